What follows belongs to an exercise in optimizing a design on an open flow for small area; a production flow would make more cautious choices.
Only simulation tests tie the RTL to the original design; equivalence was not proved.
Order is by start time. A run may have started before the one above it ended, and the first run may already hold edits.
Not every run is shown, and edits may drop behaviour that the tests do not exercise.
Power figures rest on the tool's default switching activity, not on a simulated workload.

==> design.v <==
module onepin_pri (
    input  wire        clk,
    input  wire        rst,
    input  wire [31:0] now,        
    input  wire        line,       
    input  wire        h_we,       
    input  wire [3:0]  h_addr,     
    input  wire [31:0] h_wdata,
    output reg  [31:0] h_rdata,    
    output reg         pad_low,    
    output wire        irq
);
    localparam [31:0] LAT_SW = 32'd2;    
    localparam [31:0] LAT_WR = 32'd2;    
    localparam [7:0]  CAL_N_SWITCH = 8'd64;
    localparam [7:0]  CAL_N_WRITE  = 8'd128;
    localparam [3:0] E_ILLEGAL = 4'd1, E_BUSY = 4'd2, E_NOTREADY = 4'd3,
                     E_CFG = 4'd4, E_CAL = 4'd5;
    localparam [1:0] C_INIT = 2'd0, C_RESET = 2'd1, C_WRITE = 2'd2, C_READ = 2'd3;
    localparam [1:0] EF_NONE = 2'd0, EF_LOW = 2'd1, EF_REL = 2'd2;
    localparam [4:0] S_IDLE    = 5'd0,
                     S_START   = 5'd1,
                     S_I_T0    = 5'd2,
                     S_I_SW    = 5'd3,
                     S_I_WR    = 5'd4,
                     S_R_LOW   = 5'd5,
                     S_R_REL   = 5'd6,
                     S_R_SAMP  = 5'd7,
                     S_R_OUT   = 5'd8,
                     S_R_END   = 5'd9,
                     S_W_LOW   = 5'd10,
                     S_W_HIGH  = 5'd11,
                     S_W_NEXT  = 5'd12,
                     S_RD_LOW  = 5'd13,
                     S_RD_REL  = 5'd14,
                     S_RD_SAMP = 5'd15,
                     S_RD_OUT  = 5'd16,
                     S_RD_END  = 5'd17;
    reg [15:0] cfg_t;
    reg [5:0]  cfg_p2s;
    reg [5:0]  cfg_s2p;
    reg [31:0] txdata;
    reg [31:0] rxdata;
    reg [1:0]  ie;
    reg        busy, ready, presence, done, err;
    reg [3:0]  lasterr;
    reg [4:0]  st;
    reg [31:0] cnt;         
    reg [1:0]  eff;         
    reg [1:0]  cmd;
    reg        skip;
    reg [31:0] txsnap;
    reg [31:0] rxacc;
    reg [5:0]  slot;
    reg [7:0]  loopn;
    reg [31:0] cal_t0, cal_t1;
    reg [31:0] sw_lat, wr_lat;
    wire [31:0] t32        = {16'd0, cfg_t};
    wire [31:0] t3         = t32 * 32'd3;
    wire [31:0] reset_sig  = t32 * 32'd5;
    wire [31:0] reset_smp  = t32;
    wire [31:0] reset_set  = t3 >> 1;
    wire [31:0] w1_act     = t32 >> 1;
    wire [31:0] w1_pause   = t32 - w1_act;
    wire [31:0] w0_act     = t3 >> 1;
    wire [31:0] w0_pause   = (t32 * 32'd2) - w0_act;
    wire [31:0] rd_act     = (t32 * 32'd5) >> 1;
    wire [31:0] rd_hold    = t32;
    wire [31:0] rd_smp     = rd_hold >> 1;
    wire [31:0] rd_pause   = t32;
    wire        wbit     = txsnap[slot[4:0]];
    wire [31:0] w_act    = wbit ? w1_act : w0_act;
    wire [31:0] w_pause  = wbit ? w1_pause : w0_pause;
    wire [31:0] w_pz     = w_pause - wr_lat;
    wire [31:0] rd_sd    = rd_smp - sw_lat;
    wire [31:0] cal_sw   = (cal_t1 - cal_t0) >> 6;
    wire [31:0] cal_wr   = (now - cal_t1) >> 7;
    wire        cal_ok   = (cal_wr <= w1_act) && (cal_wr <= w1_pause) &&
                           (cal_wr <= w0_act) && (cal_wr <= w0_pause) &&
                           (cal_sw <= reset_smp) && (cal_sw <= reset_set) &&
                           (cal_sw <= rd_smp) && (cal_sw <= rd_pause);
    wire act = (st != S_IDLE) && (cnt == 32'd0);
    reg fin;
    always @(*) begin
        fin = 1'b0;
        if (act) begin
            case (st)
                S_I_WR:   fin = (loopn + 8'd1 == CAL_N_WRITE);
                S_R_END:  fin = (cmd == C_RESET) || !presence;
                S_W_HIGH: fin = (w_pz == 32'd0) && (slot + 6'd1 == cfg_p2s);
                S_W_NEXT: fin = (slot + 6'd1 == cfg_p2s);
                S_RD_END: fin = (slot + 6'd1 == cfg_s2p);
                default:  fin = 1'b0;
            endcase
        end
    end
    wire busy_post  = busy && !fin;
    wire ready_post = ready || (act && st == S_I_WR && fin && cal_ok);
    wire [3:0] op       = h_wdata[3:0];
    wire       op_skip  = h_wdata[4];
    wire       illegal  = (h_wdata[31:5] != 27'd0) || (op == 4'd0) || (op > 4'd4) ||
                          (op_skip && (op == 4'd1 || op == 4'd2));
    wire       cfg_good = (cfg_t != 16'd0) &&
                          (cfg_p2s >= 6'd1) && (cfg_p2s <= 6'd32) &&
                          (cfg_s2p >= 6'd1) && (cfg_s2p <= 6'd32);
    task issue(input [31:0] d, input [1:0] e);
        begin
            cnt <= d - 32'd1;
            if (d == 32'd1) begin
                if (e == EF_LOW) pad_low <= 1'b1;
                if (e == EF_REL) pad_low <= 1'b0;
                eff <= EF_NONE;
            end else begin
                eff <= e;
            end
        end
    endtask
    task complete;
        begin
            st   <= S_IDLE;
            busy <= 1'b0;
            done <= 1'b1;
        end
    endtask
    always @(posedge clk) begin
        if (rst) begin
            cfg_t    <= 16'd80;
            cfg_p2s  <= 6'd0;
            cfg_s2p  <= 6'd0;
            txdata   <= 32'd0;
            rxdata   <= 32'd0;
            ie       <= 2'd0;
            busy     <= 1'b0;
            ready    <= 1'b0;
            presence <= 1'b0;
            done     <= 1'b0;
            err      <= 1'b0;
            lasterr  <= 4'd0;
            st       <= S_IDLE;
            cnt      <= 32'd0;
            eff      <= EF_NONE;
            cmd      <= C_INIT;
            skip     <= 1'b0;
            txsnap   <= 32'd0;
            rxacc    <= 32'd0;
            slot     <= 6'd0;
            loopn    <= 8'd0;
            cal_t0   <= 32'd0;
            cal_t1   <= 32'd0;
            sw_lat   <= 32'd0;
            wr_lat   <= 32'd0;
            pad_low  <= 1'b0;
        end else begin
            if (st != S_IDLE && cnt != 32'd0) begin
                cnt <= cnt - 32'd1;
                if (cnt == 32'd1) begin
                    if (eff == EF_LOW) pad_low <= 1'b1;
                    if (eff == EF_REL) pad_low <= 1'b0;
                    eff <= EF_NONE;
                end
            end else if (act) begin
                case (st)
                    S_START: begin
                        if (cmd == C_INIT) begin
                            issue(LAT_SW, EF_NONE);           
                            st <= S_I_T0;
                        end else if (cmd == C_RESET || !skip) begin
                            issue(LAT_WR, EF_LOW);            
                            st <= S_R_LOW;
                        end else begin
                            slot <= 6'd0;
                            issue(LAT_WR, EF_LOW);
                            st <= (cmd == C_WRITE) ? S_W_LOW : S_RD_LOW;
                        end
                    end
                    S_I_T0: begin
                        cal_t0 <= now;
                        loopn  <= 8'd0;
                        issue(LAT_SW, EF_NONE);
                        st <= S_I_SW;
                    end
                    S_I_SW: begin
                        if (loopn + 8'd1 == CAL_N_SWITCH) begin
                            cal_t1 <= now;
                            loopn  <= 8'd0;
                            issue(LAT_WR, EF_NONE);
                            st <= S_I_WR;
                        end else begin
                            loopn <= loopn + 8'd1;
                            issue(LAT_SW, EF_NONE);
                        end
                    end
                    S_I_WR: begin
                        if (loopn + 8'd1 == CAL_N_WRITE) begin
                            sw_lat <= cal_sw;
                            wr_lat <= cal_wr;
                            if (cal_ok) begin
                                ready <= 1'b1;
                            end else begin
                                err     <= 1'b1;
                                lasterr <= E_CAL;
                            end
                            complete;
                        end else begin
                            loopn <= loopn + 8'd1;
                            issue(LAT_WR, EF_NONE);
                        end
                    end
                    S_R_LOW: begin
                        issue(reset_sig + LAT_SW, EF_REL);      
                        st <= S_R_REL;
                    end
                    S_R_REL: begin
                        issue(reset_smp - sw_lat, EF_NONE);
                        st <= S_R_SAMP;
                    end
                    S_R_SAMP: begin
                        presence <= !line;                     
                        issue(LAT_SW, EF_NONE);                
                        st <= S_R_OUT;
                    end
                    S_R_OUT: begin
                        issue(reset_set - sw_lat, EF_NONE);
                        st <= S_R_END;
                    end
                    S_R_END: begin
                        if (cmd == C_RESET) begin
                            complete;
                        end else if (!presence) begin
                            if (cmd == C_READ) rxdata <= 32'hFFFF_FFFF;
                            complete;
                        end else begin
                            slot <= 6'd0;
                            issue(LAT_WR, EF_LOW);
                            st <= (cmd == C_WRITE) ? S_W_LOW : S_RD_LOW;
                        end
                    end
                    S_W_LOW: begin
                        issue(w_act - wr_lat + LAT_WR, EF_REL);  
                        st <= S_W_HIGH;
                    end
                    S_W_HIGH: begin
                        if (w_pz != 32'd0) begin
                            issue(w_pz, EF_NONE);
                            st <= S_W_NEXT;
                        end else if (slot + 6'd1 == cfg_p2s) begin
                            complete;
                        end else begin
                            slot <= slot + 6'd1;
                            issue(LAT_WR, EF_LOW);
                            st <= S_W_LOW;
                        end
                    end
                    S_W_NEXT: begin
                        if (slot + 6'd1 == cfg_p2s) begin
                            complete;
                        end else begin
                            slot <= slot + 6'd1;
                            issue(LAT_WR, EF_LOW);
                            st <= S_W_LOW;
                        end
                    end
                    S_RD_LOW: begin
                        issue(rd_act + LAT_SW, EF_REL);       
                        st <= S_RD_REL;
                    end
                    S_RD_REL: begin
                        if (rd_sd != 32'd0) begin
                            issue(rd_sd, EF_NONE);
                            st <= S_RD_SAMP;
                        end else begin
                            rxacc[slot[4:0]] <= line;
                            issue(LAT_SW, EF_NONE);
                            st <= S_RD_OUT;
                        end
                    end
                    S_RD_SAMP: begin
                        rxacc[slot[4:0]] <= line;
                        issue(LAT_SW, EF_NONE);
                        st <= S_RD_OUT;
                    end
                    S_RD_OUT: begin
                        issue(rd_pause - sw_lat, EF_NONE);
                        st <= S_RD_END;
                    end
                    S_RD_END: begin
                        if (slot + 6'd1 == cfg_s2p) begin
                            rxdata <= rxacc;
                            complete;
                        end else begin
                            slot <= slot + 6'd1;
                            issue(LAT_WR, EF_LOW);
                            st <= S_RD_LOW;
                        end
                    end
                    default: st <= S_IDLE;
                endcase
            end
            if (h_we) begin
                case (h_addr)
                    4'h0: begin
                        if (illegal) begin
                            err <= 1'b1; lasterr <= E_ILLEGAL;
                        end else if (busy_post) begin
                            err <= 1'b1; lasterr <= E_BUSY;
                        end else if (op != 4'd1 && !ready_post) begin
                            err <= 1'b1; lasterr <= E_NOTREADY;
                        end else if (op == 4'd1 && !cfg_good) begin
                            err <= 1'b1; lasterr <= E_CFG;
                        end else begin
                            busy  <= 1'b1;
                            done  <= 1'b0;
                            cmd   <= op[1:0] - 2'd1;
                            skip  <= op_skip;
                            st    <= S_START;
                            cnt   <= 32'd0;
                            eff   <= EF_NONE;
                            rxacc <= 32'd0;
                            if (op == 4'd1) ready  <= 1'b0;
                            if (op == 4'd3) txsnap <= txdata;
                        end
                    end
                    4'h1: begin
                        if (h_wdata[3]) done <= 1'b0;
                        if (h_wdata[4]) begin
                            err <= 1'b0; lasterr <= 4'd0;
                        end
                    end
                    4'h2: begin
                        if (busy_post) begin
                            err <= 1'b1; lasterr <= E_BUSY;
                        end else begin
                            cfg_t   <= h_wdata[15:0];
                            cfg_p2s <= h_wdata[21:16];
                            cfg_s2p <= h_wdata[29:24];
                            ready   <= 1'b0;
                        end
                    end
                    4'h3: txdata <= h_wdata;
                    4'h6: ie <= h_wdata[1:0];
                    default: ;
                endcase
            end
        end
    end
    assign irq = (done && ie[0]) || (err && ie[1]);
    wire [15:0] cal_sw_sat = (sw_lat > 32'h0000_FFFF) ? 16'hFFFF : sw_lat[15:0];
    wire [15:0] cal_wr_sat = (wr_lat > 32'h0000_FFFF) ? 16'hFFFF : wr_lat[15:0];
    always @(*) begin
        case (h_addr)
            4'h1:    h_rdata = {20'd0, lasterr, 3'd0, err, done, presence, ready, busy};
            4'h2:    h_rdata = {2'd0, cfg_s2p, 2'd0, cfg_p2s, cfg_t};
            4'h3:    h_rdata = txdata;
            4'h4:    h_rdata = rxdata;
            4'h5:    h_rdata = {cal_wr_sat, cal_sw_sat};
            4'h6:    h_rdata = {30'd0, ie};
            4'h7:    h_rdata = now;
            default: h_rdata = 32'd0;
        endcase
    end
endmodule
module onepin_sec (
    input  wire        clk,
    input  wire        rst,
    input  wire [31:0] now,        
    input  wire        line,       
    input  wire        line_prev,  
    input  wire        h_we,       
    input  wire [3:0]  h_addr,     
    input  wire [31:0] h_wdata,
    output reg  [31:0] h_rdata,    
    output reg         pad_low,    
    output wire        irq
);
    localparam [31:0] LAT_SW   = 32'd1;    
    localparam [31:0] LAT_WR   = 32'd1;    
    localparam [1:0]  ISR_LAT  = 2'd2;     
    localparam [1:0]  POLL_LAT = 2'd3;     
    localparam [2:0]  FIFO_DEPTH = 3'd4;
    localparam [3:0] E_ILLEGAL = 4'd1, E_BUSY = 4'd2, E_CFG = 4'd4;
    localparam [1:0] EF_NONE = 2'd0, EF_LOW = 2'd1, EF_REL = 2'd2;
    localparam [1:0] R_IDLE = 2'd0, R_OUT = 2'd1, R_LVL = 2'd2, R_REL = 2'd3;
    reg [15:0] cfg_t;
    reg [5:0]  cfg_p2s;
    reg [5:0]  cfg_s2p;
    reg [31:0] txnext;
    reg [2:0]  ie;
    reg        active, rxovf, err;
    reg [3:0]  lasterr;
    reg        timing;
    reg        pending;
    reg [31:0] start;
    reg [31:0] duration;
    reg        irq_latch;
    reg [1:0]  isr_cnt;
    reg [1:0]  poll_cnt;
    reg [1:0]  rst_st;
    reg        r_reset;      
    reg        r_level;      
    reg [31:0] cnt;
    reg [1:0]  eff;
    reg [5:0]  bitidx;
    reg [31:0] acc;
    reg [31:0] sendbuf;
    reg [31:0] fifo_mem [0:3];
    reg [1:0]  fifo_rp, fifo_wp;
    reg [2:0]  fifo_cnt;
    wire [31:0] t32        = {16'd0, cfg_t};
    wire [31:0] reset_pres = (t32 * 32'd3) >> 1;
    wire [31:0] w1_ceil    = t32;
    wire [31:0] w0_ceil    = t32 * 32'd2;
    wire [31:0] rd_ceil    = t32 * 32'd3;
    wire [31:0] rd_hold    = t32;
    wire edge_req = active && (line != line_prev) && !irq_latch;
    wire isr_go   = irq_latch && (isr_cnt == 2'd0);
    wire isr_start = isr_go && !pending && !timing && !line;
    wire isr_end   = isr_go && !pending && timing;
    wire poll   = pending && (rst_st == R_IDLE) && (poll_cnt == 2'd0);
    wire ev_b1  = duration <= w1_ceil;
    wire ev_b0  = !ev_b1 && (duration <= w0_ceil);
    wire ev_rd  = !ev_b1 && !ev_b0 && (duration <= rd_ceil);
    wire ev_rs  = !ev_b1 && !ev_b0 && !ev_rd;
    wire        wr_take  = poll && (ev_b1 || ev_b0) && (bitidx < cfg_p2s);
    wire [31:0] acc_new  = acc | ({31'd0, ev_b1} << bitidx);
    wire [5:0]  idx_new  = bitidx + 6'd1;
    wire        deliver  = wr_take && (idx_new == cfg_p2s);
    wire        push_ok  = deliver && (fifo_cnt < FIFO_DEPTH);
    wire [31:0] sb_cur   = (bitidx == 6'd0) ? txnext : sendbuf;
    wire        rd_reply = poll && ev_rd && (bitidx < cfg_s2p);
    wire        act      = (rst_st != R_IDLE) && (cnt == 32'd0);
    wire        clr_now  = (poll && (ev_b1 || ev_b0 || (ev_rd && !rd_reply))) ||
                           (act && rst_st == R_REL);
    wire        pending_post = (pending && !clr_now) || isr_end;
    wire [2:0]  cnt_post = fifo_cnt + {2'd0, push_ok};
    wire [3:0] op       = h_wdata[3:0];
    wire       illegal  = (h_wdata[31:4] != 28'd0) || !(op == 4'd1 || op == 4'd2);
    wire       cfg_good = (cfg_t != 16'd0) &&
                          (cfg_p2s >= 6'd1) && (cfg_p2s <= 6'd32) &&
                          (cfg_s2p >= 6'd1) && (cfg_s2p <= 6'd32);
    wire       do_pop   = h_we && (h_addr == 4'h0) && !illegal && (op == 4'd2) &&
                          (cnt_post != 3'd0);
    task issue(input [31:0] d, input [1:0] e);
        begin
            cnt <= d - 32'd1;
            if (d == 32'd1) begin
                if (e == EF_LOW) pad_low <= 1'b1;
                if (e == EF_REL) pad_low <= 1'b0;
                eff <= EF_NONE;
            end else begin
                eff <= e;
            end
        end
    endtask
    integer i;
    always @(posedge clk) begin
        if (rst) begin
            cfg_t     <= 16'd80;
            cfg_p2s   <= 6'd0;
            cfg_s2p   <= 6'd0;
            txnext    <= 32'd0;
            ie        <= 3'd0;
            active    <= 1'b0;
            rxovf     <= 1'b0;
            err       <= 1'b0;
            lasterr   <= 4'd0;
            timing    <= 1'b0;
            pending   <= 1'b0;
            start     <= 32'd0;
            duration  <= 32'd0;
            irq_latch <= 1'b0;
            isr_cnt   <= 2'd0;
            poll_cnt  <= 2'd0;
            rst_st    <= R_IDLE;
            r_reset   <= 1'b0;
            r_level   <= 1'b1;
            cnt       <= 32'd0;
            eff       <= EF_NONE;
            bitidx    <= 6'd0;
            acc       <= 32'd0;
            sendbuf   <= 32'd0;
            fifo_rp   <= 2'd0;
            fifo_wp   <= 2'd0;
            fifo_cnt  <= 3'd0;
            pad_low   <= 1'b0;
            for (i = 0; i < 4; i = i + 1) fifo_mem[i] <= 32'd0;
        end else begin
            if (edge_req) begin
                irq_latch <= 1'b1;
                isr_cnt   <= ISR_LAT - 2'd1;
            end else if (irq_latch) begin
                if (isr_cnt != 2'd0) begin
                    isr_cnt <= isr_cnt - 2'd1;
                end else begin
                    irq_latch <= 1'b0;
                end
            end
            if (isr_start) begin
                start  <= now;
                timing <= 1'b1;
            end
            if (isr_end) begin
                duration <= now - start;
                pending  <= 1'b1;
                timing   <= 1'b0;
                poll_cnt <= POLL_LAT - 2'd1;
            end else if (pending && poll_cnt != 2'd0) begin
                poll_cnt <= poll_cnt - 2'd1;
            end
            if (rst_st != R_IDLE && cnt != 32'd0) begin
                cnt <= cnt - 32'd1;
                if (cnt == 32'd1) begin
                    if (eff == EF_LOW) pad_low <= 1'b1;
                    if (eff == EF_REL) pad_low <= 1'b0;
                    eff <= EF_NONE;
                end
            end else if (act) begin
                case (rst_st)
                    R_OUT: begin
                        issue(LAT_WR, r_level ? EF_NONE : EF_LOW);    
                        rst_st <= R_LVL;
                    end
                    R_LVL: begin
                        issue((r_reset ? reset_pres : rd_hold) + LAT_SW, EF_REL);
                        rst_st <= R_REL;
                    end
                    R_REL: begin
                        if (r_reset) begin
                            bitidx <= 6'd0;
                            acc    <= 32'd0;
                        end else begin
                            bitidx <= bitidx + 6'd1;
                        end
                        rst_st <= R_IDLE;
                    end
                    default: rst_st <= R_IDLE;
                endcase
            end else if (poll) begin
                if (ev_b1 || ev_b0) begin
                    if (wr_take) begin
                        acc    <= acc_new;
                        bitidx <= idx_new;
                        if (deliver) begin
                            if (push_ok) begin
                                fifo_mem[fifo_wp] <= acc_new;
                                fifo_wp <= fifo_wp + 2'd1;
                            end else begin
                                rxovf <= 1'b1;
                            end
                        end
                    end
                end else if (ev_rd) begin
                    if (bitidx == 6'd0) sendbuf <= txnext;
                    if (rd_reply) begin
                        r_reset <= 1'b0;
                        r_level <= sb_cur[bitidx[4:0]];
                        issue(LAT_SW, EF_NONE);                       
                        rst_st <= R_OUT;
                    end
                end else begin
                    r_reset <= 1'b1;
                    r_level <= 1'b0;
                    issue(LAT_SW, EF_NONE);                           
                    rst_st <= R_OUT;
                end
            end
            if (clr_now) pending <= 1'b0;
            fifo_cnt <= cnt_post - {2'd0, do_pop};
            if (do_pop) fifo_rp <= fifo_rp + 2'd1;
            if (h_we) begin
                case (h_addr)
                    4'h0: begin
                        if (illegal) begin
                            err <= 1'b1; lasterr <= E_ILLEGAL;
                        end else if (op == 4'd1) begin
                            if (pending_post) begin
                                err <= 1'b1; lasterr <= E_BUSY;
                            end else if (!cfg_good) begin
                                err <= 1'b1; lasterr <= E_CFG;
                            end else begin
                                timing    <= 1'b0;
                                irq_latch <= 1'b0;
                                bitidx    <= 6'd0;
                                acc       <= 32'd0;
                                sendbuf   <= 32'd0;
                                fifo_rp   <= 2'd0;
                                fifo_wp   <= 2'd0;
                                fifo_cnt  <= 3'd0;
                                rxovf     <= 1'b0;
                                active    <= 1'b1;
                            end
                        end
                    end
                    4'h1: begin
                        if (h_wdata[4]) rxovf <= 1'b0;
                        if (h_wdata[5]) begin
                            err <= 1'b0; lasterr <= 4'd0;
                        end
                    end
                    4'h2: begin
                        if (pending_post) begin
                            err <= 1'b1; lasterr <= E_BUSY;
                        end else begin
                            cfg_t     <= h_wdata[15:0];
                            cfg_p2s   <= h_wdata[21:16];
                            cfg_s2p   <= h_wdata[29:24];
                            active    <= 1'b0;
                            irq_latch <= 1'b0;
                            timing    <= 1'b0;
                        end
                    end
                    4'h3: txnext <= h_wdata;
                    4'h6: ie <= h_wdata[2:0];
                    default: ;
                endcase
            end
        end
    end
    wire rxvalid = (fifo_cnt != 3'd0);
    assign irq = (rxvalid && ie[0]) || (rxovf && ie[1]) || (err && ie[2]);
    always @(*) begin
        case (h_addr)
            4'h1:    h_rdata = {2'd0, 3'd0, fifo_cnt, 2'd0, bitidx, 4'd0, lasterr,
                                2'd0, err, rxovf, rxvalid, timing, pending, active};
            4'h2:    h_rdata = {2'd0, cfg_s2p, 2'd0, cfg_p2s, cfg_t};
            4'h3:    h_rdata = txnext;
            4'h4:    h_rdata = rxvalid ? fifo_mem[fifo_rp] : 32'd0;
            4'h5:    h_rdata = duration;
            4'h6:    h_rdata = {29'd0, ie};
            4'h7:    h_rdata = acc;
            4'h8:    h_rdata = sendbuf;
            4'h9:    h_rdata = start;
            4'hA:    h_rdata = now;
            default: h_rdata = 32'd0;
        endcase
    end
endmodule
module onepin_link (
    input  wire        clk,
    input  wire        rst,         
    input  wire        h_bank,
    input  wire [3:0]  h_addr,      
    input  wire        h_we,
    input  wire [31:0] h_wdata,
    output wire [31:0] h_rdata,
    input  wire        ext_low,
    output wire        line_o,
    output wire        p_irq,
    output wire        s_irq
);
    reg  [31:0] now;
    reg         line_prev;
    wire        p_low, s_low;
    wire [31:0] p_rdata, s_rdata;
    wire line = !(p_low || s_low || ext_low);
    always @(posedge clk) begin
        if (rst) begin
            now       <= 32'd0;
            line_prev <= 1'b1;
        end else begin
            now       <= now + 32'd1;
            line_prev <= line;
        end
    end
    onepin_pri u_pri (
        .clk     (clk),
        .rst     (rst),
        .now     (now),
        .line    (line),
        .h_we    (h_we && !h_bank),
        .h_addr  (h_addr),
        .h_wdata (h_wdata),
        .h_rdata (p_rdata),
        .pad_low (p_low),
        .irq     (p_irq)
    );
    onepin_sec u_sec (
        .clk       (clk),
        .rst       (rst),
        .now       (now),
        .line      (line),
        .line_prev (line_prev),
        .h_we      (h_we && h_bank),
        .h_addr    (h_addr),
        .h_wdata   (h_wdata),
        .h_rdata   (s_rdata),
        .pad_low   (s_low),
        .irq       (s_irq)
    );
    assign h_rdata = h_bank ? s_rdata : p_rdata;
    assign line_o  = line;
endmodule
==> run.sh <==
#!/bin/bash
# synth_recipe.tcl (not shown) runs the flow's synth.tcl, then flattens the netlist and writes it again
# the make line also repeats each setting of config.mk as NAME=value (left out here)
make -C /OpenROAD-flow-scripts/flow DESIGN_CONFIG=/design/flow/config.mk WORK_HOME=/design/flow/orfs CLKGATE_MAP_FILE= SYNTH_SCRIPT=/design/flow/synth_recipe.tcl finish
==> config.mk <==
export PLATFORM = sky130hd
export DESIGN_NAME = onepin_link
export DESIGN_NICKNAME = onepin_link
export VERILOG_FILES = /design/flow/design.v
export SDC_FILE = /design/flow/constraint.sdc
export NUM_CORES = 4
export LEC_CHECK = 0
export CAP_MARGIN = 20
export CORE_MARGIN = 2
export CORE_UTILIZATION = 40
export PLACE_DENSITY = 0.6
export SLEW_MARGIN = 20
==> constraint.sdc <==
create_clock -name core_clock -period 12.0 [get_ports {clk}]
set_input_delay 2.4000 -clock core_clock [delete_from_list [all_inputs] [get_ports {clk}]]
set_output_delay 2.4000 -clock core_clock [all_outputs]
set_load 0.01 [all_outputs]
==> results of run 1 <==
==> final cells by class <==
cell class,count,area [µm²],share of cell area (%)
multi-input combinational,6266,42100,62.4
clock inverter,43,616,0.913
clock buffer,126,2550,3.78
tap,2030,2540,3.77
sequential,755,16400,24.3
timing repair buffer,224,1920,2.85
inverter,351,1320,1.96
antenna,6,15.0,0.0223
==> state kept, by name, summed over array words and instances (netlist names), 8 cells and up <==
register	flops
now	32
u_pri.cal_t0	32
u_pri.cal_t1	32
u_pri.cfg_t	16
u_pri.cnt	32
u_pri.loopn	8
u_pri.rxacc	32
u_pri.rxdata	32
u_pri.sw_lat	26
u_pri.txdata	32
u_pri.txsnap	32
u_pri.wr_lat	25
u_sec.acc	32
u_sec.cfg_t	16
u_sec.cnt	32
u_sec.duration	32
u_sec.fifo_mem	128
u_sec.sendbuf	32
u_sec.start	32
u_sec.txnext	32
==> cells in the final DEF (no fill, tap or decap), types with 28 or more instances in the layout <==
master and n:
dfxtp_1 626, or3_1 83, ha_1 524, nand4_1 99, clkdlybuf4s50_1 74, a222oi_1 28
inv_1 342, a21oi_1 704, o31ai_1 36, xnor2_1 283, mux2i_1 169, clkbuf_16 91
o221a_2 37, o22ai_1 59, edfxtp_1 128, a211oi_1 84, and3_1 85, nand3_1 196
buf_4 144, o211ai_1 47, nor2_1 807, nand2b_1 95, and2_1 57, nor3_1 232
mux4_2 63, a22oi_1 152, a31oi_1 64, nor4_1 70, nand2_1 832, a21o_1 110
nor2b_1 78, o21ai_0 379, nor3b_1 28, o21a_1 98, or2_2 47, xor2_1 165
a221oi_1 45
==> stage by stage <==
| stage | instances | setup WS [ns] |
|---|---|---|
| after floorplan | 7777 | 3.82 |
| after global placement | 9624 | 1.21 |
| after detailed placement | 9625 | 1.06 |
| after CTS | 9794 | 0.998 |
| after global routing | 9798 | 0.0930 |
| final | 9801 | 0.843 |
==> final timing paths <==
check / to / slack, ns / from / depth (start not counted)
max: u_pri.cnt[29]$_SDFF_PP0_ / 0.84 / u_pri.cfg_t[2]$_SDFFE_PP0P_ / 40
min: u_pri.wr_lat[16]$_SDFFE_PP0P_ / 0.45 / u_pri.wr_lat[16]$_SDFFE_PP0P_ / 2
max reg2reg: u_pri.cnt[29]$_SDFF_PP0_ / 0.84 / u_pri.cfg_t[2]$_SDFFE_PP0P_ / 40
min reg2reg: u_pri.wr_lat[16]$_SDFFE_PP0P_ / 0.45 / u_pri.wr_lat[16]$_SDFFE_PP0P_ / 2
==> cell families after synthesis <==
| kind of cell | Yosys count |
|---|---|
| xor+xnor | 452 |
| fa+ha+maj | 541 |
| mux | 239 |
| simple gates | 2868 |
| flops | 755 |
| buf+inv | 756 |
| compound gates | 2166 |
==> layer usage <==
layer	up-vias	track usage [%]	wire (µm)
met5	-	0	210
met4	32	17.5	16300
met3	634	6.86	25500
met2	3067	50.1	115000
met1	29900	44.5	113000
li1	28300	-	-
==> worst register-to-register path, delay by kind of cell, from the launching register on <==
family	cells	cell delay (ns)
AO/OA/AOI/OAI	24	5.88
adder cells (fa/ha/maj)	4	1.59
AND/OR/NAND/NOR	6	1.52
buffers and inverters	4	0.94
flip-flops	1	0.68
XOR/XNOR	2	0.37
==> power groups by stage <==
stage               registers [mW]  clock network [mW]  logic [mW]
floorplan                     2.65                   0       0.804
global placement              2.66                   0        1.25
detailed placement            2.66                   0        1.25
CTS                           2.60                3.01        1.25
global route                  2.61                3.11        1.36
finish                        2.60                2.97        1.28
==> flow_summary_export.csv, run 1 <==
group,metric,value,unit
clocking,cts_setup_buffers,0,
logic_synthesis,synth_comb_area_leader,"compound AO/OA/AOI/OAI gates",
logic_synthesis,synth_compound_area_share,23.3,%
logic_synthesis,synth_cell_types,133,
detailed_routing,drc,0,
final_layout,fillCellCount,15400,
clocking,clk_latency,0.74,ns
logic_synthesis,avgSynthCellArea,7.88,µm²
logic_synthesis,syn-cell-area,61300,µm²
final_layout,fin_area,67500,µm²
logic_synthesis,synth_seq_cells,755,
floorplanning,die_x,395,µm
power,p_total,6.86,mW
logic_synthesis,synth_edf_count,128,
final_layout,syn2layout_area_growth,10.1,%
power,clock_power_share,43.4,%
detailed_routing,vias,61900,
run_status,status,"no timing/DRC/antenna violations",
floorplanning,pin_count,76,
critical_path,max_stage_delay,0.68,ns
final_layout,nets,8264,
logic_synthesis,syn_nets,8352,
power,p_per_area,102,nW/µm²
clocking,clkTransAtPathRegs,0.06,ns
logic_synthesis,post_synth_inst_count,7777,
global_route,grt_max_degree,144,
timing,finalSetupViolations,0,
critical_path,crit_top_cell,"o21ai_0",
timing,finalCriticalPeriod,11.16,ns
logic_synthesis,synth_warnings,3,
clocking,ctsHoldBuffers,0,
clocking,cts.sinks,755,
timing,finalClockSkew,0.0552,ns
global_route,antenna_found_initial,28,
logic_synthesis,synthMuxAreaShare,5.23,%
power,max-vdd-ir-drop,126,µV
critical_path,cp_top_family,"compound AO/OA/AOI/OAI gates",
critical_path,critical_path_class,"flop to flop",
logic_synthesis,yosysMostFrequentCell,"nand2_1",
power,pwr-share-seq,38.0,%
global_route,grt_pass1_vias,57300,
floorplanning,die_h,395,µm
floorplanning,dieArea,156000,µm²
detailed_routing,routed_wl,270000,µm
detailed_routing,avgRoutedWirePerCell,27.6,µm
timing,drv_slew,0,
placed_design,port_buffers,75,
clocking,cts_max_level,3,
critical_path,crit_slowest_cell,"dfxtp_1",
logic_synthesis,yosysSeqAreaShare,26.8,%
detailed_routing,first_iter_violations,7450,
placed_design,placedInstanceArea,64200,µm²
timing,min_period_over_period,93.0,%
placed_design,place_hpwl,209000,µm
floorplanning,design.core.area,152000,µm²
logic_synthesis,synth_common_cells,"835 x nand2_1, 819 x nor2_1, 704 x a21oi_1",
logic_synthesis,yosysTopAreaCellShare,20.5,%
power,swShare,30.8,%
logic_synthesis,synthXorXnorAreaFrac,6.54,%
detailed_routing,viasPerCell,6.32,
timing,hold_violations,0,
flow_run,max_cap_viol_count,0,
logic_synthesis,ys_top_cells_by_area,"dfxtp_1 20%, ha_1 11%, edfxtp_1 6.3%, a21oi_1 5.8%, nand2_1 5.1%",
clocking,numCtsBuffers,91,
timing,slew_headroom,17.1,%
logic_synthesis,synthSimpleGateAreaFrac,22.2,%
power,p_switching,2.11,mW
power,p_leak,25.7,nW
floorplanning,num_rows,143,
clocking,clockBufferDepth,3,
critical_path,end_kind,"flop",
critical_path,cp_max_fo,33,
timing,rsz0062_at_grt,"false",
logic_synthesis,synth_fa_ha_area_share,11.1,%
global_route,track_usage,33.2,%
global_route,grt_pass1_wl,390000,µm
global_route,overflow,0,
critical_path,required,12.56,ns
worst_hold_path,min_path_type,"flop to flop",
critical_path,critical_path_arrival,11.71,ns
placed_design,gp_congestion,1.03,
timing,max_freq,0.0896,GHz
clocking,cts_root_buf,"clkbuf_16",
detailed_routing,ant_nets,0,
final_layout,post-route-util,44.4,%
critical_path,worst_setup_path_start_kind,"flop",
logic_synthesis,synthArstFlopShare,0,%
final_layout,drive_gt1_share,7.34,%
timing,worstMarginPinSlew,1.24,ns
timing,holdWs,0.452,ns
clocking,cts-resized-gates,0,
timing,setup_tns,0,ns
floorplanning,initial_core_util,40.3,%
logic_synthesis,synth-main-ff-cell,"dfxtp_1",
power,intPower,4.74,mW
logic_synthesis,synth_largest_area_cell,"dfxtp_1",
clocking,cts_tree,"built",
detailed_routing,drtPass1Iterations,8,
power,combPwrFrac,18.7,%
critical_path,cp.buffers_inverters,4,
==> run 2: changes to the inputs <==
==> design.v (replaced) <==
module onepin_pri (
    input  wire        clk,
    input  wire        rst,
    input  wire [31:0] now,        
    input  wire        line,       
    input  wire        h_we,       
    input  wire [3:0]  h_addr,     
    input  wire [31:0] h_wdata,
    output reg  [31:0] h_rdata,    
    output reg         pad_low,    
    output wire        irq
);
    localparam [2:0] E_ILLEGAL = 3'd1, E_BUSY = 3'd2, E_NOTREADY = 3'd3,
                     E_CFG = 3'd4, E_CAL = 3'd5;
    localparam [1:0] C_INIT = 2'd0, C_RESET = 2'd1, C_WRITE = 2'd2, C_READ = 2'd3;
    localparam [3:0] S_IDLE = 4'd0,
                     S_INIT = 4'd1,    
                     S_PRE  = 4'd2,    
                     S_RB   = 4'd3,    
                     S_RC   = 4'd4,    
                     S_RD   = 4'd5,    
                     S_RE   = 4'd6,    
                     S_RF   = 4'd7,    
                     S_W1A  = 4'd8,    
                     S_W1B  = 4'd9,    
                     S_W2   = 4'd10,   
                     S_R1C  = 4'd11,   
                     S_R1T  = 4'd12,   
                     S_R1H  = 4'd13,   
                     S_R2   = 4'd14,   
                     S_R3   = 4'd15;   
    reg [15:0] cfg_t;
    reg [5:0]  cfg_p2s;
    reg [5:0]  cfg_s2p;
    reg [31:0] txdata;
    reg [31:0] rxdata;
    reg [1:0]  ie;
    reg        ready, presence, done, err, calib;
    reg [2:0]  lasterr;
    reg [3:0]  st;
    reg [15:0] cnt;
    reg [2:0]  rep;         
    reg [1:0]  cmd;
    reg        skip;
    reg [31:0] sbuf;        
    reg [4:0]  slot;
    wire        busy  = (st != S_IDLE);
    wire [15:0] half  = {1'b0, cfg_t[15:1]};
    wire        odd   = cfg_t[0];
    wire        wlast = ({1'b0, slot} + 6'd1 == cfg_p2s);
    wire        rlast = ({1'b0, slot} + 6'd1 == cfg_s2p);
    wire        rfin  = (cmd == C_RESET) || !presence;
    reg [1:0] endv;
    always @(*) begin
        case (st)
            S_RC, S_R1T: endv = 2'd1;
            S_RD, S_R2:  endv = 2'd2;
            S_RF:        endv = rfin ? 2'd1 : 2'd0;
            S_W2:        endv = wlast ? (2'd2 - {1'b0, odd}) : (2'd1 - {1'b0, odd});
            S_R3:        endv = rlast ? 2'd1 : 2'd0;
            default:     endv = 2'd1;
        endcase
    end
    wire act = busy && (cnt[15:2] == 14'd0) && (cnt[1:0] == endv);
    reg fin;
    always @(*) begin
        case (st)
            S_INIT:  fin = act;
            S_RF:    fin = act && rfin;
            S_W2:    fin = act && wlast;
            S_R3:    fin = act && rlast;
            default: fin = 1'b0;
        endcase
    end
    wire cal_ok     = (cfg_t[15:2] != 14'd0);
    wire busy_post  = busy && !fin;
    wire ready_post = ready || (st == S_INIT && act && cal_ok);
    wire [3:0] op       = h_wdata[3:0];
    wire       op_skip  = h_wdata[4];
    wire       illegal  = (h_wdata[31:5] != 27'd0) || (op == 4'd0) || (op > 4'd4) ||
                          (op_skip && (op == 4'd1 || op == 4'd2));
    wire       cfg_good = (cfg_t != 16'd0) &&
                          (cfg_p2s >= 6'd1) && (cfg_p2s <= 6'd32) &&
                          (cfg_s2p >= 6'd1) && (cfg_s2p <= 6'd32);
    wire       accept   = h_we && (h_addr == 4'h0) && !illegal && !busy_post &&
                          !(op != 4'd1 && !ready_post) && !(op == 4'd1 && !cfg_good);
    always @(posedge clk) begin
        cnt <= cnt - 16'd1;
        if (act) begin
            case (st)
                S_PRE: begin
                    cnt <= (cmd == C_RESET || !skip) ? 16'd2 :
                           (cmd == C_WRITE) ? half : 16'd2;
                end
                S_RB: begin
                    cnt <= cfg_t;
                    rep <= 3'd4;
                end
                S_RC: begin
                    cnt <= cfg_t;
                    rep <= rep - 3'd1;
                end
                S_RD:  cnt <= cfg_t;
                S_RE:  cnt <= half;
                S_RF:  cnt <= (cmd == C_WRITE) ? half : 16'd2;
                S_W1A: cnt <= sbuf[slot] ? half : cfg_t;
                S_W1B: cnt <= half;
                S_W2: begin
                    cnt  <= half;
                    slot <= slot + 5'd1;
                end
                S_R1C: begin
                    cnt <= cfg_t;
                    rep <= 3'd1;
                end
                S_R1T: begin
                    cnt <= (rep == 3'd0) ? half : cfg_t;
                    rep <= rep - 3'd1;
                end
                S_R1H: cnt <= half;
                S_R2: begin
                    cnt        <= cfg_t;
                    sbuf[slot] <= line;
                end
                S_R3: begin
                    cnt  <= 16'd2;
                    slot <= slot + 5'd1;
                end
                default: ;
            endcase
        end
        if (accept) begin
            cnt  <= (op == 4'd1) ? 16'd387 : 16'd2;
            cmd  <= op[1:0] - 2'd1;
            skip <= op_skip;
            slot <= 5'd0;
            sbuf <= (op == 4'd3) ? txdata : 32'd0;
        end
    end
    always @(posedge clk) begin
        if (rst) begin
            cfg_t    <= 16'd80;
            cfg_p2s  <= 6'd0;
            cfg_s2p  <= 6'd0;
            txdata   <= 32'd0;
            rxdata   <= 32'd0;
            ie       <= 2'd0;
            ready    <= 1'b0;
            presence <= 1'b0;
            done     <= 1'b0;
            err      <= 1'b0;
            lasterr  <= 3'd0;
            calib    <= 1'b0;
            st       <= S_IDLE;
            pad_low  <= 1'b0;
        end else begin
            if (act) begin
                case (st)
                    S_INIT: begin
                        calib <= 1'b1;
                        if (cal_ok) begin
                            ready <= 1'b1;
                        end else begin
                            err     <= 1'b1;
                            lasterr <= E_CAL;
                        end
                        done <= 1'b1;
                        st   <= S_IDLE;
                    end
                    S_PRE: begin
                        pad_low <= 1'b1;
                        st <= (cmd == C_RESET || !skip) ? S_RB :
                              (cmd == C_WRITE) ? S_W1A : S_R1C;
                    end
                    S_RB: st <= S_RC;
                    S_RC: begin
                        if (rep == 3'd0) begin
                            pad_low <= 1'b0;
                            st <= S_RD;
                        end
                    end
                    S_RD: begin
                        presence <= !line;
                        st <= S_RE;
                    end
                    S_RE: st <= S_RF;
                    S_RF: begin
                        if (rfin) begin
                            if (cmd == C_READ) rxdata <= 32'hFFFF_FFFF;
                            done <= 1'b1;
                            st   <= S_IDLE;
                        end else begin
                            pad_low <= 1'b1;
                            st <= (cmd == C_WRITE) ? S_W1A : S_R1C;
                        end
                    end
                    S_W1A: begin
                        if (sbuf[slot]) begin
                            pad_low <= 1'b0;
                            st <= S_W2;
                        end else begin
                            st <= S_W1B;
                        end
                    end
                    S_W1B: begin
                        pad_low <= 1'b0;
                        st <= S_W2;
                    end
                    S_W2: begin
                        if (wlast) begin
                            done <= 1'b1;
                            st   <= S_IDLE;
                        end else begin
                            pad_low <= 1'b1;
                            st <= S_W1A;
                        end
                    end
                    S_R1C: st <= S_R1T;
                    S_R1T: if (rep == 3'd0) st <= S_R1H;
                    S_R1H: begin
                        pad_low <= 1'b0;
                        st <= S_R2;
                    end
                    S_R2: st <= S_R3;
                    S_R3: begin
                        if (rlast) begin
                            rxdata <= sbuf;
                            done   <= 1'b1;
                            st     <= S_IDLE;
                        end else begin
                            pad_low <= 1'b1;
                            st <= S_R1C;
                        end
                    end
                    default: st <= S_IDLE;
                endcase
            end
            if (h_we) begin
                case (h_addr)
                    4'h0: begin
                        if (illegal) begin
                            err <= 1'b1; lasterr <= E_ILLEGAL;
                        end else if (busy_post) begin
                            err <= 1'b1; lasterr <= E_BUSY;
                        end else if (op != 4'd1 && !ready_post) begin
                            err <= 1'b1; lasterr <= E_NOTREADY;
                        end else if (op == 4'd1 && !cfg_good) begin
                            err <= 1'b1; lasterr <= E_CFG;
                        end else begin
                            done <= 1'b0;
                            st   <= (op == 4'd1) ? S_INIT : S_PRE;
                            if (op == 4'd1) ready <= 1'b0;
                        end
                    end
                    4'h1: begin
                        if (h_wdata[3]) done <= 1'b0;
                        if (h_wdata[4]) begin
                            err <= 1'b0; lasterr <= 3'd0;
                        end
                    end
                    4'h2: begin
                        if (busy_post) begin
                            err <= 1'b1; lasterr <= E_BUSY;
                        end else begin
                            cfg_t   <= h_wdata[15:0];
                            cfg_p2s <= h_wdata[21:16];
                            cfg_s2p <= h_wdata[29:24];
                            ready   <= 1'b0;
                        end
                    end
                    4'h3: txdata <= h_wdata;
                    4'h6: ie <= h_wdata[1:0];
                    default: ;
                endcase
            end
        end
    end
    assign irq = (done && ie[0]) || (err && ie[1]);
    always @(*) begin
        case (h_addr)
            4'h1:    h_rdata = {20'd0, 1'b0, lasterr, 3'd0, err, done, presence, ready, busy};
            4'h2:    h_rdata = {2'd0, cfg_s2p, 2'd0, cfg_p2s, cfg_t};
            4'h3:    h_rdata = txdata;
            4'h4:    h_rdata = rxdata;
            4'h5:    h_rdata = {14'd0, calib, 15'd0, calib, 1'b0};
            4'h6:    h_rdata = {30'd0, ie};
            4'h7:    h_rdata = now;
            default: h_rdata = 32'd0;
        endcase
    end
endmodule
module onepin_sec (
    input  wire        clk,
    input  wire        rst,
    input  wire [31:0] now,        
    input  wire        line,       
    input  wire        line_prev,  
    input  wire        h_we,       
    input  wire [3:0]  h_addr,     
    input  wire [31:0] h_wdata,
    output reg  [31:0] h_rdata,    
    output reg         pad_low,    
    output wire        irq
);
    localparam [2:0]  FIFO_DEPTH = 3'd4;
    localparam [1:0] L_ILLEGAL = 2'd1, L_BUSY = 2'd2, L_CFG = 2'd3;
    localparam [2:0] R_IDLE = 3'd0,
                     R_OUT  = 3'd1,    
                     R_H1   = 3'd2,    
                     R_H2   = 3'd3,    
                     R_REL  = 3'd4;    
    reg [15:0] cfg_t;
    reg [5:0]  cfg_p2s;
    reg [5:0]  cfg_s2p;
    reg [31:0] txnext;
    reg [2:0]  ie;
    reg        active, rxovf, err;
    reg [1:0]  lerr;
    reg        timing;
    reg        pending;
    reg [31:0] start;
    reg [31:0] duration;
    reg        irq_latch;
    reg        isr_cnt;
    reg [1:0]  poll_cnt;
    reg [2:0]  rs;
    reg        r_reset;      
    reg        r_level;      
    reg [15:0] cnt;
    reg [5:0]  bitidx;
    reg [31:0] acc;
    reg [31:0] sendbuf;
    reg [31:0] fifo_mem [0:3];
    reg [1:0]  fifo_rp;
    reg [2:0]  fifo_cnt;
    wire [1:0] fifo_wp = fifo_rp + fifo_cnt[1:0];
    wire [31:0] t32        = {16'd0, cfg_t};
    wire [31:0] w1_ceil    = t32;
    wire [31:0] w0_ceil    = t32 * 32'd2;
    wire [31:0] rd_ceil    = t32 * 32'd3;
    wire [15:0] half       = {1'b0, cfg_t[15:1]};
    wire edge_req = active && (line != line_prev) && !irq_latch;
    wire isr_go   = irq_latch && !isr_cnt;
    wire isr_start = isr_go && !pending && !timing && !line;
    wire isr_end   = isr_go && !pending && timing;
    wire poll   = pending && (rs == R_IDLE) && (poll_cnt == 2'd0);
    wire ev_b1  = duration <= w1_ceil;
    wire ev_b0  = !ev_b1 && (duration <= w0_ceil);
    wire ev_rd  = !ev_b1 && !ev_b0 && (duration <= rd_ceil);
    wire        wr_take  = poll && (ev_b1 || ev_b0) && (bitidx < cfg_p2s);
    wire [31:0] acc_new  = acc | ({31'd0, ev_b1} << bitidx);
    wire [5:0]  idx_new  = bitidx + 6'd1;
    wire        deliver  = wr_take && (idx_new == cfg_p2s);
    wire        push_ok  = deliver && (fifo_cnt < FIFO_DEPTH);
    wire [31:0] sb_cur   = (bitidx == 6'd0) ? txnext : sendbuf;
    wire        rd_reply = poll && ev_rd && (bitidx < cfg_s2p);
    wire        hit      = (cnt[15:1] == 15'd0) &&
                           (cnt[0] == (rs == R_H1 && r_reset));
    wire        clr_now  = (poll && (ev_b1 || ev_b0 || (ev_rd && !rd_reply))) ||
                           (rs == R_REL);
    wire        pending_post = (pending && !clr_now) || isr_end;
    wire [2:0]  cnt_post = fifo_cnt + {2'd0, push_ok};
    wire [3:0] op       = h_wdata[3:0];
    wire       illegal  = (h_wdata[31:4] != 28'd0) || !(op == 4'd1 || op == 4'd2);
    wire       cfg_good = (cfg_t != 16'd0) &&
                          (cfg_p2s >= 6'd1) && (cfg_p2s <= 6'd32) &&
                          (cfg_s2p >= 6'd1) && (cfg_s2p <= 6'd32);
    wire       do_pop   = h_we && (h_addr == 4'h0) && !illegal && (op == 4'd2) &&
                          (cnt_post != 3'd0);
    always @(posedge clk) begin
        cnt <= cnt - 16'd1;
        if (rs == R_OUT) cnt <= cfg_t;
        if (rs == R_H1 && hit) cnt <= half;
        if (push_ok) fifo_mem[fifo_wp] <= acc_new;
        if (rs == R_IDLE && poll && !(ev_b1 || ev_b0)) begin
            r_reset <= !ev_rd;
            r_level <= ev_rd ? sb_cur[bitidx[4:0]] : 1'b0;
        end
    end
    always @(posedge clk) begin
        if (rst) begin
            cfg_t     <= 16'd80;
            cfg_p2s   <= 6'd0;
            cfg_s2p   <= 6'd0;
            txnext    <= 32'd0;
            ie        <= 3'd0;
            active    <= 1'b0;
            rxovf     <= 1'b0;
            err       <= 1'b0;
            lerr      <= 2'd0;
            timing    <= 1'b0;
            pending   <= 1'b0;
            start     <= 32'd0;
            duration  <= 32'd0;
            irq_latch <= 1'b0;
            isr_cnt   <= 1'b0;
            poll_cnt  <= 2'd0;
            rs        <= R_IDLE;
            bitidx    <= 6'd0;
            acc       <= 32'd0;
            sendbuf   <= 32'd0;
            fifo_rp   <= 2'd0;
            fifo_cnt  <= 3'd0;
            pad_low   <= 1'b0;
        end else begin
            if (edge_req) begin
                irq_latch <= 1'b1;
                isr_cnt   <= 1'b1;
            end else if (irq_latch) begin
                if (isr_cnt) begin
                    isr_cnt <= 1'b0;
                end else begin
                    irq_latch <= 1'b0;
                end
            end
            if (isr_start) begin
                start  <= now;
                timing <= 1'b1;
            end
            if (isr_end) begin
                duration <= now - start;
                pending  <= 1'b1;
                timing   <= 1'b0;
                poll_cnt <= 2'd2;
            end else if (pending && poll_cnt != 2'd0) begin
                poll_cnt <= poll_cnt - 2'd1;
            end
            if (rs != R_IDLE) begin
                case (rs)
                    R_OUT: begin
                        if (!r_level) pad_low <= 1'b1;                
                        rs <= R_H1;
                    end
                    R_H1: begin
                        if (hit) begin
                            if (r_reset) begin
                                rs <= R_H2;
                            end else begin
                                pad_low <= 1'b0;
                                rs <= R_REL;
                            end
                        end
                    end
                    R_H2: begin
                        if (hit) begin
                            pad_low <= 1'b0;
                            rs <= R_REL;
                        end
                    end
                    default: begin
                        if (r_reset) begin
                            bitidx <= 6'd0;
                            acc    <= 32'd0;
                        end else begin
                            bitidx <= bitidx + 6'd1;
                        end
                        rs <= R_IDLE;
                    end
                endcase
            end else if (poll) begin
                if (ev_b1 || ev_b0) begin
                    if (wr_take) begin
                        acc    <= acc_new;
                        bitidx <= idx_new;
                        if (deliver && !push_ok) rxovf <= 1'b1;
                    end
                end else if (ev_rd) begin
                    if (bitidx == 6'd0) sendbuf <= txnext;
                    if (rd_reply) rs <= R_OUT;                        
                end else begin
                    rs <= R_OUT;                                      
                end
            end
            if (clr_now) pending <= 1'b0;
            fifo_cnt <= cnt_post - {2'd0, do_pop};
            if (do_pop) fifo_rp <= fifo_rp + 2'd1;
            if (h_we) begin
                case (h_addr)
                    4'h0: begin
                        if (illegal) begin
                            err <= 1'b1; lerr <= L_ILLEGAL;
                        end else if (op == 4'd1) begin
                            if (pending_post) begin
                                err <= 1'b1; lerr <= L_BUSY;
                            end else if (!cfg_good) begin
                                err <= 1'b1; lerr <= L_CFG;
                            end else begin
                                timing    <= 1'b0;
                                irq_latch <= 1'b0;
                                bitidx    <= 6'd0;
                                acc       <= 32'd0;
                                sendbuf   <= 32'd0;
                                fifo_rp   <= 2'd0;
                                fifo_cnt  <= 3'd0;
                                rxovf     <= 1'b0;
                                active    <= 1'b1;
                            end
                        end
                    end
                    4'h1: begin
                        if (h_wdata[4]) rxovf <= 1'b0;
                        if (h_wdata[5]) begin
                            err <= 1'b0; lerr <= 2'd0;
                        end
                    end
                    4'h2: begin
                        if (pending_post) begin
                            err <= 1'b1; lerr <= L_BUSY;
                        end else begin
                            cfg_t     <= h_wdata[15:0];
                            cfg_p2s   <= h_wdata[21:16];
                            cfg_s2p   <= h_wdata[29:24];
                            active    <= 1'b0;
                            irq_latch <= 1'b0;
                            timing    <= 1'b0;
                        end
                    end
                    4'h3: txnext <= h_wdata;
                    4'h6: ie <= h_wdata[2:0];
                    default: ;
                endcase
            end
        end
    end
    wire       rxvalid = (fifo_cnt != 3'd0);
    wire [3:0] lasterr = {1'b0, lerr == L_CFG, lerr == L_BUSY, lerr == L_ILLEGAL};
    assign irq = (rxvalid && ie[0]) || (rxovf && ie[1]) || (err && ie[2]);
    always @(*) begin
        case (h_addr)
            4'h1:    h_rdata = {2'd0, 3'd0, fifo_cnt, 2'd0, bitidx, 4'd0, lasterr,
                                2'd0, err, rxovf, rxvalid, timing, pending, active};
            4'h2:    h_rdata = {2'd0, cfg_s2p, 2'd0, cfg_p2s, cfg_t};
            4'h3:    h_rdata = txnext;
            4'h4:    h_rdata = rxvalid ? fifo_mem[fifo_rp] : 32'd0;
            4'h5:    h_rdata = duration;
            4'h6:    h_rdata = {29'd0, ie};
            4'h7:    h_rdata = acc;
            4'h8:    h_rdata = sendbuf;
            4'h9:    h_rdata = start;
            4'hA:    h_rdata = now;
            default: h_rdata = 32'd0;
        endcase
    end
endmodule
module onepin_link (
    input  wire        clk,
    input  wire        rst,         
    input  wire        h_bank,
    input  wire [3:0]  h_addr,      
    input  wire        h_we,
    input  wire [31:0] h_wdata,
    output wire [31:0] h_rdata,
    input  wire        ext_low,
    output wire        line_o,
    output wire        p_irq,
    output wire        s_irq
);
    reg  [31:0] now;
    reg         line_prev;
    wire        p_low, s_low;
    wire [31:0] p_rdata, s_rdata;
    wire line = !(p_low || s_low || ext_low);
    always @(posedge clk) begin
        if (rst) begin
            now       <= 32'd0;
            line_prev <= 1'b1;
        end else begin
            now       <= now + 32'd1;
            line_prev <= line;
        end
    end
    onepin_pri u_pri (
        .clk     (clk),
        .rst     (rst),
        .now     (now),
        .line    (line),
        .h_we    (h_we && !h_bank),
        .h_addr  (h_addr),
        .h_wdata (h_wdata),
        .h_rdata (p_rdata),
        .pad_low (p_low),
        .irq     (p_irq)
    );
    onepin_sec u_sec (
        .clk       (clk),
        .rst       (rst),
        .now       (now),
        .line      (line),
        .line_prev (line_prev),
        .h_we      (h_we && h_bank),
        .h_addr    (h_addr),
        .h_wdata   (h_wdata),
        .h_rdata   (s_rdata),
        .pad_low   (s_low),
        .irq       (s_irq)
    );
    assign h_rdata = h_bank ? s_rdata : p_rdata;
    assign line_o  = line;
endmodule
==> run 2 against run 1 <==
Effect of this change: first-iteration DRC count is 54% lower; critical endpoint is now h_rdata[16]; non-clock buffer count is 88 lower; via count is 54% lower; die area is 49% lower; largest cell class unchanged; total power is 38% lower; final area is 48% lower; setup slack better by 2.3 ns; maximum frequency is 25% higher; synthesized cell count is 55% lower; final cell count is 53% lower; clock skew is 0.033 ns lower; sequential share of layout area is 13 points higher; highest routed layer unchanged.
==> flow_summary_export.csv, run 2 <==
group,metric,value,unit
worst_hold_path,min_path_type,"flop to flop",
clocking,cts-resized-gates,0,
detailed_routing,avgRoutedWirePerCell,26.2,µm
global_route,grt_pass1_vias,25600,
floorplanning,design.core.area,77100,µm²
final_layout,largest_reg_flops,128,
timing,drv_slew,0,
clocking,cts.sinks,562,
clocking,clkTransAtPathRegs,0.06,ns
run_status,status,"no timing/DRC/antenna violations",
critical_path,critical_path_class,"input port to primary output",
global_route,overflow,0,
placed_design,gp_congestion,1.01,
logic_synthesis,ys_top_cells_by_area,"dfxtp_1 25%, edfxtp_1 16%, nand2_1 5.7%, ha_1 5.5%, a21oi_1 5.2%",
logic_synthesis,synth_warnings,3,
clocking,cts_tree,"built",
timing,finalSetupViolations,0,
clocking,ctsHoldBuffers,0,
logic_synthesis,synth-main-ff-cell,"dfxtp_1",
critical_path,critical_path_arrival,6.51,ns
global_route,track_usage,29.4,%
clocking,clk_latency,0.62,ns
logic_synthesis,syn_nets,3677,
final_layout,diodes,0,
logic_synthesis,post_synth_inst_count,3497,
final_layout,drive_gt1_share,7.59,%
final_layout,layout_commonest_cell,"nand2_1",
final_layout,syn2layout_area_growth,12.8,%
logic_synthesis,yosysMostFrequentCell,"nand2_1",
logic_synthesis,synthArstFlopShare,0,%
detailed_routing,viasPerCell,6.19,
timing,slew_headroom,24.3,%
placed_design,place_hpwl,85600,µm
logic_synthesis,synth_edf_count,168,
power,p_leak,12.2,nW
detailed_routing,drc,0,
logic_synthesis,yosysTopAreaCellShare,25.4,%
detailed_routing,routed_wl,119000,µm
final_layout,regMostFlops,"u_sec.fifo_mem",
floorplanning,num_rows,102,
floorplanning,pin_count,76,
logic_synthesis,syn-cell-area,31000,µm²
logic_synthesis,yosysSeqAreaShare,41.7,%
final_layout,fillCellCount,7531,
power,max-vdd-ir-drop,120,µV
clocking,cts_max_level,3,
timing,setup_tns,0,ns
global_route,grt_max_degree,197,
floorplanning,die_h,282,µm
logic_synthesis,synth_cell_types,83,
global_route,antenna_found_initial,1,
critical_path,end_kind,"primary output",
floorplanning,dieArea,79700,µm²
timing,finalCriticalPeriod,8.91,ns
detailed_routing,first_iter_violations,3439,
clocking,cts_setup_buffers,0,
critical_path,required,9.60,ns
detailed_routing,ant_nets,0,
power,p_per_area,122,nW/µm²
floorplanning,die_x,282,µm
timing,holdWs,0.477,ns
placed_design,port_buffers,75,
critical_path,cp_max_fo,38,
clocking,cts_root_buf,"clkbuf_16",
logic_synthesis,synth_common_cells,"471 x nand2_1, 394 x dfxtp_1, 320 x a21oi_1",
detailed_routing,drtPass1Iterations,7,
clocking,numCtsBuffers,67,
logic_synthesis,synth_largest_area_cell,"dfxtp_1",
critical_path,worst_setup_path_start_kind,"input port",
logic_synthesis,avgSynthCellArea,8.86,µm²
floorplanning,initial_core_util,40.2,%
detailed_routing,vias,28200,
timing,finalClockSkew,0.0217,ns
flow_run,max_cap_viol_count,0,
timing,hold_violations,0,
global_route,grt_pass1_wl,174000,µm
timing,rsz0062_at_grt,"false",
clocking,clockBufferDepth,3,
final_layout,layout_common_cells,"470 x nand2_1, 393 x dfxtp_1, 320 x a21oi_1",
timing,max_freq,0.112,GHz
logic_synthesis,synth_seq_cells,562,
timing,worstMarginPinSlew,1.13,ns
timing,min_period_over_period,74.2,%
final_layout,nets,3644,
==> run 2: critical path, cell delays in order <==
cell	delay [ns]
clkdlybuf4s50_1	0.94
nand2_1	0.37
nor2_4	0.71
buf_4	0.57
a22o_1	0.22
a221oi_1	0.05
nand3_1	0.11
a21oi_1	0.04
o22ai_1	0.40
clkdlybuf4s50_1	0.64
==> run 2: area by class of cell <==
type,count,area (µm²),area share [%]
multi-input cells,2581,16800,48.0
well taps,1040,1300,3.72
repair buffers,136,1240,3.55
flip-flops and latches,562,12900,37.0
clock buffers,93,1930,5.51
inverters,116,435,1.24
clock inverters,30,332,0.948
==> run 2: path summary, 6_finish.rpt <==
kind	depth (start not counted)	slack [ns]	start	to
setup reg to reg	23	4.45	u_sec.cfg_t[3]$_SDFFE_PP0P_	u_sec.cfg_p2s[1]$_SDFFE_PP0P_
hold / removal	2	0.48	u_sec.start[28]$_SDFFE_PP0P_	u_sec.start[28]$_SDFFE_PP0P_
hold reg to reg	2	0.48	u_sec.start[28]$_SDFFE_PP0P_	u_sec.start[28]$_SDFFE_PP0P_
setup / recovery	10	3.09	h_addr[0]	h_rdata[16]
==> run 2: kinds of logic after synthesis <==
kind of cell             after synthesis  synth area share [%]
AO/OA/AOI/OAI                        900                  18.9
XOR/XNOR                             125                  3.53
multiplexers                         141                  6.62
flip-flops                           562                  41.7
AND/OR/NAND/NOR                     1276                  19.1
buffers and inverters                354                  4.44
adder cells (fa/ha/maj)              139                  5.66
==> run 2: power breakdown <==
group | internal (mW) | total, mW | switching, mW
Combinational | 0.0559 | 0.181 | 0.125
Sequential | 1.96 | 1.97 | 0.0171
Clock | 1.26 | 2.12 | 0.858
Total | 3.27 | 4.27 | 1.00
==> run 2: through the flow <==
step	area [µm²]	instances	total power [mW]	setup WS (ns)	util, %
finish	35000	4558	4.27	3.09	45.4
global route	35000	4558	4.37	2.95	45.4
CTS	35000	4557	4.28	3.27	45.4
detailed placement	32700	4434	2.19	3.27	42.4
global placement	32700	4432	2.19	3.27	42.4
floorplan	31000	3497	2.10	5.42	-
==> run 2: routing by layer <==
layer  vias up  GRT usage [%]  part of all wire (%)
met1     13700           39.3                    41
met5         -              0                0.0084
met3       358           4.43                   7.9
met4         2           18.2                   7.5
met2      1404           44.8                    43
li1      12700              -                     -
==> run 3: changes to the inputs <==
--- a/design.v
+++ b/design.v
@@ -3,3 +3,2 @@
     input  wire        rst,
-    input  wire [31:0] now,        
     input  wire        line,       
@@ -7,4 +6,6 @@
     input  wire [3:0]  h_addr,     
+    input  wire        h_sel,      
     input  wire [31:0] h_wdata,
-    output reg  [31:0] h_rdata,    
+    input  wire [31:0] h_wdata_r,  
+    output wire [31:0] h_rdata,    
     output reg         pad_low,    
@@ -86,2 +87,12 @@
                           !(op != 4'd1 && !ready_post) && !(op == 4'd1 && !cfg_good);
+    wire cfg_we = rst || (h_we && h_addr == 4'h2 && !busy_post);
+    always @(posedge clk) begin
+        if (cfg_we) begin
+            cfg_t   <= h_wdata_r[15:0] | {9'd0, rst, 1'b0, rst, 4'd0};    
+            cfg_p2s <= h_wdata_r[21:16];
+            cfg_s2p <= h_wdata_r[29:24];
+        end
+        if (rst || (h_we && h_addr == 4'h3)) txdata <= h_wdata_r;
+        if (rst || (h_we && h_addr == 4'h6)) ie <= h_wdata_r[1:0];
+    end
     always @(posedge clk) begin
@@ -105,3 +116,3 @@
                 S_RF:  cnt <= (cmd == C_WRITE) ? half : 16'd2;
-                S_W1A: cnt <= sbuf[slot] ? half : cfg_t;
+                S_W1A: cnt <= sbuf[0] ? half : cfg_t;
                 S_W1B: cnt <= half;
@@ -109,2 +120,3 @@
                     cnt  <= half;
+                    sbuf <= {1'b0, sbuf[31:1]};
                     slot <= slot + 5'd1;
@@ -122,3 +134,3 @@
                     cnt        <= cfg_t;
-                    sbuf[slot] <= line;
+                    sbuf <= {1'b0, sbuf[31:1]} | ({31'd0, line} << (cfg_s2p[4:0] - 5'd1));
                 end
@@ -141,8 +153,3 @@
         if (rst) begin
-            cfg_t    <= 16'd80;
-            cfg_p2s  <= 6'd0;
-            cfg_s2p  <= 6'd0;
-            txdata   <= 32'd0;
             rxdata   <= 32'd0;
-            ie       <= 2'd0;
             ready    <= 1'b0;
@@ -197,3 +204,3 @@
                     S_W1A: begin
-                        if (sbuf[slot]) begin
+                        if (sbuf[0]) begin
                             pad_low <= 1'b0;
@@ -264,5 +271,2 @@
                         end else begin
-                            cfg_t   <= h_wdata[15:0];
-                            cfg_p2s <= h_wdata[21:16];
-                            cfg_s2p <= h_wdata[29:24];
                             ready   <= 1'b0;
@@ -270,4 +274,2 @@
                     end
-                    4'h3: txdata <= h_wdata;
-                    4'h6: ie <= h_wdata[1:0];
                     default: ;
@@ -278,14 +280,9 @@
     assign irq = (done && ie[0]) || (err && ie[1]);
-    always @(*) begin
-        case (h_addr)
-            4'h1:    h_rdata = {20'd0, 1'b0, lasterr, 3'd0, err, done, presence, ready, busy};
-            4'h2:    h_rdata = {2'd0, cfg_s2p, 2'd0, cfg_p2s, cfg_t};
-            4'h3:    h_rdata = txdata;
-            4'h4:    h_rdata = rxdata;
-            4'h5:    h_rdata = {14'd0, calib, 15'd0, calib, 1'b0};
-            4'h6:    h_rdata = {30'd0, ie};
-            4'h7:    h_rdata = now;
-            default: h_rdata = 32'd0;
-        endcase
-    end
+    wire [15:0] rdec = {15'd0, h_sel} << h_addr;
+    assign h_rdata = ({32{rdec[1]}} & {20'd0, 1'b0, lasterr, 3'd0, err, done, presence, ready, busy}) |
+                     ({32{rdec[2]}} & {2'd0, cfg_s2p, 2'd0, cfg_p2s, cfg_t}) |
+                     ({32{rdec[3]}} & txdata) |
+                     ({32{rdec[4]}} & rxdata) |
+                     ({32{rdec[5]}} & {14'd0, calib, 15'd0, calib, 1'b0}) |
+                     ({32{rdec[6]}} & {30'd0, ie});
 endmodule
@@ -299,4 +296,6 @@
     input  wire [3:0]  h_addr,     
+    input  wire        h_sel,      
     input  wire [31:0] h_wdata,
-    output reg  [31:0] h_rdata,    
+    input  wire [31:0] h_wdata_r,  
+    output wire [31:0] h_rdata,    
     output reg         pad_low,    
@@ -336,7 +335,7 @@
     wire [1:0] fifo_wp = fifo_rp + fifo_cnt[1:0];
-    wire [31:0] t32        = {16'd0, cfg_t};
-    wire [31:0] w1_ceil    = t32;
-    wire [31:0] w0_ceil    = t32 * 32'd2;
-    wire [31:0] rd_ceil    = t32 * 32'd3;
     wire [15:0] half       = {1'b0, cfg_t[15:1]};
+    reg  [1:0]  cls;
+    wire [31:0] elapsed    = now - start;
+    wire        el_zero    = (elapsed == 32'd0);
+    wire        t_wrap     = (cnt[15:1] == 15'd0) && cnt[0];
     wire edge_req = active && (line != line_prev) && !irq_latch;
@@ -346,5 +345,5 @@
     wire poll   = pending && (rs == R_IDLE) && (poll_cnt == 2'd0);
-    wire ev_b1  = duration <= w1_ceil;
-    wire ev_b0  = !ev_b1 && (duration <= w0_ceil);
-    wire ev_rd  = !ev_b1 && !ev_b0 && (duration <= rd_ceil);
+    wire ev_b1  = (cls == 2'd0);
+    wire ev_b0  = (cls == 2'd1);
+    wire ev_rd  = (cls == 2'd2);
     wire        wr_take  = poll && (ev_b1 || ev_b0) && (bitidx < cfg_p2s);
@@ -354,3 +353,3 @@
     wire        push_ok  = deliver && (fifo_cnt < FIFO_DEPTH);
-    wire [31:0] sb_cur   = (bitidx == 6'd0) ? txnext : sendbuf;
+    wire        sb_bit   = (bitidx == 6'd0) ? txnext[0] : sendbuf[bitidx[4:0]];
     wire        rd_reply = poll && ev_rd && (bitidx < cfg_s2p);
@@ -369,4 +368,26 @@
                           (cnt_post != 3'd0);
+    wire cfg_we = rst || (h_we && h_addr == 4'h2 && !pending_post);
+    always @(posedge clk) begin
+        if (cfg_we) begin
+            cfg_t   <= h_wdata_r[15:0] | {9'd0, rst, 1'b0, rst, 4'd0};    
+            cfg_p2s <= h_wdata_r[21:16];
+            cfg_s2p <= h_wdata_r[29:24];
+        end
+        if (rst || (h_we && h_addr == 4'h3)) txnext <= h_wdata_r;
+        if (rst || (h_we && h_addr == 4'h6)) ie <= h_wdata_r[2:0];
+    end
     always @(posedge clk) begin
         cnt <= cnt - 16'd1;
+        if (isr_start) begin
+            cnt <= cfg_t;
+            cls <= 2'd0;
+        end else if (timing) begin
+            if (el_zero) begin
+                cnt <= cfg_t;
+                cls <= 2'd0;
+            end else if (!isr_end && t_wrap) begin
+                cnt <= cfg_t;
+                if (cls != 2'd3) cls <= cls + 2'd1;
+            end
+        end
         if (rs == R_OUT) cnt <= cfg_t;
@@ -376,3 +397,3 @@
             r_reset <= !ev_rd;
-            r_level <= ev_rd ? sb_cur[bitidx[4:0]] : 1'b0;
+            r_level <= ev_rd ? sb_bit : 1'b0;
         end
@@ -381,7 +402,2 @@
         if (rst) begin
-            cfg_t     <= 16'd80;
-            cfg_p2s   <= 6'd0;
-            cfg_s2p   <= 6'd0;
-            txnext    <= 32'd0;
-            ie        <= 3'd0;
             active    <= 1'b0;
@@ -420,3 +436,3 @@
             if (isr_end) begin
-                duration <= now - start;
+                duration <= elapsed;
                 pending  <= 1'b1;
@@ -509,5 +525,2 @@
                         end else begin
-                            cfg_t     <= h_wdata[15:0];
-                            cfg_p2s   <= h_wdata[21:16];
-                            cfg_s2p   <= h_wdata[29:24];
                             active    <= 1'b0;
@@ -517,4 +530,2 @@
                     end
-                    4'h3: txnext <= h_wdata;
-                    4'h6: ie <= h_wdata[2:0];
                     default: ;
@@ -527,18 +538,17 @@
     assign irq = (rxvalid && ie[0]) || (rxovf && ie[1]) || (err && ie[2]);
-    always @(*) begin
-        case (h_addr)
-            4'h1:    h_rdata = {2'd0, 3'd0, fifo_cnt, 2'd0, bitidx, 4'd0, lasterr,
-                                2'd0, err, rxovf, rxvalid, timing, pending, active};
-            4'h2:    h_rdata = {2'd0, cfg_s2p, 2'd0, cfg_p2s, cfg_t};
-            4'h3:    h_rdata = txnext;
-            4'h4:    h_rdata = rxvalid ? fifo_mem[fifo_rp] : 32'd0;
-            4'h5:    h_rdata = duration;
-            4'h6:    h_rdata = {29'd0, ie};
-            4'h7:    h_rdata = acc;
-            4'h8:    h_rdata = sendbuf;
-            4'h9:    h_rdata = start;
-            4'hA:    h_rdata = now;
-            default: h_rdata = 32'd0;
-        endcase
-    end
+    wire [15:0] rdec = {15'd0, h_sel} << h_addr;
+    wire [31:0] rx_sel = {32{rdec[4]}} & {32{rxvalid}};
+    assign h_rdata = ({32{rdec[1]}} & {2'd0, 3'd0, fifo_cnt, 2'd0, bitidx, 4'd0, lasterr,
+                                    2'd0, err, rxovf, rxvalid, timing, pending, active}) |
+                     ({32{rdec[2]}} & {2'd0, cfg_s2p, 2'd0, cfg_p2s, cfg_t}) |
+                     ({32{rdec[3]}} & txnext) |
+                     (rx_sel & {32{fifo_rp == 2'd0}} & fifo_mem[0]) |
+                     (rx_sel & {32{fifo_rp == 2'd1}} & fifo_mem[1]) |
+                     (rx_sel & {32{fifo_rp == 2'd2}} & fifo_mem[2]) |
+                     (rx_sel & {32{fifo_rp == 2'd3}} & fifo_mem[3]) |
+                     ({32{rdec[5]}} & duration) |
+                     ({32{rdec[6]}} & {29'd0, ie}) |
+                     ({32{rdec[7]}} & acc) |
+                     ({32{rdec[8]}} & sendbuf) |
+                     ({32{rdec[9]}} & start);
 endmodule
@@ -561,2 +571,3 @@
     wire [31:0] p_rdata, s_rdata;
+    wire [31:0] h_wdata_r = h_wdata & {32{!rst}};
     wire line = !(p_low || s_low || ext_low);
@@ -574,3 +585,2 @@
         .rst     (rst),
-        .now     (now),
         .line    (line),
@@ -578,3 +588,5 @@
         .h_addr  (h_addr),
+        .h_sel   (!h_bank),
         .h_wdata (h_wdata),
+        .h_wdata_r (h_wdata_r),
         .h_rdata (p_rdata),
@@ -591,3 +603,5 @@
         .h_addr    (h_addr),
+        .h_sel     (h_bank),
         .h_wdata   (h_wdata),
+        .h_wdata_r (h_wdata_r),
         .h_rdata   (s_rdata),
@@ -596,3 +610,4 @@
     );
-    assign h_rdata = h_bank ? s_rdata : p_rdata;
+    wire now_sel = h_bank ? (h_addr == 4'hA) : (h_addr == 4'h7);
+    assign h_rdata = p_rdata | s_rdata | ({32{now_sel}} & now);
     assign line_o  = line;
==> flow/run.sh (new file) <==
#!/bin/bash
# Own layout flow: the standard flow (standard.sh, all steps) with these changes:
#  - synthesis: the standard flow's script (synth.tcl here), except that ABC maps the logic with
#    the area script area.abc and adders are left to ABC (no adder cells);
#  - port buffers are buf_1;
#  - clock tree: clkbuf_8 buffers, sink clusters of up to 16, and no dummy loads.
# Each tool's full output stays in orfs/logs; make's output goes to flow_make.log.
set -euo pipefail
W=$(pwd)
F=$W/flow
CTS="-sink_clustering_enable -repair_clock_nets -buf_list {sky130_fd_sc_hd__clkbuf_8} -sink_clustering_size 16 -sink_clustering_max_diameter 40 -dont_use_dummy_load"
bash "$W/standard.sh" \
  "SYNTH_SCRIPT=$F/synth.tcl" "FLOW_ABC_SCRIPT=$F/area.abc" "ADDER_MAP_FILE=" \
  "BUFFER_PORTS_ARGS=-buffer_cell sky130_fd_sc_hd__buf_1" \
  "CTS_ARGS=$CTS" \
  finish > "$W/flow_make.log" 2>&1
==> flow/area.abc (new file) <==
strash
dc2
dc2
dch -f
if -K 4 -a
mfs2 -a
strash
dch -f
amap
topo
dnsize
==> flow/synth.tcl (new file) <==
# The standard flow's synthesis script (synth_recipe.tcl) with one change: ABC maps the logic
# with the area-oriented script area.abc beside this file instead of ORFS's
# speed script. Registers are mapped before ABC runs, so they are the same.
proc synth {args} { yosys synth -nofsm -noshare {*}$args }
proc abc {args} {
  set i [lsearch -exact $args -script]
  if {$i >= 0} {
    set args [lreplace $args $i [expr {$i + 1}] -script $::env(FLOW_ABC_SCRIPT)]
  }
  yosys abc {*}$args
}
source $::env(SCRIPTS_DIR)/synth.tcl
# left out here: clear keep_hierarchy, flatten, clean up, hide names made inside functions, write 1_2_yosys.v
==> standard.sh (new file) <==
#!/bin/bash
# synth_recipe.tcl (not shown) runs the flow's synth.tcl, then flattens the netlist and writes it again
# the make line also repeats each setting of config.mk as NAME=value (left out here)
make -C /OpenROAD-flow-scripts/flow DESIGN_CONFIG=/design/flow/config.mk WORK_HOME=/design/flow/orfs CLKGATE_MAP_FILE= SYNTH_SCRIPT=/design/flow/synth_recipe.tcl "${@:-finish}"
--- a/config.mk
+++ b/config.mk
@@ -9,4 +9,4 @@
 export CORE_MARGIN = 2
-export CORE_UTILIZATION = 40
-export PLACE_DENSITY = 0.6
+export CORE_UTILIZATION = 50
+export PLACE_DENSITY = 0.8
 export SLEW_MARGIN = 20
removed: run.sh
==> run 3 against run 2 <==
Effect of this change: utilization is 11 points higher; setup slack worse by 1.5 ns; clock-buffer cell count is 14 lower; total power is 8.0% lower; first-iteration DRC count is 33% higher; still clean on timing, DRC and antenna; final area is 20% lower; non-clock buffer count is 7 lower; final cell count is 23% lower; via count is 14% lower.
==> flow_summary_export.csv, run 3 <==
group,metric,value,unit
floorplanning,design.core.area,49800,µm²
worst_hold_path,min_path_type,"flop to flop",
detailed_routing,avgRoutedWirePerCell,28.3,µm
logic_synthesis,synth_cell_types,48,
final_layout,drive_gt1_share,5.94,%
final_layout,regMostFlops,"u_sec.fifo_mem",
global_route,grt_pass1_wl,143000,µm
critical_path,reg2reg_from,"now[1]$_SDFF_PP0_",
logic_synthesis,synthArstFlopShare,0,%
final_layout,largest_reg_flops,128,
final_layout,syn2layout_area_growth,11.3,%
timing,min_period_over_period,86.4,%
floorplanning,die_x,228,µm
timing,setup_ws,1.63,ns
critical_path,required,12.53,ns
critical_path,critical_path_class,"flop to flop",
placed_design,gp_congestion,1.04,
timing,finalClockSkew,0.0906,ns
logic_synthesis,syn_nets,2645,
critical_path,end_kind,"flop",
logic_synthesis,yosysMostFrequentCell,"nor2_1",
logic_synthesis,syn-cell-area,25000,µm²
detailed_routing,viasPerCell,6.93,
logic_synthesis,yosysSeqAreaShare,56.8,%
logic_synthesis,synth_largest_area_cell,"edfxtp_1",
critical_path,r2r_slack,1.63,ns
final_layout,layout_common_cells,"465 x nor2_1, 304 x clkinv_1, 293 x edfxtp_1",
clocking,cts_root_buf,"clkbuf_8",
clocking,ctsHoldBuffers,0,
timing,drv_slew,0,
logic_synthesis,synth_seq_cells,564,
critical_path,crit_slowest_cell,"clkinv_1",
floorplanning,initial_core_util,50.3,%
worst_hold_path,holdCritStartpoint,"u_sec.irq_latch$_SDFF_PP0_",
logic_synthesis,yosysTopAreaCellShare,35.1,%
power,p_per_area,141,nW/µm²
final_layout,nets,2855,
logic_synthesis,synth_edf_count,293,
final_layout,fillCellCount,4362,
global_route,grt_pass1_vias,22300,
placed_design,port_buffers,75,
logic_synthesis,avgSynthCellArea,9.61,µm²
logic_synthesis,synth-main-ff-cell,"edfxtp_1",
floorplanning,die_h,228,µm
critical_path,cp_max_fo,17,
power,p_leak,8.84,nW
placed_design,pre_cts_ws,2.03,ns
logic_synthesis,post_synth_inst_count,2604,
logic_synthesis,synth_warnings,3,
clocking,cts_max_level,3,
power,max-vdd-ir-drop,94.0,µV
critical_path,startpoint,"now[1]$_SDFF_PP0_",
clocking,cts.sinks,564,
placed_design,place_inst,3405,
logic_synthesis,ys_top_cells_by_area,"edfxtp_1 35%, dfxtp_1 22%, nor2_1 7.1%, clkinv_1 4.6%, o22ai_1 3.7%",
timing,slew_headroom,16.5,%
detailed_routing,drtPass1Iterations,12,
timing,rsz0062_at_grt,"false",
logic_synthesis,synth_common_cells,"476 x nor2_1, 304 x clkinv_1, 293 x edfxtp_1",
global_route,track_usage,37.0,%
final_layout,post-route-util,56.0,%
clocking,clockBufferDepth,3,
clocking,clkTransAtPathRegs,0.08,ns
clocking,numCtsBuffers,79,
detailed_routing,first_iter_violations,4588,
timing,finalSetupViolations,0,
clocking,cts_tree,"built",
detailed_routing,vias,24200,
flow_run,max_cap_viol_count,0,
timing,worstMarginPinSlew,1.25,ns
final_layout,layout_commonest_cell,"nor2_1",
critical_path,max_stage_delay,0.39,ns
global_route,antenna_found_initial,5,
clocking,cts_setup_buffers,0,
detailed_routing,routed_wl,98600,µm
timing,finalCriticalPeriod,10.37,ns
floorplanning,num_rows,82,
final_layout,fin_cells,3487,
clocking,clk_latency,0.71,ns
placed_design,place_hpwl,68600,µm
global_route,grt_max_degree,76,
run_status,status,"no timing/DRC/antenna violations",
timing,setup_tns,0,ns
detailed_routing,ant_nets,0,
global_route,overflow,0,
timing,max_freq,0.0964,GHz
timing,hold_violations,0,
critical_path,crit_top_cell,"o22ai_1",
detailed_routing,drc,0,
critical_path,critical_path_arrival,10.90,ns
floorplanning,pin_count,76,
critical_path,worst_setup_path_start_kind,"flop",
floorplanning,dieArea,51900,µm²
clocking,cts-resized-gates,0,
-- run 3: area by class of cell --
class                      instances  area, µm²  share of cell area (%)
antenna                            3       7.51                  0.0269
clock buffer                      79       1090                    3.90
inverter                         304       1140                    4.10
multi-input combinational       1736       9870                    35.4
sequential                       564      14200                    51.1
tap                              672        841                    3.02
timing repair buffer             129        691                    2.48
-- run 3: final timing paths --
| check | depth (start not counted) | to |
|---|---|---|
| max | 52 | u_sec.cnt[1]$_DFF_P_ |
| max reg2reg | 52 | u_sec.cnt[1]$_DFF_P_ |
| min reg2reg | 1 | u_sec.isr_cnt$_SDFFE_PP0P_ |
| min | 1 | u_sec.isr_cnt$_SDFFE_PP0P_ |
-- run 3: per-layer routing --
layer / global-route usage, % / routed length (µm) / share of wire, %
met3: 8.50 / 13800 / 14
met2: 53.1 / 40700 / 41
met1: 48.4 / 35500 / 36
met4: 28.7 / 8680 / 8.8
met5: 0 / 26 / 0.026
-- run 3: critical path, delay by kind of cell, from the launching register on --
kind                   cells  cell delay, ns
AO/OA/AOI/OAI             33            7.26
AND/OR/NAND/NOR           14            1.57
buffers and inverters      5            1.02
flip-flops                 1            0.36
-- run 3: kinds of logic after synthesis --
logic type             after synthesis  share of synthesized area [%]
flip-flops                         564                           56.8
AO/OA/AOI/OAI                      816                           22.4
buffers and inverters              304                           4.56
AND/OR/NAND/NOR                    912                           15.9
XOR/XNOR                             8                          0.280
-- run 3: report_power, final --
part           leakage [nW]  internal [mW]  switching (mW)
Sequential             5.04           2.10          0.0815
Combinational          3.23          0.140           0.342
Clock                 0.568          0.580           0.683
-- run 3: stage by stage --
step	hold slack [ns]	instance area [µm²]	power, mW
6_report	0.435	27900	3.93
5_1_grt	0.452	27900	4.02
4_1_cts	0.430	27800	3.90
3_5_place_dp	0.424	26700	2.67
3_3_place_gp	0.418	26700	2.66
2_1_floorplan	0.406	25000	2.46
==> run 4: changes to the inputs <==
==> flow/area.abc (replaced) <==
strash
dc2
dc2
&get -n
&deepsyn -I 2 -J 50
&put
dch -f
if -K 4 -a
mfs2 -a
strash
dch -f
amap
topo
dnsize
==> run 4 against run 3 <==
Effect of this change: via count shrank 6.0%; largest cell class unchanged; maximum frequency increased by 2.5%; wire length down 5.7%; utilization about the same; die area is 1.4% lower; highest routed layer unchanged; clock-buffer cell count up 2.
==> flow_summary_export.csv, run 4 <==
group,metric,value,unit
run_status,status,"no timing/DRC/antenna violations",
final_layout,largest_reg_flops,128,
floorplanning,dieArea,51100,µm²
global_route,overflow,0,
detailed_routing,drtPass1Iterations,9,
clocking,numCtsBuffers,81,
detailed_routing,drc,0,
logic_synthesis,post_synth_inst_count,2579,
detailed_routing,avgRoutedWirePerCell,27.0,µm
timing,rsz0062_at_grt,"false",
clocking,clockBufferDepth,3,
critical_path,end_kind,"flop",
logic_synthesis,synth_cell_types,45,
power,p_per_area,133,nW/µm²
clocking,cts.sinks,564,
clocking,clk_latency,0.71,ns
timing,finalCriticalPeriod,10.12,ns
critical_path,cp_max_fo,5,
clocking,cts_tree,"built",
final_layout,regMostFlops,"u_sec.fifo_mem",
timing,worstMarginPinSlew,1.07,ns
logic_synthesis,syn_nets,2620,
critical_path,max_stage_delay,0.35,ns
critical_path,cp_top_family,"compound AO/OA/AOI/OAI gates",
worst_hold_path,min_path_type,"flop to flop",
detailed_routing,first_iter_violations,3694,
flow_run,max_cap_viol_count,0,
critical_path,cp.buffers_inverters,30,
timing,setup_ws,1.88,ns
final_layout,fillCellCount,4351,
placed_design,gp_congestion,0.999,
clocking,cts_setup_buffers,0,
global_route,grt_max_degree,59,
logic_synthesis,synth_common_cells,"480 x clkinv_1, 414 x nor2_1, 293 x edfxtp_1",
floorplanning,die_h,226,µm
final_layout,multi_input_area,8780,µm²
floorplanning,num_rows,81,
placed_design,place_hpwl,66400,µm
floorplanning,design.core.area,48800,µm²
detailed_routing,viasPerCell,6.60,
clocking,ctsHoldBuffers,0,
final_layout,layout_commonest_cell,"clkinv_1",
final_layout,drive_gt1_share,5.12,%
final_layout,post-route-util,56.0,%
logic_synthesis,yosysTopAreaCellShare,35.7,%
clocking,cts_root_buf,"clkbuf_8",
logic_synthesis,synth_edf_count,293,
floorplanning,pin_count,76,
final_layout,nets,2818,
logic_synthesis,synthArstFlopShare,0,%
critical_path,crit_top_cell,"o22ai_1",
floorplanning,die_x,226,µm
global_route,grt_pass1_vias,20800,
logic_synthesis,syn-cell-area,24700,µm²
critical_path,required,12.51,ns
global_route,track_usage,36.2,%
logic_synthesis,synth-main-ff-cell,"edfxtp_1",
final_layout,layout_common_cells,"479 x clkinv_1, 410 x nor2_1, 293 x edfxtp_1",
final_layout,fin_cells,3440,
timing,finalClockSkew,0.0789,ns
logic_synthesis,synth_largest_area_cell,"edfxtp_1",
logic_synthesis,synth_seq_cells,564,
logic_synthesis,avgSynthCellArea,9.57,µm²
clocking,cts-resized-gates,0,
logic_synthesis,yosysSeqAreaShare,57.7,%
critical_path,crit_slowest_cell,"dfxtp_1",
final_layout,syn2layout_area_growth,10.9,%
timing,max_freq,0.0988,GHz
final_layout,seq_area,14200,µm²
logic_synthesis,yosysMostFrequentCell,"clkinv_1",
detailed_routing,ant_nets,0,
final_layout,fin_area,27400,µm²
placed_design,place_inst,3358,
timing,min_period_over_period,84.4,%
timing,hold_violations,0,
placed_design,port_buffers,75,
timing,setup_tns,0,ns
critical_path,worst_setup_path_start_kind,"flop",
placed_design,placedInstanceArea,26200,µm²
placed_design,pre_cts_ws,2.19,ns
floorplanning,initial_core_util,50.5,%
detailed_routing,routed_wl,93000,µm
power,p_total,3.63,mW
critical_path,critical_path_class,"flop to flop",
timing,drv_slew,0,
timing,holdWs,0.436,ns
critical_path,critical_path_arrival,10.64,ns
global_route,antenna_found_initial,5,
logic_synthesis,ys_top_cells_by_area,"edfxtp_1 36%, dfxtp_1 22%, clkinv_1 7.3%, nor2_1 6.3%, o22ai_1 5.5%",
power,p_leak,8.80,nW
timing,slew_headroom,28.1,%
logic_synthesis,synth_warnings,3,
power,max-vdd-ir-drop,72.0,µV
global_route,grt_pass1_wl,135000,µm
detailed_routing,vias,22700,
clocking,cts_max_level,3,
timing,finalSetupViolations,0,
clocking,clkTransAtPathRegs,0.07,ns
[run 4: cell types whose count changed after synthesis, sizes merged, moves of 23 or more]
cell and delta:
clkinv +176, nand3 -42, a222oi -50, o221ai +57, nor2 -62, o221a +28, nand2 -23, a21oi -38
a221oi -37, a22oi -51, o22ai +66
[run 4: worst paths after layout]
| check | startpoint | endpoint | slack (ns) | depth (start not counted) |
|---|---|---|---|---|
| worst max-delay path | now[1]$_SDFF_PP0_ | u_sec.duration[31]$_SDFFE_PP0P_ | 1.88 | 63 |
| worst min-delay path | u_sec.irq_latch$_SDFF_PP0_ | u_sec.isr_cnt$_SDFFE_PP0P_ | 0.44 | 1 |
| worst max register to register | now[1]$_SDFF_PP0_ | u_sec.duration[31]$_SDFFE_PP0P_ | 1.88 | 63 |
| worst min register to register | u_sec.irq_latch$_SDFF_PP0_ | u_sec.isr_cnt$_SDFFE_PP0P_ | 0.44 | 1 |
[run 4: power breakdown]
group	internal, mW	switching (mW)	leakage (nW)
clock	0.594	0.683	0.582
combinational	0.0608	0.159	3.01
sequential	2.08	0.0442	5.20
[run 4: cell type report]
cell class | count | share of cell area, %
Sequential cell | 564 | 52.0
Multi-Input combinational cell | 1535 | 32.1
Inverter | 480 | 6.59
Clock buffer | 81 | 4.08
Tap cell | 664 | 3.04
Timing Repair Buffer | 115 | 2.20
Antenna cell | 1 | 0.00915
[run 4: layer usage]
layer / vias to the layer above / global-route usage, % / part of all wire [%]
met3: 258 / 10.8 / 15
met5: - / 0 / 0.029
met4: 4 / 17.2 / 5.0
met2: 1846 / 53.4 / 42
met1: 10700 / 49.0 / 38
li1: 9909 / - / -
[run 4: cells by family (layout without fill, tap and decap cells)]
| kind of cell | Yosys count | after routing | synth area share, % |
|---|---|---|---|
| flops | 564 | 564 | 57.7 |
| simple gates | 785 | 785 | 13.9 |
| xor+xnor | 1 | 1 | 0.0355 |
| buf+inv | 480 | 676 | 7.30 |
| compound gates | 749 | 749 | 21.1 |
| other cells | 0 | 1 | 0 |
==> run 5: changes to the inputs <==
--- a/flow/run.sh
+++ b/flow/run.sh
@@ -5,3 +5,4 @@
 #  - port buffers are buf_1;
-#  - clock tree: clkbuf_8 buffers, sink clusters of up to 16, and no dummy loads.
+#  - clock tree: clkbuf_8 buffers, sink clusters of up to 14 within 80 um, and no
+#    dummy loads.
 # Each tool's full output stays in orfs/logs; make's output goes to flow_make.log.
@@ -10,3 +11,3 @@
 F=$W/flow
-CTS="-sink_clustering_enable -repair_clock_nets -buf_list {sky130_fd_sc_hd__clkbuf_8} -sink_clustering_size 16 -sink_clustering_max_diameter 40 -dont_use_dummy_load"
+CTS="-sink_clustering_enable -repair_clock_nets -buf_list {sky130_fd_sc_hd__clkbuf_8} -sink_clustering_size 14 -sink_clustering_max_diameter 80 -dont_use_dummy_load"
 bash "$W/standard.sh" \
==> run 5 against run 4 <==
Effect of this change: register-to-register slack got worse by 0.07 ns; sequential share of layout area increased by 0.93 points; synthesized cell count unchanged; clock power decreased by 25%; via count decreased by 1.3%; flip-flop and latch count unchanged; wire length decreased by 0.78%; largest power group unchanged.
==> flow_summary_export.csv, run 5 <==
group,metric,value,unit
clocking,cts_tree,"built",
critical_path,cp.buffers_inverters,30,
power,p_per_area,123,nW/µm²
timing,max_freq,0.0981,GHz
floorplanning,dieArea,51100,µm²
critical_path,crit_top_cell,"o22ai_1",
floorplanning,num_rows,81,
timing,slew_headroom,21.0,%
floorplanning,die_h,226,µm
placed_design,gp_congestion,0.999,
logic_synthesis,avgSynthCellArea,9.57,µm²
detailed_routing,vias,22400,
logic_synthesis,synthXorXnorAreaFrac,0.0355,%
logic_synthesis,synthArstFlopShare,0,%
global_route,overflow,0,
final_layout,syn2layout_area_growth,8.94,%
floorplanning,design.core.area,48800,µm²
logic_synthesis,synth_largest_area_cell,"edfxtp_1",
final_layout,layout_commonest_cell,"clkinv_1",
final_layout,layout_common_cells,"479 x clkinv_1, 410 x nor2_1, 293 x edfxtp_1",
critical_path,critical_path_class,"flop to flop",
detailed_routing,avgRoutedWirePerCell,27.1,µm
flow_run,max_cap_viol_count,0,
logic_synthesis,synth_edf_count,293,
placed_design,place_hpwl,66400,µm
logic_synthesis,syn-cell-area,24700,µm²
power,p_total,3.31,mW
run_status,status,"no timing/DRC/antenna violations",
power,max-vdd-ir-drop,85.5,µV
power,p_leak,8.54,nW
clocking,cts_max_level,2,
critical_path,max_stage_delay,0.37,ns
detailed_routing,ant_nets,0,
logic_synthesis,synth_common_cells,"480 x clkinv_1, 414 x nor2_1, 293 x edfxtp_1",
logic_synthesis,synth_warnings,3,
final_layout,fin_cells,3406,
critical_path,end_kind,"flop",
clocking,cts_setup_buffers,0,
detailed_routing,drc,0,
placed_design,port_buffers,75,
clocking,numCtsBuffers,46,
global_route,grt_max_degree,59,
critical_path,required,12.55,ns
placed_design,place_inst,3358,
logic_synthesis,yosysSeqAreaShare,57.7,%
final_layout,nets,2783,
logic_synthesis,synthMuxAreaShare,0,%
logic_synthesis,synth_fa_ha_area_share,0,%
critical_path,cp_top_family,"compound AO/OA/AOI/OAI gates",
critical_path,cp_max_fo,5,
final_layout,drive_gt1_share,3.91,%
detailed_routing,viasPerCell,6.58,
logic_synthesis,ys_top_cells_by_area,"edfxtp_1 36%, dfxtp_1 22%, clkinv_1 7.3%, nor2_1 6.3%, o22ai_1 5.5%",
logic_synthesis,synth_compound_area_share,21.1,%
critical_path,worst_setup_path_start_kind,"flop",
global_route,antenna_found_initial,4,
clocking,clkTransAtPathRegs,0.09,ns
logic_synthesis,synth-main-ff-cell,"edfxtp_1",
timing,rsz0062_at_grt,"false",
logic_synthesis,yosysTopAreaCellShare,35.7,%
worst_hold_path,min_path_type,"flop to flop",
timing,finalClockSkew,0.0552,ns
final_layout,largest_reg_flops,128,
timing,setup_tns,0,ns
floorplanning,die_x,226,µm
logic_synthesis,synth_cell_types,45,
global_route,track_usage,36.0,%
detailed_routing,drtPass1Iterations,6,
timing,drv_slew,0,
timing,min_period_over_period,84.9,%
detailed_routing,first_iter_violations,3609,
clocking,clockBufferDepth,3,
global_route,grt_pass1_wl,134000,µm
logic_synthesis,synth_comb_area_leader,"compound AO/OA/AOI/OAI gates",
clocking,clk_latency,0.69,ns
timing,worstMarginPinSlew,1.17,ns
clocking,cts_root_buf,"clkbuf_8",
timing,finalCriticalPeriod,10.19,ns
floorplanning,pin_count,76,
critical_path,crit_slowest_cell,"dfxtp_1",
final_layout,regMostFlops,"u_sec.fifo_mem",
timing,hold_violations,0,
logic_synthesis,post_synth_inst_count,2579,
logic_synthesis,synthSimpleGateAreaFrac,13.9,%
logic_synthesis,yosysMostFrequentCell,"clkinv_1",
clocking,cts-resized-gates,0,
clocking,ctsHoldBuffers,0,
timing,finalSetupViolations,0,
global_route,grt_pass1_vias,20600,
logic_synthesis,synth_seq_cells,564,
floorplanning,initial_core_util,50.5,%
logic_synthesis,syn_nets,2620,
critical_path,critical_path_arrival,10.74,ns
detailed_routing,routed_wl,92300,µm
clocking,cts.sinks,564,
-- run 5: cell counts after synthesis --
Identical to the previous run, type by type.
-- run 5: per-stage QoR --
stage / utilization [%] / hold slack, ns / area (µm²) / setup slack [ns]
after global placement: 53.6 / 0.416 / 26200 / 2.50
after floorplan: - / 0.406 / 24700 / 3.63
after global routing: 55.0 / 0.472 / 26900 / 0.421
after CTS: 55.0 / 0.443 / 26900 / 2.10
final: 55.0 / 0.438 / 26900 / 1.81
after detailed placement: 53.7 / 0.431 / 26200 / 2.19
-- run 5: layout make-up --
type	count	area (µm²)
Clock buffer	46	633
Timing Repair Buffer	115	603
Multi-Input combinational cell	1535	8780
Tap cell	664	831
Fill cell	4381	22000
Inverter	480	1800
Sequential cell	564	14200
Antenna cell	2	5.00
-- run 5: final timing paths --
check / startpoint / end / slack (ns) / cells after the start
worst max-delay path: now[1]$_SDFF_PP0_ / u_sec.duration[31]$_SDFFE_PP0P_ / 1.81 / 63
worst min-delay path: u_sec.irq_latch$_SDFF_PP0_ / u_sec.isr_cnt$_SDFFE_PP0P_ / 0.44 / 1
worst max register to register: now[1]$_SDFF_PP0_ / u_sec.duration[31]$_SDFFE_PP0P_ / 1.81 / 63
worst min register to register: u_sec.irq_latch$_SDFF_PP0_ / u_sec.isr_cnt$_SDFFE_PP0P_ / 0.44 / 1
-- run 5: power breakdown --
group | switching (mW) | internal [mW] | leakage, nW | total (mW)
clock network | 0.622 | 0.343 | 0.331 | 0.966
logic | 0.159 | 0.0608 | 3.01 | 0.219
registers | 0.0443 | 2.08 | 5.20 | 2.12
-- run 5: cell families (layout without fill, tap and decap cells) --
family                    after synthesis  in the layout
AOI/OAI and AO/OA                     749            749
buffers and inverters                 480            641
other                                   0              2
DFF                                   564            564
and+or+nand+nor                       785            785
xor gates and xnor gates                1              1
-- run 5: per-layer routing --
metal  routed length, µm  vias up  track usage (%)
met3               13500      237             11.1
li1                    -     9826                -
met2               39200     1657             53.4
met5                  18        -                0
met4                4760        4             15.2
met1               34800    10700             48.9
==> run 6: changes to the inputs <==
--- a/flow/area.abc
+++ b/flow/area.abc
@@ -10,2 +10,5 @@
 strash
+&get -n
+&deepsyn -I 1 -J 30
+&put
 dch -f
==> run 6 against run 5 <==
Effect of this change: still clean; combinational power grew 2%; clock power shrank 0.5%; die area shrank 0.87%; sequential power is essentially flat; synthesized area shrank 0.88%; setup slack gained 2.1 ns; via count shrank 2.2%; total power is essentially flat; first-iteration DRC count shrank 13%; utilization shrank 0.40 points; sequential share of layout area grew 0.61 points; flip-flop and latch count is the same; largest cell class unchanged.
==> flow_summary_export.csv, run 6 <==
group,metric,value,unit
flow_run,max_cap_viol_count,0,
clocking,cts_root_buf,"clkbuf_8",
placed_design,place_hpwl,65700,µm
critical_path,startpoint,"now[1]$_SDFF_PP0_",
floorplanning,dieArea,50700,µm²
logic_synthesis,synthArstFlopShare,0,%
timing,max_freq,0.123,GHz
placed_design,port_buffers,75,
critical_path,r2r_end,"u_sec.duration[31]$_SDFFE_PP0P_",
critical_path,cp_max_fo,5,
final_layout,drive_gt1_share,3.95,%
final_layout,regMostFlops,"u_sec.fifo_mem",
clocking,clk_latency,0.69,ns
run_status,status,"no timing/DRC/antenna violations",
logic_synthesis,yosysSeqAreaShare,58.2,%
logic_synthesis,synth_common_cells,"451 x clkinv_1, 326 x nor2_1, 293 x edfxtp_1",
floorplanning,initial_core_util,50.3,%
timing,slew_headroom,25.6,%
logic_synthesis,synth_largest_area_cell,"edfxtp_1",
timing,finalSetupViolations,0,
final_layout,largest_reg_flops,128,
logic_synthesis,yosysMostFrequentCell,"clkinv_1",
critical_path,end_kind,"flop",
logic_synthesis,ys_top_cells_by_area,"edfxtp_1 36%, dfxtp_1 22%, clkinv_1 6.9%, nor2_1 5.0%, o22ai_1 4.8%",
worst_hold_path,min_path_type,"flop to flop",
detailed_routing,drtPass1Iterations,6,
detailed_routing,drc,0,
clocking,ctsHoldBuffers,0,
floorplanning,design.core.area,48600,µm²
timing,hold_violations,0,
global_route,overflow,0,
clocking,clkTransAtPathRegs,0.10,ns
floorplanning,pin_count,76,
detailed_routing,ant_nets,0,
logic_synthesis,avgSynthCellArea,9.79,µm²
power,p_total,3.31,mW
clocking,cts_setup_buffers,0,
critical_path,worst_setup_path_start_kind,"flop",
logic_synthesis,synth_cell_types,49,
clocking,cts_max_level,2,
logic_synthesis,yosysTopAreaCellShare,36.0,%
floorplanning,die_h,225,µm
critical_path,critical_path_class,"flop to flop",
logic_synthesis,synth_edf_count,293,
critical_path,endpoint,"u_sec.duration[31]$_SDFFE_PP0P_",
timing,rsz0062_at_grt,"false",
floorplanning,die_x,225,µm
logic_synthesis,synth_warnings,3,
placed_design,place_inst,3232,
logic_synthesis,syn-cell-area,24500,µm²
critical_path,critical_path_arrival,8.69,ns
timing,holdWs,0.433,ns
power,max-vdd-ir-drop,114,µV
floorplanning,num_rows,81,
timing,finalCriticalPeriod,8.14,ns
critical_path,crit_slowest_cell,"dfxtp_1",
critical_path,cp_top_family,"compound AO/OA/AOI/OAI gates",
timing,finalClockSkew,0.0509,ns
clocking,clockBufferDepth,3,
timing,min_period_over_period,67.8,%
critical_path,reg2reg_from,"now[1]$_SDFF_PP0_",
power,p_per_area,125,nW/µm²
clocking,numCtsBuffers,46,
detailed_routing,avgRoutedWirePerCell,27.3,µm
final_layout,nets,2701,
detailed_routing,first_iter_violations,3145,
detailed_routing,vias,21900,
timing,worstMarginPinSlew,1.11,ns
clocking,cts-resized-gates,0,
global_route,track_usage,34.9,%
logic_synthesis,syn_nets,2539,
detailed_routing,viasPerCell,6.68,
logic_synthesis,synth_seq_cells,564,
critical_path,cp.depth,62,
global_route,antenna_found_initial,5,
logic_synthesis,synth-main-ff-cell,"edfxtp_1",
critical_path,cp.buffers_inverters,1,
final_layout,syn2layout_area_growth,8.66,%
detailed_routing,routed_wl,89700,µm
final_layout,layout_commonest_cell,"clkinv_1",
critical_path,rr_worst_depth,62,
power,p_leak,8.23,nW
critical_path,r2r_slack,3.86,ns
global_route,grt_pass1_wl,130000,µm
global_route,grt_max_degree,59,
final_layout,fin_cells,3281,
timing,drv_slew,0,
clocking,cts_tree,"built",
global_route,grt_pass1_vias,20200,
logic_synthesis,post_synth_inst_count,2498,
critical_path,max_stage_delay,0.39,ns
timing,setup_tns,0,ns
critical_path,required,12.55,ns
placed_design,gp_congestion,1.03,
final_layout,layout_common_cells,"450 x clkinv_1, 321 x nor2_1, 293 x edfxtp_1",
clocking,cts.sinks,564,
run 6: cell types whose count changed in the layout (fill, tap and decap cells not counted), moves of 25 or more:
cell,delta
nor2_1,-89
o22ai_1,-27
o211ai_1,+27
o21ai_0,+56
o32ai_1,-27
clkinv_1,-29
a21oi_1,-25
run 6: area by class of cell:
type	count	area [µm²]
inverters	451	1690
diodes	1	2.50
clock buffers	46	633
flip-flops and latches	564	14200
well taps	622	778
multi-input cells	1483	8630
repair buffers	114	608
fillers	4376	22100
run 6: stage by stage:
step / utilization [%] / area, µm² / worst slack (ns)
floorplan: - / 24500 / 4.29
global placement: 53.2 / 25900 / 4.17
detailed placement: 53.2 / 25900 / 4.26
CTS: 54.5 / 26500 / 4.17
global route: 54.6 / 26600 / 2.67
finish: 54.6 / 26600 / 3.86
run 6: routing by layer:
| metal | share of wire [%] | track usage, % | vias up | wire (µm) |
|---|---|---|---|---|
| li1 | - | - | 9613 | - |
| met4 | 7.3 | 21.6 | 6 | 6570 |
| met5 | 0.039 | 0 | - | 35 |
| met1 | 38 | 45.6 | 10500 | 33700 |
| met3 | 11 | 7.57 | 325 | 10000 |
| met2 | 44 | 53.3 | 1495 | 39300 |
run 6: where the power goes:
part	leakage, nW	switching, mW	internal (mW)	total, mW
clock	0.331	0.618	0.343	0.961
combinational	3.01	0.160	0.0639	0.224
sequential	4.89	0.0456	2.08	2.13
run 6: how the worst min path moves through the flow:
stage | from | endpoint | slack, ns | cells past startpoint
2_1_floorplan | u_sec.irq_latch$_SDFF_PP0_ | u_sec.isr_cnt$_SDFFE_PP0P_ | 0.41 | 1
3_3_place_gp | u_sec.irq_latch$_SDFF_PP0_ | u_sec.isr_cnt$_SDFFE_PP0P_ | 0.42 | 1
3_5_place_dp | u_sec.irq_latch$_SDFF_PP0_ | u_sec.isr_cnt$_SDFFE_PP0P_ | 0.43 | 1
4_1_cts | u_sec.irq_latch$_SDFF_PP0_ | u_sec.isr_cnt$_SDFFE_PP0P_ | 0.44 | 1
5_1_grt | u_sec.irq_latch$_SDFF_PP0_ | u_sec.isr_cnt$_SDFFE_PP0P_ | 0.46 | 1
6_report | u_sec.irq_latch$_SDFF_PP0_ | u_sec.isr_cnt$_SDFFE_PP0P_ | 0.43 | 1
run 6: cell families after synthesis:
family	share of synthesized area [%]
xor gates and xnor gates	0.0358
AOI/OAI and AO/OA	22.4
DFF	58.2
and+or+nand+nor	12.5
buffers and inverters	6.92

==> port drivers added, routing unchanged <==
Ports are ideal in the flow. The routed layouts listed here were re-timed in OpenROAD. Step 1, drivers: a clkbuf_16 drives clk and a buf_2 each remaining input, both assumed. Step 2 times the ports against the registers' clock, not the clock port: input delays grow and output delays shrink by t, the midpoint of the rising clock arrivals with the driver on. Three values: no drivers, after step 1, after step 2; two values: the first two.
run | t, ns | slack for setup (ns) | worst setup path after step 2 | worst register clock-pin slew, ns | cell pins on the clock port's net
run 1 | 0.797 | 0.843 / 0.843 / 0.843 | register to register | 0.07 / 0.07 | 1
run 2 | 0.676 | 3.094 / 3.010 / 3.010 | input to output | 0.07 / 0.07 | 1
run 3 | 0.727 | 1.627 / 1.627 / 1.627 | register to register | 0.10 / 0.10 | 1
run 4 | 0.717 | 1.875 / 1.875 / 1.875 | register to register | 0.09 / 0.09 | 1
run 5 | 0.711 | 1.810 / 1.810 / 1.810 | register to register | 0.11 / 0.11 | 1
run 6 | 0.713 | 3.860 / 3.860 / 3.860 | register to register | 0.11 / 0.11 | 1
After both steps setup and hold are still met in every run listed. The setup slack of run 2, which loses most, moves by -0.084 ns with the drivers and by -0.084 ns with both steps.
